Source: an optimization exercise on an open RTL-to-GDS flow (aim: small area, a short achievable clock period and few clock cycles per item). Production flows keep margins and buffers that such runs may drop.
Only simulation tests tie the RTL to the original design; equivalence was not proved.
The runs stand in the order in which they began. Some may have run side by side, so a run need not build on the results above it, and the first need not be the original design.
Some runs may be left out. An edit can pass the tests and still lose a function that they never use.
The flow treats the clock pin as an ideal source, which a real chip does not have.
No activity file was given, so power comes from the tool's default toggle rates.

[run.sh]
#!/bin/bash
# synth_recipe.tcl (not shown) runs the flow's synth.tcl, then flattens the netlist and writes it again
# the make line also repeats each setting of config.mk as NAME=value (left out here)
make -C /OpenROAD-flow-scripts/flow DESIGN_CONFIG=/design/flow/config.mk WORK_HOME=/design/flow/orfs CLKGATE_MAP_FILE= SYNTH_SCRIPT=/design/flow/synth_recipe.tcl finish
[design.v]
module m31_mul (
    input  wire [30:0] a,
    input  wire [30:0] b,
    output wire [30:0] y
);
    wire [61:0] prod  = a * b;
    wire [31:0] fold1 = {1'b0, prod[30:0]} + {1'b0, prod[61:31]};
    wire [30:0] fold2 = fold1[30:0] + {30'd0, fold1[31]};
    assign y = (fold2 == 31'h7fffffff) ? 31'd0 : fold2;
endmodule
module m31_add (
    input  wire [30:0] a,
    input  wire [30:0] b,
    output wire [30:0] y
);
    wire [31:0] sum   = {1'b0, a} + {1'b0, b};
    wire [30:0] fold  = sum[30:0] + {30'd0, sum[31]};
    assign y = (fold == 31'h7fffffff) ? 31'd0 : fold;
endmodule
module rpe_rom (
    input  wire [3:0]  mds_idx,
    output reg  [30:0] mds_val,
    input  wire [6:0]  rc_idx,
    output reg  [30:0] rc_val
);
    always @(*) begin
        case (mds_idx)
            4'd0: mds_val = 31'h00000157;
            4'd1: mds_val = 31'h7ffffe70;
            4'd2: mds_val = 31'h00000039;
            4'd3: mds_val = 31'h00004c5f;
            4'd4: mds_val = 31'h7fffa87f;
            4'd5: mds_val = 31'h00000b22;
            4'd6: mds_val = 31'h000eea8e;
            4'd7: mds_val = 31'h7feef260;
            4'd8: mds_val = 31'h00022312;
            default: mds_val = 31'h0;
        endcase
    end
    always @(*) begin
        case (rc_idx)
            7'd0: rc_val = 31'h49a3fae5;
            7'd1: rc_val = 31'h414197d8;
            7'd2: rc_val = 31'h7064b410;
            7'd3: rc_val = 31'h1364d603;
            7'd4: rc_val = 31'h3f0fc31c;
            7'd5: rc_val = 31'h3178745f;
            7'd6: rc_val = 31'h398b9ddd;
            7'd7: rc_val = 31'h4bba371c;
            7'd8: rc_val = 31'h04b5c0a0;
            7'd9: rc_val = 31'h5780f473;
            7'd10: rc_val = 31'h3f768c93;
            7'd11: rc_val = 31'h2130214b;
            7'd12: rc_val = 31'h72f1683f;
            7'd13: rc_val = 31'h63c6b702;
            7'd14: rc_val = 31'h1d90359b;
            7'd15: rc_val = 31'h45abf783;
            7'd16: rc_val = 31'h141a2ea9;
            7'd17: rc_val = 31'h58368e8e;
            7'd18: rc_val = 31'h1f3e72a1;
            7'd19: rc_val = 31'h5dcd4b4e;
            7'd20: rc_val = 31'h7dd2e6d3;
            7'd21: rc_val = 31'h293c53cb;
            7'd22: rc_val = 31'h0fe21d20;
            7'd23: rc_val = 31'h20a63c2b;
            7'd24: rc_val = 31'h167375b8;
            7'd25: rc_val = 31'h7946bc58;
            7'd26: rc_val = 31'h345f7420;
            7'd27: rc_val = 31'h1721e3a8;
            7'd28: rc_val = 31'h6a2245ef;
            7'd29: rc_val = 31'h192ebdc8;
            7'd30: rc_val = 31'h39481a45;
            7'd31: rc_val = 31'h32c78a71;
            7'd32: rc_val = 31'h7d9b2968;
            7'd33: rc_val = 31'h431f26ff;
            7'd34: rc_val = 31'h156ae72e;
            7'd35: rc_val = 31'h1897acf9;
            7'd36: rc_val = 31'h27307302;
            7'd37: rc_val = 31'h3a7446e8;
            7'd38: rc_val = 31'h60d7a3b6;
            7'd39: rc_val = 31'h3e01eaed;
            7'd40: rc_val = 31'h49a487d7;
            7'd41: rc_val = 31'h0fbe29e2;
            7'd42: rc_val = 31'h137328ea;
            7'd43: rc_val = 31'h17400d27;
            7'd44: rc_val = 31'h2a339623;
            7'd45: rc_val = 31'h46292561;
            7'd46: rc_val = 31'h6edbc761;
            7'd47: rc_val = 31'h4b7d0ae4;
            7'd48: rc_val = 31'h1feb908d;
            7'd49: rc_val = 31'h5632e496;
            7'd50: rc_val = 31'h7a01177b;
            7'd51: rc_val = 31'h7cb2a04f;
            7'd52: rc_val = 31'h18a497c2;
            7'd53: rc_val = 31'h1d42f1ec;
            7'd54: rc_val = 31'h1af1720a;
            7'd55: rc_val = 31'h12c70f58;
            7'd56: rc_val = 31'h784a6d50;
            7'd57: rc_val = 31'h1909a279;
            7'd58: rc_val = 31'h453ab4c5;
            7'd59: rc_val = 31'h0453e4b5;
            7'd60: rc_val = 31'h047278b2;
            7'd61: rc_val = 31'h4231062d;
            7'd62: rc_val = 31'h5263e388;
            7'd63: rc_val = 31'h76652ef2;
            7'd64: rc_val = 31'h4ca916e5;
            7'd65: rc_val = 31'h16984f9a;
            7'd66: rc_val = 31'h76290d96;
            7'd67: rc_val = 31'h61e22f74;
            7'd68: rc_val = 31'h48444c8b;
            7'd69: rc_val = 31'h12eae542;
            7'd70: rc_val = 31'h460d17af;
            7'd71: rc_val = 31'h61b17d48;
            7'd72: rc_val = 31'h261e5d8c;
            7'd73: rc_val = 31'h36d897a6;
            7'd74: rc_val = 31'h10980883;
            7'd75: rc_val = 31'h2749c3f6;
            7'd76: rc_val = 31'h466c023d;
            7'd77: rc_val = 31'h0bae8424;
            7'd78: rc_val = 31'h2b6dda5b;
            7'd79: rc_val = 31'h48649b43;
            7'd80: rc_val = 31'h2994f854;
            7'd81: rc_val = 31'h494dcf9d;
            7'd82: rc_val = 31'h0b759001;
            7'd83: rc_val = 31'h41d6ecc6;
            default: rc_val = 31'h0;
        endcase
    end
endmodule
module rpe_m31 (
    input  wire        clk,
    input  wire        rst,
    input  wire        in_valid,
    output wire        in_ready,
    input  wire [30:0] in_x0,
    input  wire [30:0] in_x1,
    input  wire [30:0] in_x2,
    output wire        out_valid,
    input  wire        out_ready,
    output wire [30:0] out_x0,
    output wire [30:0] out_x1,
    output wire [30:0] out_x2
);
    localparam [30:0] ALPHA     = 31'd5;
    localparam [30:0] ALPHA_INV = 31'h66666665;
    localparam [4:0]  ALPHA_TOP = 5'd2;     
    localparam [4:0]  AINV_TOP  = 5'd30;    
    localparam [3:0]  LAST_ROUND = 4'd13;
    localparam [1:0] S_IDLE = 2'd0,
                     S_SBOX = 2'd1,
                     S_MDS  = 2'd2,
                     S_DONE = 2'd3;
    reg  [1:0]  state;
    reg  [3:0]  round;
    reg         half;        
    reg  [30:0] x [0:2];     
    reg  [30:0] y0, y1;      
    reg  [30:0] acc;         
    reg  [1:0]  elem;        
    reg  [1:0]  col;         
    reg  [4:0]  bitpos;      
    reg         mulstep;     
    wire [30:0] exponent = half ? ALPHA_INV : ALPHA;
    wire [4:0]  exp_top  = half ? AINV_TOP : ALPHA_TOP;
    wire [30:0] mds_val;
    wire [30:0] rc_val;
    wire [3:0]  mds_idx = elem * 4'd3 + {2'b00, col};
    wire [6:0]  rc_idx  = round * 7'd6 + (half ? 7'd3 : 7'd0) + {5'd0, elem};
    rpe_rom u_rom (
        .mds_idx (mds_idx),
        .mds_val (mds_val),
        .rc_idx  (rc_idx),
        .rc_val  (rc_val)
    );
    reg  [30:0] mul_a, mul_b;
    wire [30:0] mul_y;
    wire [30:0] sum_y;
    always @(*) begin
        if (state == S_MDS) begin
            mul_a = mds_val;
            mul_b = x[col];
        end else begin
            mul_a = acc;
            mul_b = mulstep ? x[elem] : acc;
        end
    end
    m31_mul u_mul (.a(mul_a), .b(mul_b), .y(mul_y));
    m31_add u_add (.a((col == 2'd0) ? rc_val : acc), .b(mul_y), .y(sum_y));
    assign in_ready  = (state == S_IDLE);
    assign out_valid = (state == S_DONE);
    assign out_x0    = x[0];
    assign out_x1    = x[1];
    assign out_x2    = x[2];
    always @(posedge clk) begin
        if (rst) begin
            state   <= S_IDLE;
            round   <= 4'd0;
            half    <= 1'b0;
            elem    <= 2'd0;
            col     <= 2'd0;
            bitpos  <= 5'd0;
            mulstep <= 1'b0;
        end else begin
            case (state)
            S_IDLE: begin
                if (in_valid) begin
                    x[0]    <= in_x0;
                    x[1]    <= in_x1;
                    x[2]    <= in_x2;
                    acc     <= in_x0;
                    round   <= 4'd0;
                    half    <= 1'b0;
                    elem    <= 2'd0;
                    col     <= 2'd0;
                    bitpos  <= ALPHA_TOP - 5'd1;
                    mulstep <= 1'b0;
                    state   <= S_SBOX;
                end
            end
            S_SBOX: begin
                acc <= mul_y;
                if (mulstep == 1'b0 && exponent[bitpos]) begin
                    mulstep <= 1'b1;
                end else begin
                    mulstep <= 1'b0;
                    if (bitpos != 5'd0) begin
                        bitpos <= bitpos - 5'd1;
                    end else begin
                        x[elem] <= mul_y;
                        bitpos  <= exp_top - 5'd1;
                        if (elem != 2'd2) begin
                            elem <= elem + 2'd1;
                            acc  <= x[elem + 2'd1];
                        end else begin
                            elem  <= 2'd0;
                            col   <= 2'd0;
                            state <= S_MDS;
                        end
                    end
                end
            end
            S_MDS: begin
                acc <= sum_y;
                if (col != 2'd2) begin
                    col <= col + 2'd1;
                end else begin
                    col <= 2'd0;
                    if (elem == 2'd0) begin
                        y0   <= sum_y;
                        elem <= 2'd1;
                    end else if (elem == 2'd1) begin
                        y1   <= sum_y;
                        elem <= 2'd2;
                    end else begin
                        x[0] <= y0;
                        x[1] <= y1;
                        x[2] <= sum_y;
                        acc  <= y0;
                        elem <= 2'd0;
                        if (half == 1'b0) begin
                            half   <= 1'b1;
                            bitpos <= AINV_TOP - 5'd1;
                            state  <= S_SBOX;
                        end else if (round != LAST_ROUND) begin
                            half   <= 1'b0;
                            round  <= round + 4'd1;
                            bitpos <= ALPHA_TOP - 5'd1;
                            state  <= S_SBOX;
                        end else begin
                            half  <= 1'b0;
                            state <= S_DONE;
                        end
                    end
                end
            end
            S_DONE: begin
                if (out_ready)
                    state <= S_IDLE;
            end
            endcase
        end
    end
endmodule
[config.mk]
export PLATFORM = sky130hd
export DESIGN_NAME = rpe_m31
export DESIGN_NICKNAME = rpe_m31
export VERILOG_FILES = /design/flow/design.v
export SDC_FILE = /design/flow/constraint.sdc
export NUM_CORES = 4
export LEC_CHECK = 0
export CAP_MARGIN = 20
export CORE_MARGIN = 2
export CORE_UTILIZATION = 40
export PLACE_DENSITY = 0.6
export SLEW_MARGIN = 20
[constraint.sdc]
create_clock -name core_clock -period 25.0 [get_ports {clk}]
set_input_delay 5.0000 -clock core_clock [delete_from_list [all_inputs] [get_ports {clk}]]
set_output_delay 5.0000 -clock core_clock [all_outputs]
set_load 0.01 [all_outputs]
==> results by group, run 1 <==
Layout
  – P&R area growth vs syn: 10.8%
  – Share of cells above drive strength 1: 8.56%
  – Core Util, Final: 44.6%
  – Fin cells: 8,324
  – Fin nets: 7,802

Global route
  – M1 GR Usage: 42.5%
  – GRT Util Overall: 32.8%
  – Met3 GRT Util: 7.75%
  – Vias in the first global route: 50,800
  – Largest net degree at the start of global routing: 86
  – Top Usage Layer GRT: met2
  – Initial antenna violation count: 12
  – Met2 GRT Util: 51.6%
  – GRT overflow: 0
  – First-pass GRT wire length: 342,000 um

CTS
  – Cts hold-fix bufs: 0
  – CTS Buf Count: 25
  – H-tree Lvls: 1
  – Worst-skew pair later-pin latency: 0.58 ns
  – Clock transition at path regs: 0.07 ns
  – CTS Buffer Depth: 3
  – Root Driver: clkbuf_16
  – Clk sink count: 238
  – CTS tree: done

STA
  – Fin crit share: 95.6%
  – Final hold vios: 0
  – Post-layout min period: 23.90 ns
  – Setup Skew: 0.0190 ns
  – Relative slew slack: 17.1%
  – Hold slack: 0.485 ns
  – Fmax: 41.8 MHz
  – Final Max Slew Viols: 0
  – Actual slew at the worst max-slew pin: 1.24 ns
  – RSZ-0062 raised after global routing: false
  – Setup-failing EPs final: 0
  – Setup TNS: 0 ns

Yosys
  – Synth top area cells: fa_1 (31%), edfxtp_1 (12%), ha_1 (7.9%), nand2_1 (5.9%), inv_1 (5.9%)
  – Count of different cell masters after synthesis: 110
  – Async set-or-reset flop fraction in the synthesized netlist: 0%
  – Yosys reg bits: 238
  – Gate Count Post-Synth: 6,426
  – Largest area contributor in the netlist: fa_1
  – Top_reg_cell synth: edfxtp_1
  – Sequential share of the synthesized area: 12.6%
  – Post-Syn Area per Cell: 8.58 um2
  – Post-synth EDFFs: 217
  – Synthesis Warnings: 2
  – Syn Std Cell Area: 55,200 um2
  – Syn Nets: 7,717
  – Share of Yosys cell area claimed by the top area cell type: 30.6%

Detailed routing
  – Vias: 50,500
  – Routed WL per cell: 28.2 um
  – Detailed Routing Iterations Pass 1: 6
  – DRC: 0
  – Routed WL: 235,000 um
  – 1st-iter DRT viols: 5,930
  – ANT nets after route: 0
  – Vias per inst: 6.07

Setup path
  – Largest stage delay on the critical path: 0.59 ns
  – Worst endpoint required time: 25.33 ns
  – Setup crit end kind: flop
  – Most frequent CP cell: fa_1
  – Setup CP Type: flop to flop
  – CP Data Arrival Time: 24.23 ns
  – Slowest CP cell: fa_2
  – Crit Path Max Fanout: 24
  – Worst setup SP type: flop

Die
  – Die Area: 141,000 um2
  – Die W: 375 um
  – Core footprint: 137,000 um2
  – Vert. Die Dim: 375 um
  – Starting Density: 40.2%
  – FP Rows: 136
  – Boundary Pins: 192

Place
  – Port bufs: 191
  – Final RePlAce weighted congestion: 1.02
  – Hpwl dp: 186,000 um
  – Placed cells: 8,260

Min path
  – Hold WC Path Type: flop to flop

Job
  – Number of max-cap violations: 0

Status
  – Status: finished clean
routing by layer:
| metal | vias up | share of wire, % |
|---|---|---|
| met5 | - | 0.060 |
| met4 | 22 | 6.0 |
| met3 | 585 | 11 |
| met2 | 2917 | 45 |
| met1 | 25500 | 38 |
| li1 | 21500 | - |
final timing paths:
| kind | slack, ns | start | to | depth (start not counted) |
|---|---|---|---|---|
| setup / recovery | 1.10 | elem[0] | acc[7] | 110 |
| hold / removal | 0.48 | bitpos[1] | bitpos[1] | 2 |
| setup reg to reg | 1.10 | elem[0] | acc[7] | 110 |
| hold reg to reg | 0.48 | bitpos[1] | bitpos[1] | 2 |
cells in the mapped netlist (27+ instances only):
cell and count:
nor4_1 28, a21o_1 53, fa_1 844, edfxtp_1 217, nand4_1 40, o21ai_1 40, nor2_1 781, a221o_1 30
xnor2_1 124, o31ai_1 27, a21oi_1 281, o211ai_1 47, and2_1 46, mux2i_1 93, nand2_1 872, o21a_1 64
ha_1 350, buf_1 37, clkbuf_1 328, inv_1 869, nand2b_1 48, o21ai_0 177, and3_1 27, nor2b_1 32
mux4_2 98, or3_1 35, xor2_1 53, a31oi_1 77, nor3_1 114, nand3_1 106, o22a_1 30
layout make-up:
class,count,area (um2)
Antenna cell,1,2.50
Sequential cell,238,6940
Timing Repair Buffer,454,4030
Clock inverter,14,101
Multi-Input combinational cell,4918,43900
Tap cell,1794,2240
Fill cell,13600,76000
Clock buffer,31,648
Inverter,874,3280
logic make-up after synthesis:
| logic type | Yosys count | synth area share (%) |
|---|---|---|
| simple gates | 2226 | 17.6 |
| flops | 238 | 12.6 |
| xor+xnor | 180 | 2.90 |
| fa+ha+maj | 1204 | 38.7 |
| compound gates | 1109 | 13.5 |
| mux | 199 | 5.85 |
| buf+inv | 1270 | 8.77 |
sequential cells by signal, summed over array words and instances, names as in the netlist, named ones only:
name	count
round	4
col	2
x	124
acc	31
y0	31
y1	31
bitpos	5
half	1
mulstep	1
state	2
elem	2
stage by stage:
stage / instance area (um2) / worst slack (ns)
CTS: 60700 / 0.143
floorplan: 55200 / 0.931
global placement: 59900 / 0.585
global route: 61100 / 0.0101
detailed placement: 59900 / 0.333
finish: 61100 / 1.10
cells in the final DEF (no fill, tap or decap), drive strengths merged, types with 34 or more instances in the layout:
cell             n
nand2          872
inv            871
fa             844
nor2           781
ha             350
a21oi          282
buf            260
edfxtp         217
o21ai          217
clkdlybuf4s50  191
xnor2          125
nor3           115
nand3          107
mux4            98
mux2i           93
a31oi           77
o21a            64
xor2            55
a21o            53
and2            49
nand2b          48
o211ai          47
nand4           41
nor4            36
or3             35
clkbuf          34
critical path: cells and delay by family, from the launching register on:
| kind | cells | cell delay, ns |
|---|---|---|
| xor+xnor | 3 | 0.52 |
| buf+inv | 15 | 1.83 |
| mux | 1 | 0.19 |
| fa+ha+maj | 20 | 7.76 |
| simple gates | 36 | 6.41 |
| compound gates | 35 | 6.53 |
| flops | 1 | 0.35 |
timing repair:
item / in CTS / in global routing
setup buffers: 0 / 15
gates resized for setup: 0 / 75
setup endpoints to repair: 0 / 124
Testbench counts, summed over its fixed seeds: cycles 145,280, items 64.
Power of run 1 is not shown: default switching activity piles up to over one toggle a cycle in this logic, so the estimate is an artifact.
==> run 2: too many edits to list; what changed since run 1 <==
design.v: 283 -> 1859 lines; modules unchanged: 0
  m31_mac_cs: new, 1562 lines, shown in part
  m31_cpa: new, 9 lines
  rpe_rom: edited, 110 -> 112 lines
  rpe_m31: edited, 154 -> 176 lines
  removed: m31_mul, m31_add
==> module m31_mac_cs as of run 2, first 38 of 1562 lines <==
module m31_mac_cs (
    input  wire [30:0] a,
    input  wire [30:0] b,
    input  wire [30:0] c,
    output wire [30:0] s,
    output wire [30:0] t
);
    wire [31:0] bx = {1'b0, b};
    wire [15:0] one, two, neg;
    assign one[0] = bx[0] ^ 1'b0;
    assign two[0] = (bx[1] & ~bx[0] & ~1'b0) | (~bx[1] & bx[0] & 1'b0);
    assign neg[0] = bx[1] & ~(bx[0] & 1'b0);
    assign one[1] = bx[2] ^ bx[1];
    assign two[1] = (bx[3] & ~bx[2] & ~bx[1]) | (~bx[3] & bx[2] & bx[1]);
    assign neg[1] = bx[3] & ~(bx[2] & bx[1]);
    assign one[2] = bx[4] ^ bx[3];
    assign two[2] = (bx[5] & ~bx[4] & ~bx[3]) | (~bx[5] & bx[4] & bx[3]);
    assign neg[2] = bx[5] & ~(bx[4] & bx[3]);
    assign one[3] = bx[6] ^ bx[5];
    assign two[3] = (bx[7] & ~bx[6] & ~bx[5]) | (~bx[7] & bx[6] & bx[5]);
    assign neg[3] = bx[7] & ~(bx[6] & bx[5]);
    assign one[4] = bx[8] ^ bx[7];
    assign two[4] = (bx[9] & ~bx[8] & ~bx[7]) | (~bx[9] & bx[8] & bx[7]);
    assign neg[4] = bx[9] & ~(bx[8] & bx[7]);
    assign one[5] = bx[10] ^ bx[9];
    assign two[5] = (bx[11] & ~bx[10] & ~bx[9]) | (~bx[11] & bx[10] & bx[9]);
    assign neg[5] = bx[11] & ~(bx[10] & bx[9]);
    assign one[6] = bx[12] ^ bx[11];
    assign two[6] = (bx[13] & ~bx[12] & ~bx[11]) | (~bx[13] & bx[12] & bx[11]);
    assign neg[6] = bx[13] & ~(bx[12] & bx[11]);
    assign one[7] = bx[14] ^ bx[13];
    assign two[7] = (bx[15] & ~bx[14] & ~bx[13]) | (~bx[15] & bx[14] & bx[13]);
    assign neg[7] = bx[15] & ~(bx[14] & bx[13]);
    assign one[8] = bx[16] ^ bx[15];
    assign two[8] = (bx[17] & ~bx[16] & ~bx[15]) | (~bx[17] & bx[16] & bx[15]);
    assign neg[8] = bx[17] & ~(bx[16] & bx[15]);
    assign one[9] = bx[18] ^ bx[17];
    assign two[9] = (bx[19] & ~bx[18] & ~bx[17]) | (~bx[19] & bx[18] & bx[17]);
==> module m31_cpa as of run 2 <==
module m31_cpa (
    input  wire [30:0] s,
    input  wire [30:0] t,
    output wire [30:0] y
);
    wire [31:0] sum0 = {1'b0, s} + {1'b0, t};
    wire [32:0] sum1 = {1'b0, s, 1'b1} + {1'b0, t, 1'b1};    
    assign y = sum1[32] ? sum1[31:1] : sum0[30:0];
endmodule
==> module rpe_rom as of run 2 <==
module rpe_rom (
    input  wire [1:0]  row,
    input  wire [1:0]  off,
    output reg  [30:0] mds_val,
    input  wire [3:0]  round,
    input  wire        half,
    output reg  [30:0] rc_val
);
    always @(*) begin
        case ({row, off})
            4'd0: mds_val = 31'h00000157;    
            4'd1: mds_val = 31'h7ffffe70;    
            4'd2: mds_val = 31'h00000039;    
            4'd4: mds_val = 31'h7fffa87f;    
            4'd5: mds_val = 31'h00000b22;    
            4'd6: mds_val = 31'h00004c5f;    
            4'd8: mds_val = 31'h00022312;    
            4'd9: mds_val = 31'h000eea8e;    
            4'd10: mds_val = 31'h7feef260;    
            default: mds_val = 31'h00000001;
        endcase
    end
    always @(*) begin
        case ({round, half, row})
            7'd0: rc_val = 31'h49a3fae5;    
            7'd1: rc_val = 31'h414197d8;    
            7'd2: rc_val = 31'h7064b410;    
            7'd4: rc_val = 31'h1364d603;    
            7'd5: rc_val = 31'h3f0fc31c;    
            7'd6: rc_val = 31'h3178745f;    
            7'd8: rc_val = 31'h398b9ddd;    
            7'd9: rc_val = 31'h4bba371c;    
            7'd10: rc_val = 31'h04b5c0a0;    
            7'd12: rc_val = 31'h5780f473;    
            7'd13: rc_val = 31'h3f768c93;    
            7'd14: rc_val = 31'h2130214b;    
            7'd16: rc_val = 31'h72f1683f;    
            7'd17: rc_val = 31'h63c6b702;    
            7'd18: rc_val = 31'h1d90359b;    
            7'd20: rc_val = 31'h45abf783;    
            7'd21: rc_val = 31'h141a2ea9;    
            7'd22: rc_val = 31'h58368e8e;    
            7'd24: rc_val = 31'h1f3e72a1;    
            7'd25: rc_val = 31'h5dcd4b4e;    
            7'd26: rc_val = 31'h7dd2e6d3;    
            7'd28: rc_val = 31'h293c53cb;    
            7'd29: rc_val = 31'h0fe21d20;    
            7'd30: rc_val = 31'h20a63c2b;    
            7'd32: rc_val = 31'h167375b8;    
            7'd33: rc_val = 31'h7946bc58;    
            7'd34: rc_val = 31'h345f7420;    
            7'd36: rc_val = 31'h1721e3a8;    
            7'd37: rc_val = 31'h6a2245ef;    
            7'd38: rc_val = 31'h192ebdc8;    
            7'd40: rc_val = 31'h39481a45;    
            7'd41: rc_val = 31'h32c78a71;    
            7'd42: rc_val = 31'h7d9b2968;    
            7'd44: rc_val = 31'h431f26ff;    
            7'd45: rc_val = 31'h156ae72e;    
            7'd46: rc_val = 31'h1897acf9;    
            7'd48: rc_val = 31'h27307302;    
            7'd49: rc_val = 31'h3a7446e8;    
            7'd50: rc_val = 31'h60d7a3b6;    
            7'd52: rc_val = 31'h3e01eaed;    
            7'd53: rc_val = 31'h49a487d7;    
            7'd54: rc_val = 31'h0fbe29e2;    
            7'd56: rc_val = 31'h137328ea;    
            7'd57: rc_val = 31'h17400d27;    
            7'd58: rc_val = 31'h2a339623;    
            7'd60: rc_val = 31'h46292561;    
            7'd61: rc_val = 31'h6edbc761;    
            7'd62: rc_val = 31'h4b7d0ae4;    
            7'd64: rc_val = 31'h1feb908d;    
            7'd65: rc_val = 31'h5632e496;    
            7'd66: rc_val = 31'h7a01177b;    
            7'd68: rc_val = 31'h7cb2a04f;    
            7'd69: rc_val = 31'h18a497c2;    
            7'd70: rc_val = 31'h1d42f1ec;    
            7'd72: rc_val = 31'h1af1720a;    
            7'd73: rc_val = 31'h12c70f58;    
            7'd74: rc_val = 31'h784a6d50;    
            7'd76: rc_val = 31'h1909a279;    
            7'd77: rc_val = 31'h453ab4c5;    
            7'd78: rc_val = 31'h0453e4b5;    
            7'd80: rc_val = 31'h047278b2;    
            7'd81: rc_val = 31'h4231062d;    
            7'd82: rc_val = 31'h5263e388;    
            7'd84: rc_val = 31'h76652ef2;    
            7'd85: rc_val = 31'h4ca916e5;    
            7'd86: rc_val = 31'h16984f9a;    
            7'd88: rc_val = 31'h76290d96;    
            7'd89: rc_val = 31'h61e22f74;    
            7'd90: rc_val = 31'h48444c8b;    
            7'd92: rc_val = 31'h12eae542;    
            7'd93: rc_val = 31'h460d17af;    
            7'd94: rc_val = 31'h61b17d48;    
            7'd96: rc_val = 31'h261e5d8c;    
            7'd97: rc_val = 31'h36d897a6;    
            7'd98: rc_val = 31'h10980883;    
            7'd100: rc_val = 31'h2749c3f6;    
            7'd101: rc_val = 31'h466c023d;    
            7'd102: rc_val = 31'h0bae8424;    
            7'd104: rc_val = 31'h2b6dda5b;    
            7'd105: rc_val = 31'h48649b43;    
            7'd106: rc_val = 31'h2994f854;    
            7'd108: rc_val = 31'h494dcf9d;    
            7'd109: rc_val = 31'h0b759001;    
            7'd110: rc_val = 31'h41d6ecc6;    
            default: rc_val = 31'h0;
        endcase
    end
endmodule
==> module rpe_m31 as of run 2 <==
module rpe_m31 (
    input  wire        clk,
    input  wire        rst,
    input  wire        in_valid,
    output wire        in_ready,
    input  wire [30:0] in_x0,
    input  wire [30:0] in_x1,
    input  wire [30:0] in_x2,
    output wire        out_valid,
    input  wire        out_ready,
    output wire [30:0] out_x0,
    output wire [30:0] out_x1,
    output wire [30:0] out_x2
);
    localparam [3:0] LAST_ROUND = 4'd13;
    localparam [5:0] LAST_OP    = 6'd47;
    reg         idle;        
    reg         done;        
    wire        run = ~idle & ~done;
    reg  [1:0]  c_slot;
    reg  [5:0]  c_op;        
    reg  [3:0]  c_round;
    reg         c_pro;       
    reg         c_fin;       
    reg         k_aconst;    
    reg         k_brd, k_bx0, k_bx1, k_bx2, k_bx3;    
    reg         k_crc, k_crd;                       
    reg         k_wx, k_wx3;                        
    reg         k_last;
    reg  [1:0]  k_row;       
    reg  [1:0]  k_off;       
    reg  [3:0]  k_round;
    reg         k_half;
    reg  [30:0] xr  [0:2];   
    reg  [30:0] x3r [0:2];   
    reg  [30:0] cs_s, cs_t;  
    reg  [30:0] r;           
    reg  [30:0] r_d;         
    wire [30:0] mds_val;
    wire [30:0] rc_val;
    rpe_rom u_rom (
        .row     (k_row),
        .off     (k_off),
        .mds_val (mds_val),
        .round   (k_round),
        .half    (k_half),
        .rc_val  (rc_val)
    );
    wire [30:0] op_a = k_aconst ? mds_val : r_d;
    wire [30:0] op_b = ({31{k_brd}} & r_d)
                     | ({31{k_bx0}} & xr[0])
                     | ({31{k_bx1}} & xr[1])
                     | ({31{k_bx2}} & xr[2])
                     | ({31{k_bx3}} & x3r[0]);
    wire [30:0] op_c = ({31{k_crc}} & rc_val)
                     | ({31{k_crd}} & r_d);
    wire [30:0] mac_s, mac_t, sum;
    m31_mac_cs u_mac (.a(op_a), .b(op_b), .c(op_c), .s(mac_s), .t(mac_t));
    m31_cpa    u_cpa (.s(cs_s), .t(cs_t), .y(sum));
    always @(posedge clk) begin
        cs_s <= mac_s;
        cs_t <= mac_t;
        r    <= sum;
        r_d  <= r;
    end
    wire [30:0] r_w = (&r_d) ? 31'd0 : r_d;
    always @(posedge clk) begin
        x3r[0] <= x3r[1];
        x3r[1] <= x3r[2];
        x3r[2] <= k_wx3 ? r_w : x3r[0];
    end
    always @(posedge clk) begin
        if (idle) begin
            xr[0] <= in_x0;
            xr[1] <= in_x1;
            xr[2] <= in_x2;
        end else if (run) begin
            xr[0] <= xr[1];
            xr[1] <= xr[2];
            xr[2] <= k_wx ? r_w : xr[0];
        end
    end
    assign in_ready  = idle;
    assign out_valid = done;
    assign out_x0    = xr[0];
    assign out_x1    = xr[1];
    assign out_x2    = xr[2];
    reg         d_aconst, d_brd, d_bx0, d_bx1, d_bx2, d_bx3, d_crc, d_crd, d_wx, d_wx3, d_last;
    reg  [1:0]  d_off;
    always @(*) begin
        d_aconst = 1'b0;
        d_brd = 1'b1; d_bx0 = 1'b0; d_bx1 = 1'b0; d_bx2 = 1'b0; d_bx3 = 1'b0;
        d_crc = 1'b0; d_crd = 1'b0;
        d_wx = 1'b0; d_wx3 = 1'b0; d_last = 1'b0;
        d_off = 2'd0;
        if (c_pro) begin
            d_aconst = 1'b1; d_off = 2'd3;
            d_brd = 1'b0; d_bx0 = 1'b1;
        end else if (c_fin) begin
            d_wx = 1'b1;
            d_last = (c_slot == 2'd2);
        end else begin
            case (c_op)
            6'd0, 6'd6: d_wx = 1'b1;                       
            6'd1, 6'd9, 6'd10, 6'd11, 6'd38, 6'd39, 6'd40, 6'd42, 6'd43: ;   
            6'd13, 6'd14, 6'd15, 6'd16, 6'd18, 6'd19, 6'd20, 6'd21: ;       
            6'd23, 6'd24, 6'd25, 6'd26, 6'd28, 6'd29, 6'd30, 6'd31: ;       
            6'd33, 6'd34, 6'd35, 6'd36: ;                                   
            6'd8: d_wx3 = 1'b1;                            
            6'd2, 6'd7, 6'd41, 6'd44: begin                
                d_brd = 1'b0; d_bx0 = 1'b1;
            end
            6'd12, 6'd17, 6'd22, 6'd27, 6'd32, 6'd37: begin    
                d_brd = 1'b0; d_bx3 = 1'b1;
            end
            6'd3, 6'd45: begin                             
                d_aconst = 1'b1; d_off = 2'd0;
                d_crc = 1'b1; d_wx = 1'b1;
            end
            6'd4, 6'd46: begin                             
                d_aconst = 1'b1; d_off = 2'd1;
                d_brd = 1'b0; d_bx1 = 1'b1; d_crd = 1'b1;
            end
            6'd5, 6'd47: begin                             
                d_aconst = 1'b1; d_off = 2'd2;
                d_brd = 1'b0; d_bx2 = 1'b1; d_crd = 1'b1;
            end
            default: ;
            endcase
        end
    end
    always @(posedge clk) begin
        if (rst) begin
            idle <= 1'b1;
            done <= 1'b0;
        end else if (idle) begin
            if (in_valid) idle <= 1'b0;
        end else if (done) begin
            if (out_ready) begin
                done <= 1'b0;
                idle <= 1'b1;
            end
        end else if (k_last) begin
            done <= 1'b1;
        end
    end
    always @(posedge clk) begin
        if (idle) begin
            k_aconst <= 1'b1; k_off <= 2'd3; k_row <= 2'd0;
            k_brd <= 1'b0; k_bx0 <= 1'b1; k_bx1 <= 1'b0; k_bx2 <= 1'b0; k_bx3 <= 1'b0;
            k_crc <= 1'b0; k_crd <= 1'b0; k_wx <= 1'b0; k_wx3 <= 1'b0; k_last <= 1'b0;
            k_round <= 4'd0; k_half <= 1'b0;
            c_slot <= 2'd1; c_op <= 6'd0; c_round <= 4'd0; c_pro <= 1'b1; c_fin <= 1'b0;
        end else begin
            k_aconst <= d_aconst; k_off <= d_off; k_row <= c_slot;
            k_brd <= d_brd; k_bx0 <= d_bx0; k_bx1 <= d_bx1; k_bx2 <= d_bx2; k_bx3 <= d_bx3;
            k_crc <= d_crc; k_crd <= d_crd; k_wx <= d_wx; k_wx3 <= d_wx3;
            k_last <= d_last & run;
            k_round <= c_round; k_half <= (c_op >= 6'd6);
            if (c_slot != 2'd2) begin
                c_slot <= c_slot + 2'd1;
            end else begin
                c_slot <= 2'd0;
                if (c_pro) begin
                    c_pro <= 1'b0;
                end else if (c_op != LAST_OP) begin
                    c_op <= c_op + 6'd1;
                end else begin
                    c_op <= 6'd0;
                    if (c_round != LAST_ROUND) c_round <= c_round + 4'd1;
                    else c_fin <= 1'b1;
                end
            end
        end
    end
endmodule
==> run 2 against run 1 <==
Against the previous run: setup slack improved by 17 ns; maximum frequency rose to 3.5 times the previous value; final cell count down 35%; non-clock buffer count is 144 lower; core utilization rose by 0.75 points; first-iteration DRC count is 22% lower.
==> results by group, run 2 <==
Place
  – Hpwl dp: 108,000 um
  – Post-place instance area: 41,300 um2
  – Port bufs: 191
  – Final RePlAce weighted congestion: 1.00

Power
  – Max VDD drop: 0.0942 mV
  – Tot Pwr: 0.00615 W
  – Switching share of total power: 51.0%
  – Switching power: 0.00314 W
  – Comb power frac: 72.0%
  – Clock power share: 11.3%
  – Seq pwr share: 16.6%
  – PwrDens: 143 nW/um2
  – P_leak: 16.6 nW
  – Internal: 0.00301 W

Die
  – Die W: 313 um
  – Vert. Die Dim: 313 um
  – Core footprint: 94,700 um2
  – Starting Density: 40.2%
  – Boundary Pins: 192
  – Die Area: 97,700 um2
  – FP Rows: 113

Global route
  – Vias in the first global route: 34,100
  – Initial antenna violation count: 4
  – Largest net degree at the start of global routing: 76
  – First-pass GRT wire length: 233,000 um
  – GRT Util Overall: 32.0%
  – GRT overflow: 0

Detailed routing
  – Routed WL: 158,000 um
  – Detailed Routing Iterations Pass 1: 7
  – 1st-iter DRT viols: 4,642
  – DRC: 0
  – Vias: 34,000
  – Routed WL per cell: 29.2 um
  – ANT nets after route: 0
  – Vias per inst: 6.27

STA
  – Setup-failing EPs final: 0
  – Hold slack: 0.312 ns
  – Post-layout min period: 6.86 ns
  – Final hold vios: 0
  – Relative slew slack: 27.7%
  – Fmax: 146 MHz
  – Actual slew at the worst max-slew pin: 1.07 ns
  – Setup Skew: 0.0445 ns
  – Fin crit share: 27.5%
  – RSZ-0062 raised after global routing: false
  – Final Max Slew Viols: 0
  – Setup TNS: 0 ns

Layout
  – Multi-input gate area: 26,600 um2
  – Final std cell area, no fill: 42,900 um2
  – Top Registers: x3r (93), xr (93)
  – Share of cells above drive strength 1: 8.23%
  – Fin nets: 4,755
  – Most frequent cells in the layout: a22oi_1 (538), inv_1 (481), fa_1 (467)
  – P&R area growth vs syn: 12.8%
  – FILL cells: 9,168
  – Register area: 8590 um2
  – Commonest non-fill, non-tap cell in the layout: a22oi_1

Yosys
  – Sequential share of the synthesized area: 22.5%
  – Top_reg_cell synth: dfxtp_1
  – Syn Nets: 4,778
  – Most common cell in the netlist: a22oi_1
  – Async set-or-reset flop fraction in the synthesized netlist: 0%
  – Synth top area cells: fa_1 (25%), dfxtp_1 (15%), a22oi_1 (11%), xor2_1 (9.8%), edfxtp_1 (7.3%)
  – Post-Syn Area per Cell: 9.18 um2
  – Count of different cell masters after synthesis: 74
  – Syn Std Cell Area: 38,100 um2
  – Gate Count Post-Synth: 4,145
  – Post-synth EDFFs: 93
  – Yosys reg bits: 382
  – Largest area contributor in the netlist: fa_1
  – Share of Yosys cell area claimed by the top area cell type: 24.6%
  – Synth top cells by count: a22oi_1 (538), inv_1 (481), fa_1 (467)
  – Synthesis Warnings: 4

CTS
  – CTS Buf Count: 43
  – Post-CTS Setup Repair Bufs: 0
  – CTS Buffer Depth: 3
  – Cts hold-fix bufs: 0
  – Root Driver: clkbuf_16
  – CTS tree: done
  – Clk sink count: 382
  – CTS resizes: 0
  – Worst-skew pair later-pin latency: 0.62 ns
  – Clock transition at path regs: 0.06 ns
  – H-tree Lvls: 2

Setup path
  – Cell family with most CP delay: flip-flops
  – Setup crit end kind: output pin
  – Setup CP Type: flop to output pin
  – CP Cell Sequence: clkdlybuf4s50_1
  – Slowest CP cell: dfxtp_4
  – CP Data Arrival Time: 1.86 ns
  – Worst setup SP type: flop
  – Crit Path Max Fanout: 40
  – Largest stage delay on the critical path: 0.65 ns
  – RR Startpoint: k_bx1
  – Reg2Reg Depth: 21
  – Critical path startpoint: idle
  – Critical path buffer and inverter count: 1
  – Crit path depth: 1
  – Worst endpoint required time: 20.00 ns

Status
  – Status: finished clean

Min path
  – Hold depth: 0
  – Hold WC Path Type: flop to flop
  – Hold wc startpoint: x3r[1][30]

Job
  – Number of max-cap violations: 0
## run 2: cell types whose count changed after synthesis, sizes merged, moves of 74 or more
cell and delta:
a22oi +518, fa -377, xnor2 -81, nand2 -613
mux4 -97, mux2i -74, edfxtp -124, dfxtp +268
a21oi -147, nor2 -642, inv -390, ha -281
xor2 +370
## run 2: final timing paths
path                                    to  slack [ns]
worst max-delay path              in_ready       18.14
worst min-delay path            x3r[0][30]        0.31
worst min register to register  x3r[0][30]        0.31
worst max register to register     cs_s[0]       18.78
## run 2: through the flow
stage	util, %	worst slack (ns)	instances
2_1_floorplan	-	19.27	4145
3_3_place_gp	43.6	18.74	5341
3_5_place_dp	43.6	18.72	5341
4_1_cts	45.3	18.10	5421
5_1_grt	45.3	18.08	5424
6_report	45.3	18.14	5424
## run 2: power by group through the flow
stage          logic (W)  registers [W]  clock network [W]
2_1_floorplan    0.00284       0.000966                  0
3_3_place_gp     0.00424        0.00103                  0
3_5_place_dp     0.00433        0.00103                  0
4_1_cts          0.00440        0.00102           0.000710
5_1_grt          0.00502        0.00103           0.000731
6_report         0.00443        0.00102           0.000696
## run 2: kinds of logic after synthesis
| family | synth area share (%) |
|---|---|
| AOI/OAI and AO/OA | 20.6 |
| buffers and inverters | 8.52 |
| and+or+nand+nor | 8.23 |
| adders and majority gates | 26.8 |
| xor gates and xnor gates | 10.8 |
| DFF | 22.5 |
| muxes | 2.51 |
## run 2: cell type report
class / instances / share of cell area, %
Tap cell: 1265 / 3.69
Sequential cell: 382 / 20.0
Inverter: 484 / 4.23
Timing Repair Buffer: 310 / 6.58
Antenna cell: 2 / 0.0117
Clock inverter: 23 / 0.641
Clock buffer: 57 / 3.00
Multi-Input combinational cell: 2901 / 61.9
## run 2: metal layers
layer | wire length, um | GRT usage, %
met3 | 18200 | 9.24
met2 | 72200 | 50.7
met1 | 58700 | 39.8
met5 | 20 | 0
met4 | 9390 | 16.1
Testbench counts for the RTL of run 2, summed over its fixed seeds: cycles 129,536, items 64.
--- run 3: outline of the changes from run 2 ---
design.v: 1859 -> 1859 lines; modules unchanged: 3
  m31_mac_cs: edited, 1562 -> 1562 lines, shown in part
==> module m31_mac_cs as of run 3, first 38 of 1562 lines <==
module m31_mac_cs (
    input  wire [30:0] a,
    input  wire [30:0] b,
    input  wire [30:0] c,
    output wire [30:0] s,
    output wire [30:0] t
);
    wire [31:0] bx = {1'b0, b};
    wire [15:0] one, two, neg;
    assign one[0] = bx[0] ^ 1'b0;
    assign two[0] = (bx[1] & ~bx[0] & ~1'b0) | (~bx[1] & bx[0] & 1'b0);
    assign neg[0] = bx[1] & ~(bx[0] & 1'b0);
    assign one[1] = bx[2] ^ bx[1];
    assign two[1] = (bx[3] & ~bx[2] & ~bx[1]) | (~bx[3] & bx[2] & bx[1]);
    assign neg[1] = bx[3] & ~(bx[2] & bx[1]);
    assign one[2] = bx[4] ^ bx[3];
    assign two[2] = (bx[5] & ~bx[4] & ~bx[3]) | (~bx[5] & bx[4] & bx[3]);
    assign neg[2] = bx[5] & ~(bx[4] & bx[3]);
    assign one[3] = bx[6] ^ bx[5];
    assign two[3] = (bx[7] & ~bx[6] & ~bx[5]) | (~bx[7] & bx[6] & bx[5]);
    assign neg[3] = bx[7] & ~(bx[6] & bx[5]);
    assign one[4] = bx[8] ^ bx[7];
    assign two[4] = (bx[9] & ~bx[8] & ~bx[7]) | (~bx[9] & bx[8] & bx[7]);
    assign neg[4] = bx[9] & ~(bx[8] & bx[7]);
    assign one[5] = bx[10] ^ bx[9];
    assign two[5] = (bx[11] & ~bx[10] & ~bx[9]) | (~bx[11] & bx[10] & bx[9]);
    assign neg[5] = bx[11] & ~(bx[10] & bx[9]);
    assign one[6] = bx[12] ^ bx[11];
    assign two[6] = (bx[13] & ~bx[12] & ~bx[11]) | (~bx[13] & bx[12] & bx[11]);
    assign neg[6] = bx[13] & ~(bx[12] & bx[11]);
    assign one[7] = bx[14] ^ bx[13];
    assign two[7] = (bx[15] & ~bx[14] & ~bx[13]) | (~bx[15] & bx[14] & bx[13]);
    assign neg[7] = bx[15] & ~(bx[14] & bx[13]);
    assign one[8] = bx[16] ^ bx[15];
    assign two[8] = (bx[17] & ~bx[16] & ~bx[15]) | (~bx[17] & bx[16] & bx[15]);
    assign neg[8] = bx[17] & ~(bx[16] & bx[15]);
    assign one[9] = bx[18] ^ bx[17];
    assign two[9] = (bx[19] & ~bx[18] & ~bx[17]) | (~bx[19] & bx[18] & bx[17]);
removed: run.sh
==> flow/run.sh (new file) <==
#!/bin/bash
# The standard layout (standard.sh: ORFS with the standard synthesis),
# with timing repair asked to leave more setup slack than the 25 ns clock needs,
# so that it also works on paths that are fine at 25 ns but set the achieved
# period. The clock, the constraints and every other step stay as they are.
set -o pipefail
bash standard.sh SETUP_SLACK_MARGIN=19.0 finish > standard_flow.log 2>&1
==> standard.sh (new file) <==
#!/bin/bash
# synth_recipe.tcl (not shown) runs the flow's synth.tcl, then flattens the netlist and writes it again
# the make line also repeats each setting of config.mk as NAME=value (left out here)
make -C /OpenROAD-flow-scripts/flow DESIGN_CONFIG=/design/flow/config.mk WORK_HOME=/design/flow/orfs CLKGATE_MAP_FILE= SYNTH_SCRIPT=/design/flow/synth_recipe.tcl "${@:-finish}"
==> run 3 against run 2 <==
Against the previous run: via count up 2.0%; core utilization up 1.1 points; cell area is 0.40% higher; final cell count fell by 2.1%; clock power barely moved; clock skew rose by 0.0043 ns; critical path depth unchanged.
==> results by group, run 3 <==
Detailed routing
  – Vias per inst: 6.53
  – 1st-iter DRT viols: 5,393
  – Routed WL: 165,000 um
  – ANT nets after route: 0
  – Detailed Routing Iterations Pass 1: 10
  – Routed WL per cell: 31.1 um
  – Vias: 34,700
  – DRC: 0

Layout
  – Antenna Diode Count: 0
  – Top Registers: x3r (93), xr (93)
  – Core Util, Final: 46.4%
  – Commonest non-fill, non-tap cell in the layout: a22oi_1
  – Final std cell area, no fill: 43,100 um2
  – Share of cells above drive strength 1: 15.0%
  – Fin nets: 4,655
  – Most frequent cells in the layout: a22oi_1 (537), fa_1 (467), xor2_1 (450)
  – P&R area growth vs syn: 15.5%

Setup path
  – Largest stage delay on the critical path: 0.46 ns
  – Crit Path Max Fanout: 2
  – Cell family with most CP delay: flip-flops
  – Slowest CP cell: edfxtp_1
  – CP Data Arrival Time: 1.26 ns
  – Setup crit end kind: output pin
  – Worst endpoint required time: 20.00 ns
  – CP Cell Sequence: buf_2
  – Worst setup SP type: flop
  – Critical path buffer and inverter count: 1
  – Setup CP Type: flop to output pin

STA
  – Setup TNS: 0 ns
  – Actual slew at the worst max-slew pin: 1.07 ns
  – Final hold vios: 0
  – Setup Skew: 0.0489 ns
  – Fin crit share: 25.0%
  – Final Max Slew Viols: 0
  – Fmax: 160 MHz
  – Post-layout min period: 6.26 ns
  – RSZ-0062 raised after global routing: true
  – Setup-failing EPs final: 0
  – Relative slew slack: 28.6%

Die
  – Die W: 309 um
  – FP Rows: 112
  – Vert. Die Dim: 309 um
  – Starting Density: 40.2%
  – Core footprint: 92,900 um2
  – Die Area: 95,700 um2
  – Boundary Pins: 192

CTS
  – Clock transition at path regs: 0.07 ns
  – H-tree Lvls: 2
  – CTS tree: done
  – Clk sink count: 382
  – CTS Buffer Depth: 3
  – Root Driver: clkbuf_16
  – Worst-skew pair later-pin latency: 0.64 ns
  – CTS Buf Count: 44

Yosys
  – Async set-or-reset flop fraction in the synthesized netlist: 0%
  – Sequential share of the synthesized area: 23.0%
  – Yosys reg bits: 382
  – Post-Syn Area per Cell: 9.54 um2
  – Top_reg_cell synth: dfxtp_1
  – Share of Yosys cell area claimed by the top area cell type: 25.1%
  – Post-synth EDFFs: 93
  – Most common cell in the netlist: a22oi_1
  – Synth top cells by count: a22oi_1 (538), fa_1 (467), xor2_1 (450)
  – Synth top area cells: fa_1 (25%), dfxtp_1 (16%), a22oi_1 (11%), xor2_1 (11%), edfxtp_1 (7.5%)
  – Gate Count Post-Synth: 3,910
  – Synthesis Warnings: 4
  – Count of different cell masters after synthesis: 82
  – Syn Nets: 4,544
  – Largest area contributor in the netlist: fa_1
  – Syn Std Cell Area: 37,300 um2

Place
  – Post-place instance area: 40,400 um2
  – Final RePlAce weighted congestion: 0.987
  – Port bufs: 191
  – Hpwl dp: 106,000 um

Global route
  – Initial antenna violation count: 3
  – Largest net degree at the start of global routing: 68
  – Vias in the first global route: 34,400
  – GRT Util Overall: 33.5%
  – GRT overflow: 0
  – First-pass GRT wire length: 237,000 um

Status
  – Status: finished clean

Power
  – PwrDens: 137 nW/um2
  – Max VDD drop: 0.0931 mV
  – P_leak: 15.9 nW

Min path
  – Hold WC Path Type: flop to flop

Job
  – Number of max-cap violations: 0
## run 3: changes by cell type after synthesis, sizes merged, moves of 15 or more
cell and delta:
a21oi +46, a31oi -15, and2 +15, inv -271, nand3 -15, o21ai +17, xnor2 -22, xor2 +25
## run 3: power by group
| group | switching, W | total, W | internal, W |
|---|---|---|---|
| registers | 0.000146 | 0.00103 | 0.000885 |
| logic | 0.00248 | 0.00418 | 0.00170 |
| clock network | 0.000300 | 0.000695 | 0.000395 |
| total | 0.00292 | 0.00590 | 0.00298 |
## run 3: layout make-up
cell class              count  area (um2)
well taps                1254        1570
multi-input cells        2940       27100
repair buffers            441        3520
inverters                 212         801
flip-flops and latches    382        8600
fillers                  8788       49800
clock inverters            24         250
clock buffers              57        1300
## run 3: metal layers
metal / wire [um] / part of all wire [%] / global-route usage (%)
met4: 11200 / 6.8 / 17.6
met3: 21800 / 13 / 10.7
met5: 57 / 0.034 / 1.11
met1: 60800 / 37 / 42.3
met2: 71400 / 43 / 51.0
## run 3: final timing paths
check	from	endpoint	slack (ns)	depth (start not counted)
worst max register to register	xr[0][19]	cs_t[8]	19.11	15
worst max-delay path	xr[2][25]	out_x2[25]	18.74	1
worst min-delay path	x3r[2][3]	x3r[1][3]	0.31	0
worst min register to register	x3r[2][3]	x3r[1][3]	0.31	0
## run 3: cells by family (layout without fill, tap and decap cells)
| family | after synthesis | count (layout) | share of synthesized area (%) |
|---|---|---|---|
| and+or+nand+nor | 657 | 657 | 8.09 |
| buffers and inverters | 597 | 734 | 6.21 |
| xor gates and xnor gates | 472 | 472 | 11.1 |
| DFF | 382 | 382 | 23.0 |
| muxes | 81 | 81 | 2.39 |
| AOI/OAI and AO/OA | 1184 | 1193 | 21.8 |
| adders and majority gates | 537 | 537 | 27.4 |
## run 3: timing repair
| item | CTS | global route |
|---|---|---|
| endpoints found under the hold margin | 0 | 0 |
| hold buffers | 0 | 0 |
| setup endpoints to repair | 157 | 157 |
| gates cloned | 0 | 9 |
| gates resized for setup | 416 | 46 |
| setup buffers | 92 | 60 |
| pin swaps | 0 | 6 |
## run 3: per-stage QoR
stage / hold WS, ns / setup WS, ns / total power (W) / cells
5_1_grt: 0.320 / 18.72 / 0.00645 / 5310
4_1_cts: 0.305 / 18.70 / 0.00582 / 5240
3_3_place_gp: 0.310 / 18.65 / 0.00497 / 5066
2_1_floorplan: 0.310 / 19.49 / 0.00378 / 3910
6_report: 0.312 / 18.74 / 0.00590 / 5310
3_5_place_dp: 0.312 / 18.51 / 0.00509 / 5067
Testbench counts for the RTL of run 3, summed over its fixed seeds: cycles 129,536, items 64.
==> inputs of run 4 (changes only) <==
==> run.sh (new file) <==
#!/bin/bash
# synth_recipe.tcl (not shown) runs the flow's synth.tcl, then flattens the netlist and writes it again
# the make line also repeats each setting of config.mk as NAME=value (left out here)
make -C /OpenROAD-flow-scripts/flow DESIGN_CONFIG=/design/flow/config.mk WORK_HOME=/design/flow/orfs CLKGATE_MAP_FILE= SYNTH_SCRIPT=/design/flow/synth_recipe.tcl finish
removed: flow/run.sh
removed: standard.sh
==> run 4 against run 3 <==
Against the previous run: still clean on timing, DRC and antenna; sequential share of layout area is 0.54 points higher; final cell count fell by 3.0%; core utilization down 1.3 points; clock power about the same; hold slack worse by 0.0041 ns; routed wire length down 3.3%; critical path depth unchanged; non-clock buffer count down 152; maximum frequency down 9.4%; critical path type unchanged; largest power group unchanged.
==> results by group, run 4 <==
Detailed routing
  – DRC: 0
  – Vias: 33,800
  – 1st-iter DRT viols: 5,220
  – Detailed Routing Iterations Pass 1: 8
  – Vias per inst: 6.56
  – Routed WL per cell: 31.0 um
  – Routed WL: 160,000 um
  – ANT nets after route: 0

Setup path
  – Crit Path Max Fanout: 37
  – CP Data Arrival Time: 1.91 ns
  – Largest stage delay on the critical path: 0.65 ns
  – Reg2Reg Depth: 16
  – Critical path buffer and inverter count: 1
  – Worst endpoint required time: 20.00 ns
  – Worst setup SP type: flop
  – Cell family with most CP delay: flip-flops
  – Critical path startpoint: idle
  – Setup crit end kind: output pin
  – CP Cell Sequence: clkdlybuf4s50_1
  – Setup CP Type: flop to output pin
  – RR Startpoint: k_bx0
  – Slowest CP cell: dfxtp_4
  – Crit path depth: 1

Yosys
  – Sequential share of the synthesized area: 23.0%
  – Share of Yosys cell area claimed by the top area cell type: 25.1%
  – Syn Nets: 4,544
  – Synthesis Warnings: 4
  – Async set-or-reset flop fraction in the synthesized netlist: 0%
  – Syn Std Cell Area: 37,300 um2
  – Top_reg_cell synth: dfxtp_1
  – Post-synth EDFFs: 93
  – Synth top area cells: fa_1 (25%), dfxtp_1 (16%), a22oi_1 (11%), xor2_1 (11%), edfxtp_1 (7.5%)
  – Post-Syn Area per Cell: 9.54 um2
  – Count of different cell masters after synthesis: 82
  – Largest area contributor in the netlist: fa_1
  – Synth top cells by count: a22oi_1 (538), fa_1 (467), xor2_1 (450)
  – Most common cell in the netlist: a22oi_1
  – Gate Count Post-Synth: 3,910
  – Yosys reg bits: 382

Global route
  – Vias in the first global route: 33,900
  – Initial antenna violation count: 3
  – First-pass GRT wire length: 234,000 um
  – GRT overflow: 0
  – GRT Util Overall: 33.1%
  – Largest net degree at the start of global routing: 68

CTS
  – Worst-skew pair later-pin latency: 0.63 ns
  – Clk sink count: 382
  – CTS resizes: 0
  – Clock transition at path regs: 0.06 ns
  – CTS tree: done
  – Root Driver: clkbuf_16
  – Post-CTS Setup Repair Bufs: 0
  – Cts hold-fix bufs: 0
  – CTS Buffer Depth: 3
  – CTS Buf Count: 44
  – H-tree Lvls: 2

Place
  – Post-place instance area: 40,400 um2
  – Final RePlAce weighted congestion: 0.987
  – Placed cells: 5,067
  – Hpwl dp: 106,000 um
  – Port bufs: 191
  – DP Worst Slack: 18.51 ns

Layout
  – Most frequent cells in the layout: a22oi_1 (538), fa_1 (467), xor2_1 (450)
  – Fin nets: 4,494
  – Share of cells above drive strength 1: 8.78%
  – FILL cells: 8,893
  – Final std cell area, no fill: 41,900 um2
  – Commonest non-fill, non-tap cell in the layout: a22oi_1
  – Top Registers: x3r (93), xr (93)
  – Fin cells: 5,152
  – P&R area growth vs syn: 12.4%

STA
  – Post-layout min period: 6.91 ns
  – Final hold vios: 0
  – Final Max Slew Viols: 0
  – Fin crit share: 27.6%
  – RSZ-0062 raised after global routing: false
  – Setup-failing EPs final: 0
  – Setup Skew: 0.0417 ns
  – Setup TNS: 0 ns
  – Relative slew slack: 17.1%
  – Actual slew at the worst max-slew pin: 1.24 ns
  – Fmax: 145 MHz
  – Final setup margin: 18.09 ns

Die
  – Starting Density: 40.2%
  – Core footprint: 92,900 um2
  – Vert. Die Dim: 309 um
  – FP Rows: 112
  – Die W: 309 um
  – Boundary Pins: 192
  – Die Area: 95,700 um2

Power
  – PwrDens: 140 nW/um2
  – Tot Pwr: 0.00586 W
  – Max VDD drop: 0.0943 mV
  – P_leak: 15.0 nW

Job
  – Number of max-cap violations: 0

Min path
  – Hold wc startpoint: x3r[2][3]
  – Hold WC Path Type: flop to flop
  – Hold depth: 0

Status
  – Status: finished clean
## run 4: path summary, 6_finish.rpt
path,end,slack [ns]
worst max register to register,cs_t[4],18.39
worst min-delay path,x3r[1][3],0.31
worst min register to register,x3r[1][3],0.31
worst max-delay path,in_ready,18.09
## run 4: cells by family (layout without fill, tap and decap cells)
logic type | count (synthesis) | count (layout) | synth area share [%]
buffers and inverters | 597 | 582 | 6.21
adder cells (fa/ha/maj) | 537 | 537 | 27.4
multiplexers | 81 | 81 | 2.39
flip-flops | 382 | 382 | 23.0
XOR/XNOR | 472 | 472 | 11.1
AO/OA/AOI/OAI | 1184 | 1184 | 21.8
other | 0 | 3 | 0
AND/OR/NAND/NOR | 657 | 657 | 8.09
## run 4: final cells by class
class                      count  area, um2  share of cell area (%)
sequential                   382       8590                    20.5
multi-input combinational   2931      26800                    63.8
antenna                        3       7.51                  0.0179
clock inverter                24        250                   0.597
tap                         1254       1570                    3.74
inverter                     212        796                    1.90
timing repair buffer         289       2650                    6.31
clock buffer                  57       1300                    3.11
## run 4: where the power goes
part	switching, W	internal (W)	leakage, nW
sequential	0.000148	0.000886	3.38
combinational	0.00245	0.00168	10.8
clock	0.000298	0.000395	0.780
total	0.00290	0.00296	15.0
## run 4: through the flow
| stage | hold WS, ns | util [%] |
|---|---|---|
| after detailed placement | 0.312 | 43.4 |
| final | 0.308 | 45.1 |
| after CTS | 0.305 | 45.1 |
| after floorplan | 0.310 | - |
| after global routing | 0.320 | 45.1 |
| after global placement | 0.310 | 43.4 |
## run 4: layer usage
layer | routed length [um] | vias to the layer above | global-route usage, %
met1 | 59500 | 16800 | 41.9
met3 | 19800 | 720 | 10.5
met4 | 10600 | 8 | 17.9
met2 | 69800 | 2566 | 50.1
li1 | - | 13700 | -
met5 | 181 | - | 1.37
==> inputs of run 5 (changes only) <==
--- a/design.v
+++ b/design.v
@@ -1565,9 +1565,144 @@
     input  wire [30:0] t,
     output wire [30:0] y
 );
-    wire [31:0] sum0 = {1'b0, s} + {1'b0, t};
-    wire [32:0] sum1 = {1'b0, s, 1'b1} + {1'b0, t, 1'b1};    
-    assign y = sum1[32] ? sum1[31:1] : sum0[30:0];
+    wire [30:0] p = s ^ t;
+    wire [30:0] g = s & t;
+    wire pg0 = g[1] | (p[1] & g[0]);
+    wire pp0_ = p[1] & p[0];
+    wire pg1 = g[3] | (p[3] & g[2]);
+    wire pp1_ = p[3] & p[2];
+    wire pg2 = g[5] | (p[5] & g[4]);
+    wire pp2_ = p[5] & p[4];
+    wire pg3 = g[7] | (p[7] & g[6]);
+    wire pp3_ = p[7] & p[6];
+    wire pg4 = g[9] | (p[9] & g[8]);
+    wire pp4_ = p[9] & p[8];
+    wire pg5 = g[11] | (p[11] & g[10]);
+    wire pp5_ = p[11] & p[10];
+    wire pg6 = g[13] | (p[13] & g[12]);
+    wire pp6_ = p[13] & p[12];
+    wire pg7 = g[15] | (p[15] & g[14]);
+    wire pp7_ = p[15] & p[14];
+    wire pg8 = g[17] | (p[17] & g[16]);
+    wire pp8_ = p[17] & p[16];
+    wire pg9 = g[19] | (p[19] & g[18]);
+    wire pp9_ = p[19] & p[18];
+    wire pg10 = g[21] | (p[21] & g[20]);
+    wire pp10_ = p[21] & p[20];
+    wire pg11 = g[23] | (p[23] & g[22]);
+    wire pp11_ = p[23] & p[22];
+    wire pg12 = g[25] | (p[25] & g[24]);
+    wire pp12_ = p[25] & p[24];
+    wire pg13 = g[27] | (p[27] & g[26]);
+    wire pp13_ = p[27] & p[26];
+    wire pg14 = g[29] | (p[29] & g[28]);
+    wire pp14_ = p[29] & p[28];
+    wire pg15 = pg1 | (pp1_ & pg0);
+    wire pp15_ = pp1_ & pp0_;
+    wire pg16 = pg3 | (pp3_ & pg2);
+    wire pp16_ = pp3_ & pp2_;
+    wire pg17 = pg5 | (pp5_ & pg4);
+    wire pp17_ = pp5_ & pp4_;
+    wire pg18 = pg7 | (pp7_ & pg6);
+    wire pp18_ = pp7_ & pp6_;
+    wire pg19 = pg9 | (pp9_ & pg8);
+    wire pp19_ = pp9_ & pp8_;
+    wire pg20 = pg11 | (pp11_ & pg10);
+    wire pp20_ = pp11_ & pp10_;
+    wire pg21 = pg13 | (pp13_ & pg12);
+    wire pp21_ = pp13_ & pp12_;
+    wire pg22 = pg16 | (pp16_ & pg15);
+    wire pp22_ = pp16_ & pp15_;
+    wire pg23 = pg18 | (pp18_ & pg17);
+    wire pp23_ = pp18_ & pp17_;
+    wire pg24 = pg20 | (pp20_ & pg19);
+    wire pp24_ = pp20_ & pp19_;
+    wire pg25 = pg23 | (pp23_ & pg22);
+    wire pp25_ = pp23_ & pp22_;
+    wire pg26 = pg24 | (pp24_ & pg25);
+    wire pp26_ = pp24_ & pp25_;
+    wire pg27 = pg17 | (pp17_ & pg22);
+    wire pp27_ = pp17_ & pp22_;
+    wire pg28 = pg19 | (pp19_ & pg25);
+    wire pp28_ = pp19_ & pp25_;
+    wire pg29 = pg21 | (pp21_ & pg26);
+    wire pp29_ = pp21_ & pp26_;
+    wire pg30 = pg2 | (pp2_ & pg15);
+    wire pp30_ = pp2_ & pp15_;
+    wire pg31 = pg4 | (pp4_ & pg22);
+    wire pp31_ = pp4_ & pp22_;
+    wire pg32 = pg6 | (pp6_ & pg27);
+    wire pp32_ = pp6_ & pp27_;
+    wire pg33 = pg8 | (pp8_ & pg25);
+    wire pp33_ = pp8_ & pp25_;
+    wire pg34 = pg10 | (pp10_ & pg28);
+    wire pp34_ = pp10_ & pp28_;
+    wire pg35 = pg12 | (pp12_ & pg26);
+    wire pp35_ = pp12_ & pp26_;
+    wire pg36 = pg14 | (pp14_ & pg29);
+    wire pp36_ = pp14_ & pp29_;
+    wire pg37 = g[2] | (p[2] & pg0);
+    wire pp37_ = p[2] & pp0_;
+    wire pg38 = g[4] | (p[4] & pg15);
+    wire pp38_ = p[4] & pp15_;
+    wire pg39 = g[6] | (p[6] & pg30);
+    wire pp39_ = p[6] & pp30_;
+    wire pg40 = g[8] | (p[8] & pg22);
+    wire pp40_ = p[8] & pp22_;
+    wire pg41 = g[10] | (p[10] & pg31);
+    wire pp41_ = p[10] & pp31_;
+    wire pg42 = g[12] | (p[12] & pg27);
+    wire pp42_ = p[12] & pp27_;
+    wire pg43 = g[14] | (p[14] & pg32);
+    wire pp43_ = p[14] & pp32_;
+    wire pg44 = g[16] | (p[16] & pg25);
+    wire pp44_ = p[16] & pp25_;
+    wire pg45 = g[18] | (p[18] & pg33);
+    wire pp45_ = p[18] & pp33_;
+    wire pg46 = g[20] | (p[20] & pg28);
+    wire pp46_ = p[20] & pp28_;
+    wire pg47 = g[22] | (p[22] & pg34);
+    wire pp47_ = p[22] & pp34_;
+    wire pg48 = g[24] | (p[24] & pg26);
+    wire pp48_ = p[24] & pp26_;
+    wire pg49 = g[26] | (p[26] & pg35);
+    wire pp49_ = p[26] & pp35_;
+    wire pg50 = g[28] | (p[28] & pg29);
+    wire pp50_ = p[28] & pp29_;
+    wire pg51 = g[30] | (p[30] & pg36);
+    wire pp51_ = p[30] & pp36_;
+    wire gall = pg51;    
+    assign y[0] = p[0] ^ gall;
+    assign y[1] = p[1] ^ (g[0] | (p[0] & gall));
+    assign y[2] = p[2] ^ (pg0 | (pp0_ & gall));
+    assign y[3] = p[3] ^ (pg37 | (pp37_ & gall));
+    assign y[4] = p[4] ^ (pg15 | (pp15_ & gall));
+    assign y[5] = p[5] ^ (pg38 | (pp38_ & gall));
+    assign y[6] = p[6] ^ (pg30 | (pp30_ & gall));
+    assign y[7] = p[7] ^ (pg39 | (pp39_ & gall));
+    assign y[8] = p[8] ^ (pg22 | (pp22_ & gall));
+    assign y[9] = p[9] ^ (pg40 | (pp40_ & gall));
+    assign y[10] = p[10] ^ (pg31 | (pp31_ & gall));
+    assign y[11] = p[11] ^ (pg41 | (pp41_ & gall));
+    assign y[12] = p[12] ^ (pg27 | (pp27_ & gall));
+    assign y[13] = p[13] ^ (pg42 | (pp42_ & gall));
+    assign y[14] = p[14] ^ (pg32 | (pp32_ & gall));
+    assign y[15] = p[15] ^ (pg43 | (pp43_ & gall));
+    assign y[16] = p[16] ^ (pg25 | (pp25_ & gall));
+    assign y[17] = p[17] ^ (pg44 | (pp44_ & gall));
+    assign y[18] = p[18] ^ (pg33 | (pp33_ & gall));
+    assign y[19] = p[19] ^ (pg45 | (pp45_ & gall));
+    assign y[20] = p[20] ^ (pg28 | (pp28_ & gall));
+    assign y[21] = p[21] ^ (pg46 | (pp46_ & gall));
+    assign y[22] = p[22] ^ (pg34 | (pp34_ & gall));
+    assign y[23] = p[23] ^ (pg47 | (pp47_ & gall));
+    assign y[24] = p[24] ^ (pg26 | (pp26_ & gall));
+    assign y[25] = p[25] ^ (pg48 | (pp48_ & gall));
+    assign y[26] = p[26] ^ (pg35 | (pp35_ & gall));
+    assign y[27] = p[27] ^ (pg49 | (pp49_ & gall));
+    assign y[28] = p[28] ^ (pg29 | (pp29_ & gall));
+    assign y[29] = p[29] ^ (pg50 | (pp50_ & gall));
+    assign y[30] = p[30] ^ (pg36 | (pp36_ & gall));
 endmodule
 module rpe_rom (
     input  wire [1:0]  row,
@@ -1592,91 +1727,91 @@
         endcase
     end
     always @(*) begin
-        case ({round, half, row})
+        case ({row, half, round})
             7'd0: rc_val = 31'h49a3fae5;    
-            7'd1: rc_val = 31'h414197d8;    
-            7'd2: rc_val = 31'h7064b410;    
-            7'd4: rc_val = 31'h1364d603;    
-            7'd5: rc_val = 31'h3f0fc31c;    
-            7'd6: rc_val = 31'h3178745f;    
-            7'd8: rc_val = 31'h398b9ddd;    
-            7'd9: rc_val = 31'h4bba371c;    
-            7'd10: rc_val = 31'h04b5c0a0;    
-            7'd12: rc_val = 31'h5780f473;    
-            7'd13: rc_val = 31'h3f768c93;    
-            7'd14: rc_val = 31'h2130214b;    
-            7'd16: rc_val = 31'h72f1683f;    
-            7'd17: rc_val = 31'h63c6b702;    
-            7'd18: rc_val = 31'h1d90359b;    
-            7'd20: rc_val = 31'h45abf783;    
-            7'd21: rc_val = 31'h141a2ea9;    
-            7'd22: rc_val = 31'h58368e8e;    
-            7'd24: rc_val = 31'h1f3e72a1;    
-            7'd25: rc_val = 31'h5dcd4b4e;    
-            7'd26: rc_val = 31'h7dd2e6d3;    
-            7'd28: rc_val = 31'h293c53cb;    
-            7'd29: rc_val = 31'h0fe21d20;    
-            7'd30: rc_val = 31'h20a63c2b;    
-            7'd32: rc_val = 31'h167375b8;    
-            7'd33: rc_val = 31'h7946bc58;    
-            7'd34: rc_val = 31'h345f7420;    
-            7'd36: rc_val = 31'h1721e3a8;    
-            7'd37: rc_val = 31'h6a2245ef;    
-            7'd38: rc_val = 31'h192ebdc8;    
-            7'd40: rc_val = 31'h39481a45;    
-            7'd41: rc_val = 31'h32c78a71;    
-            7'd42: rc_val = 31'h7d9b2968;    
-            7'd44: rc_val = 31'h431f26ff;    
-            7'd45: rc_val = 31'h156ae72e;    
-            7'd46: rc_val = 31'h1897acf9;    
-            7'd48: rc_val = 31'h27307302;    
-            7'd49: rc_val = 31'h3a7446e8;    
-            7'd50: rc_val = 31'h60d7a3b6;    
-            7'd52: rc_val = 31'h3e01eaed;    
-            7'd53: rc_val = 31'h49a487d7;    
-            7'd54: rc_val = 31'h0fbe29e2;    
-            7'd56: rc_val = 31'h137328ea;    
-            7'd57: rc_val = 31'h17400d27;    
-            7'd58: rc_val = 31'h2a339623;    
-            7'd60: rc_val = 31'h46292561;    
-            7'd61: rc_val = 31'h6edbc761;    
-            7'd62: rc_val = 31'h4b7d0ae4;    
-            7'd64: rc_val = 31'h1feb908d;    
-            7'd65: rc_val = 31'h5632e496;    
-            7'd66: rc_val = 31'h7a01177b;    
-            7'd68: rc_val = 31'h7cb2a04f;    
-            7'd69: rc_val = 31'h18a497c2;    
-            7'd70: rc_val = 31'h1d42f1ec;    
-            7'd72: rc_val = 31'h1af1720a;    
-            7'd73: rc_val = 31'h12c70f58;    
-            7'd74: rc_val = 31'h784a6d50;    
-            7'd76: rc_val = 31'h1909a279;    
-            7'd77: rc_val = 31'h453ab4c5;    
-            7'd78: rc_val = 31'h0453e4b5;    
-            7'd80: rc_val = 31'h047278b2;    
-            7'd81: rc_val = 31'h4231062d;    
-            7'd82: rc_val = 31'h5263e388;    
-            7'd84: rc_val = 31'h76652ef2;    
-            7'd85: rc_val = 31'h4ca916e5;    
-            7'd86: rc_val = 31'h16984f9a;    
-            7'd88: rc_val = 31'h76290d96;    
-            7'd89: rc_val = 31'h61e22f74;    
-            7'd90: rc_val = 31'h48444c8b;    
-            7'd92: rc_val = 31'h12eae542;    
-            7'd93: rc_val = 31'h460d17af;    
-            7'd94: rc_val = 31'h61b17d48;    
-            7'd96: rc_val = 31'h261e5d8c;    
-            7'd97: rc_val = 31'h36d897a6;    
-            7'd98: rc_val = 31'h10980883;    
-            7'd100: rc_val = 31'h2749c3f6;    
-            7'd101: rc_val = 31'h466c023d;    
-            7'd102: rc_val = 31'h0bae8424;    
-            7'd104: rc_val = 31'h2b6dda5b;    
-            7'd105: rc_val = 31'h48649b43;    
-            7'd106: rc_val = 31'h2994f854;    
-            7'd108: rc_val = 31'h494dcf9d;    
-            7'd109: rc_val = 31'h0b759001;    
-            7'd110: rc_val = 31'h41d6ecc6;    
+            7'd32: rc_val = 31'h414197d8;    
+            7'd64: rc_val = 31'h7064b410;    
+            7'd16: rc_val = 31'h1364d603;    
+            7'd48: rc_val = 31'h3f0fc31c;    
+            7'd80: rc_val = 31'h3178745f;    
+            7'd1: rc_val = 31'h398b9ddd;    
+            7'd33: rc_val = 31'h4bba371c;    
+            7'd65: rc_val = 31'h04b5c0a0;    
+            7'd17: rc_val = 31'h5780f473;    
+            7'd49: rc_val = 31'h3f768c93;    
+            7'd81: rc_val = 31'h2130214b;    
+            7'd2: rc_val = 31'h72f1683f;    
+            7'd34: rc_val = 31'h63c6b702;    
+            7'd66: rc_val = 31'h1d90359b;    
+            7'd18: rc_val = 31'h45abf783;    
+            7'd50: rc_val = 31'h141a2ea9;    
+            7'd82: rc_val = 31'h58368e8e;    
+            7'd3: rc_val = 31'h1f3e72a1;    
+            7'd35: rc_val = 31'h5dcd4b4e;    
+            7'd67: rc_val = 31'h7dd2e6d3;    
+            7'd19: rc_val = 31'h293c53cb;    
+            7'd51: rc_val = 31'h0fe21d20;    
+            7'd83: rc_val = 31'h20a63c2b;    
+            7'd4: rc_val = 31'h167375b8;    
+            7'd36: rc_val = 31'h7946bc58;    
+            7'd68: rc_val = 31'h345f7420;    
+            7'd20: rc_val = 31'h1721e3a8;    
+            7'd52: rc_val = 31'h6a2245ef;    
+            7'd84: rc_val = 31'h192ebdc8;    
+            7'd5: rc_val = 31'h39481a45;    
+            7'd37: rc_val = 31'h32c78a71;    
+            7'd69: rc_val = 31'h7d9b2968;    
+            7'd21: rc_val = 31'h431f26ff;    
+            7'd53: rc_val = 31'h156ae72e;    
+            7'd85: rc_val = 31'h1897acf9;    
+            7'd6: rc_val = 31'h27307302;    
+            7'd38: rc_val = 31'h3a7446e8;    
+            7'd70: rc_val = 31'h60d7a3b6;    
+            7'd22: rc_val = 31'h3e01eaed;    
+            7'd54: rc_val = 31'h49a487d7;    
+            7'd86: rc_val = 31'h0fbe29e2;    
+            7'd7: rc_val = 31'h137328ea;    
+            7'd39: rc_val = 31'h17400d27;    
+            7'd71: rc_val = 31'h2a339623;    
+            7'd23: rc_val = 31'h46292561;    
+            7'd55: rc_val = 31'h6edbc761;    
+            7'd87: rc_val = 31'h4b7d0ae4;    
+            7'd8: rc_val = 31'h1feb908d;    
+            7'd40: rc_val = 31'h5632e496;    
+            7'd72: rc_val = 31'h7a01177b;    
+            7'd24: rc_val = 31'h7cb2a04f;    
+            7'd56: rc_val = 31'h18a497c2;    
+            7'd88: rc_val = 31'h1d42f1ec;    
+            7'd9: rc_val = 31'h1af1720a;    
+            7'd41: rc_val = 31'h12c70f58;    
+            7'd73: rc_val = 31'h784a6d50;    
+            7'd25: rc_val = 31'h1909a279;    
+            7'd57: rc_val = 31'h453ab4c5;    
+            7'd89: rc_val = 31'h0453e4b5;    
+            7'd10: rc_val = 31'h047278b2;    
+            7'd42: rc_val = 31'h4231062d;    
+            7'd74: rc_val = 31'h5263e388;    
+            7'd26: rc_val = 31'h76652ef2;    
+            7'd58: rc_val = 31'h4ca916e5;    
+            7'd90: rc_val = 31'h16984f9a;    
+            7'd11: rc_val = 31'h76290d96;    
+            7'd43: rc_val = 31'h61e22f74;    
+            7'd75: rc_val = 31'h48444c8b;    
+            7'd27: rc_val = 31'h12eae542;    
+            7'd59: rc_val = 31'h460d17af;    
+            7'd91: rc_val = 31'h61b17d48;    
+            7'd12: rc_val = 31'h261e5d8c;    
+            7'd44: rc_val = 31'h36d897a6;    
+            7'd76: rc_val = 31'h10980883;    
+            7'd28: rc_val = 31'h2749c3f6;    
+            7'd60: rc_val = 31'h466c023d;    
+            7'd92: rc_val = 31'h0bae8424;    
+            7'd13: rc_val = 31'h2b6dda5b;    
+            7'd45: rc_val = 31'h48649b43;    
+            7'd77: rc_val = 31'h2994f854;    
+            7'd29: rc_val = 31'h494dcf9d;    
+            7'd61: rc_val = 31'h0b759001;    
+            7'd93: rc_val = 31'h41d6ecc6;    
             default: rc_val = 31'h0;
         endcase
     end
@@ -1752,16 +1887,11 @@
         x3r[1] <= x3r[2];
         x3r[2] <= k_wx3 ? r_w : x3r[0];
     end
+    wire [30:0] xr2_rot = k_wx ? r_w : xr[0];
     always @(posedge clk) begin
-        if (idle) begin
-            xr[0] <= in_x0;
-            xr[1] <= in_x1;
-            xr[2] <= in_x2;
-        end else if (run) begin
-            xr[0] <= xr[1];
-            xr[1] <= xr[2];
-            xr[2] <= k_wx ? r_w : xr[0];
-        end
+        xr[0] <= ({31{idle}} & in_x0) | ({31{run}} & xr[1])  | ({31{done}} & xr[0]);
+        xr[1] <= ({31{idle}} & in_x1) | ({31{run}} & xr[2])  | ({31{done}} & xr[1]);
+        xr[2] <= ({31{idle}} & in_x2) | ({31{run}} & xr2_rot) | ({31{done}} & xr[2]);
     end
     assign in_ready  = idle;
     assign out_valid = done;
==> flow/run.sh (new file) <==
#!/bin/bash
# The standard layout (standard.sh: ORFS with the standard synthesis),
# with timing repair asked to leave more setup slack than the 25 ns clock needs,
# so that it also works on paths that are fine at 25 ns but set the achieved
# period. The clock, the constraints and every other step stay as they are.
set -o pipefail
bash standard.sh SETUP_SLACK_MARGIN=19.1 finish > standard_flow.log 2>&1
==> standard.sh (new file) <==
#!/bin/bash
# synth_recipe.tcl (not shown) runs the flow's synth.tcl, then flattens the netlist and writes it again
# the make line also repeats each setting of config.mk as NAME=value (left out here)
make -C /OpenROAD-flow-scripts/flow DESIGN_CONFIG=/design/flow/config.mk WORK_HOME=/design/flow/orfs CLKGATE_MAP_FILE= SYNTH_SCRIPT=/design/flow/synth_recipe.tcl "${@:-finish}"
removed: run.sh
==> run 5 against run 4 <==
Against the previous run: still clean on timing, DRC and antenna; maximum frequency increased by 13%; core utilization increased by 2.4 points; sequential share of layout area decreased by 2.4 points; critical path depth unchanged; count of clock-buffer cells in the layout increased by 3; register-to-register slack improved by 0.83 ns; via count increased by 3.1%; clock power increased by about 10%; power decreased by 0.24%; hold slack improved by 0.00050 ns; highest routed layer unchanged.
==> results by group, run 5 <==
STA
  – Setup TNS: 0 ns
  – Final hold vios: 0
  – Actual slew at the worst max-slew pin: 1.25 ns
  – Setup Skew: 0.0624 ns
  – Relative slew slack: 16.1%
  – Setup-failing EPs final: 0
  – Post-layout min period: 6.10 ns
  – RSZ-0062 raised after global routing: true
  – Final Max Slew Viols: 0
  – Fin crit share: 24.4%
  – Fmax: 164 MHz

CTS
  – Worst-skew pair later-pin latency: 0.63 ns
  – H-tree Lvls: 2
  – Root Driver: clkbuf_16
  – Clk sink count: 382
  – CTS Buf Count: 46
  – Clock transition at path regs: 0.07 ns
  – CTS tree: done
  – CTS Buffer Depth: 3

Setup path
  – Largest stage delay on the critical path: 0.38 ns
  – CP Cell Sequence: buf_6
  – Crit Path Max Fanout: 2
  – Worst endpoint required time: 20.00 ns
  – Setup CP Type: flop to output pin
  – Critical path buffer and inverter count: 1
  – CP Data Arrival Time: 1.10 ns
  – FF-to-FF End: cs_t[6]
  – Worst setup SP type: flop
  – Cell family with most CP delay: flip-flops
  – Setup crit end kind: output pin
  – RR Startpoint: k_brd
  – R2R Setup Slk: 19.22 ns
  – Slowest CP cell: dfxtp_4
  – Reg2Reg Depth: 16

Die
  – Die W: 309 um
  – Boundary Pins: 192
  – Die Area: 95,200 um2
  – Core footprint: 91,800 um2
  – Starting Density: 40.4%
  – Vert. Die Dim: 309 um
  – FP Rows: 111

Yosys
  – Syn Std Cell Area: 37,100 um2
  – Largest area contributor in the netlist: fa_1
  – Largest family of logic cells by synthesized area: adder cells
  – Async set-or-reset flop fraction in the synthesized netlist: 0%
  – Simple-gate share of the synthesized area: 8.60%
  – Gate Count Post-Synth: 4,042
  – Mux share of post-synthesis cell area: 1.23%
  – Synth top cells by count: a22oi_1 (649), fa_1 (469), xor2_1 (444)
  – Synthesis Warnings: 4
  – Adder-Cell Fraction of Synth Area: 28.2%
  – Top_reg_cell synth: dfxtp_1
  – Yosys reg bits: 382
  – Post-synthesis compound-gate area fraction: 24.0%
  – XOR/XNOR Fraction of Synth Area: 11.0%
  – Most common cell in the netlist: a22oi_1
  – Post-synth EDFFs: 0
  – Syn Nets: 4,694
  – Count of different cell masters after synthesis: 84
  – Synth top area cells: fa_1 (25%), dfxtp_1 (21%), a22oi_1 (13%), xor2_1 (10%), clkbuf_1 (3.3%)
  – Post-Syn Area per Cell: 9.18 um2
  – Sequential share of the synthesized area: 20.6%
  – Share of Yosys cell area claimed by the top area cell type: 25.3%

Detailed routing
  – Routed WL: 159,000 um
  – Vias per inst: 6.44
  – 1st-iter DRT viols: 4,996
  – Detailed Routing Iterations Pass 1: 8
  – Routed WL per cell: 29.5 um
  – Vias: 34,800
  – DRC: 0
  – ANT nets after route: 0

Layout
  – Core Util, Final: 47.5%
  – Fin nets: 4,772
  – Top Registers: x3r (93), xr (93)
  – Most frequent cells in the layout: a22oi_1 (645), fa_1 (469), xor2_1 (444)
  – Commonest non-fill, non-tap cell in the layout: a22oi_1
  – P&R area growth vs syn: 17.6%
  – Share of cells above drive strength 1: 14.9%

Global route
  – Vias in the first global route: 35,000
  – GRT Util Overall: 33.1%
  – GRT overflow: 0
  – First-pass GRT wire length: 236,000 um
  – Largest net degree at the start of global routing: 71
  – Initial antenna violation count: 4

Min path
  – Hold depth: 0
  – Hold Path Sink: x3r[1][16]
  – Hold WC Path Type: flop to flop
  – Hold wc startpoint: x3r[2][16]

Place
  – Final RePlAce weighted congestion: 0.961
  – Port bufs: 191
  – Hpwl dp: 102,000 um

Power
  – PwrDens: 134 nW/um2
  – P_leak: 16.2 nW
  – Max VDD drop: 0.0993 mV

Job
  – Number of max-cap violations: 0

Status
  – Status: finished clean
[run 5: cell count changes in the layout (fill, tap and decap cells not counted), moves of 41 or more]
cell	before	now
mux2_2	65	3
dfxtp_4	3	44
a22oi_1	538	645
buf_4	97	200
nand2_1	245	297
edfxtp_1	93	0
buf_6	0	122
clkdlybuf4s50_1	191	96
dfxtp_2	3	57
[run 5: cells by family after synthesis]
family	count (synthesis)
AO/OA/AOI/OAI	1282
XOR/XNOR	467
adder cells (fa/ha/maj)	555
buffers and inverters	614
flip-flops	382
multiplexers	44
AND/OR/NAND/NOR	698
[run 5: where the power goes]
| part | switching [W] | total [W] | internal [W] |
|---|---|---|---|
| Sequential | 0.000131 | 0.000990 | 0.000860 |
| Combinational | 0.00239 | 0.00409 | 0.00170 |
| Clock | 0.000299 | 0.000763 | 0.000464 |
| Total | 0.00282 | 0.00584 | 0.00303 |
[run 5: what timing repair did]
action                     CTS  global route
hold buffers                 0             0
cloned                       2             2
setup buffers              112            11
pin swaps                    7             6
resized for setup          641            58
setup endpoints to repair  157           157
[run 5: worst max-delay path by stage]
stage	start	end	depth (start not counted)
2_1_floorplan	out_ready	idle	2
3_3_place_gp	idle	in_ready	1
3_5_place_dp	idle	in_ready	1
4_1_cts	xr[2][27]	out_x2[27]	1
5_1_grt	xr[2][27]	out_x2[27]	1
6_report	xr[2][27]	out_x2[27]	1
[run 5: stage by stage]
step / setup WS [ns] / total power (W) / cell area [um2] / cells / hold WS (ns)
floorplan: 19.51 / 0.00361 / 37100 / 4042 / 0.310
global placement: 18.61 / 0.00490 / 40200 / 5186 / 0.310
detailed placement: 18.59 / 0.00495 / 40200 / 5186 / 0.312
CTS: 18.88 / 0.00581 / 43200 / 5386 / 0.310
global route: 18.87 / 0.00641 / 43600 / 5403 / 0.321
finish: 18.90 / 0.00584 / 43600 / 5405 / 0.308
[run 5: area by class of cell]
cell class | instances | area [um2]
Sequential cell | 382 | 7880
Tap cell | 1243 | 1560
Clock buffer | 60 | 1330
Multi-Input combinational cell | 3050 | 27600
Clock inverter | 26 | 414
Fill cell | 8667 | 48200
Antenna cell | 4 | 10.0
Timing Repair Buffer | 429 | 4020
Inverter | 211 | 792
[run 5: per-layer routing]
| metal | global-route usage [%] | up-vias | part of all wire, % |
|---|---|---|---|
| met5 | 0 | - | 0.0063 |
| met4 | 15.7 | 2 | 6.2 |
| met3 | 9.37 | 704 | 12 |
| met2 | 51.3 | 2453 | 44 |
| met1 | 42.7 | 17200 | 38 |
| li1 | - | 14400 | - |
Testbench counts for the RTL of run 5, summed over its fixed seeds: cycles 129,536, items 64.
==> inputs of run 6 (changes only) <==
==> flow/run.sh (replaced) <==
#!/bin/bash
# The standard layout (standard.sh: ORFS with the standard synthesis),
# with two changes to how it is made:
#  - timing repair is asked to leave more setup slack than the 25 ns clock
#    needs, so that it also works on the paths that set the achieved period;
#  - the port buffers that every input and output gets start as buf_1 cells
#    (timing repair upsizes the ones on critical paths).
# The clock, the constraints and every other step stay as they are.
set -o pipefail
bash standard.sh SETUP_SLACK_MARGIN=18.9 \
  "BUFFER_PORTS_ARGS=-buffer_cell sky130_fd_sc_hd__buf_1" \
  finish > standard_flow.log 2>&1
==> run 6 against run 5 <==
Against the previous run: still clean; setup slack improved by 0.0029 ns; clock power shrank 14%; sequential power shrank 0.5%; clock skew decreased by 0.024 ns; critical path depth did not move.
==> results by group, run 6 <==
Layout
  – Fin nets: 4,749
  – Commonest non-fill, non-tap cell in the layout: a22oi_1
  – Most frequent cells in the layout: a22oi_1 (649), fa_1 (469), xor2_1 (444)
  – P&R area growth vs syn: 13.9%
  – Share of cells above drive strength 1: 14.2%
  – Top Registers: x3r (93), xr (93)

Setup path
  – Reg2Reg Depth: 15
  – Cell family with most CP delay: flip-flops
  – Setup crit end kind: output pin
  – Crit Path Max Fanout: 2
  – Worst endpoint required time: 20.00 ns
  – Setup CP Type: flop to output pin
  – RR Startpoint: k_bx0
  – Critical path startpoint: xr[2][24]
  – CP Cell Sequence: buf_6
  – Largest stage delay on the critical path: 0.36 ns
  – R2R Setup Slk: 19.05 ns
  – Critical path buffer and inverter count: 1
  – Slowest CP cell: dfxtp_4
  – Worst setup SP type: flop
  – CP Data Arrival Time: 1.10 ns
  – FF-to-FF End: cs_t[13]

Yosys
  – Count of different cell masters after synthesis: 84
  – Syn Nets: 4,694
  – Top_reg_cell synth: dfxtp_1
  – Async set-or-reset flop fraction in the synthesized netlist: 0%
  – Largest area contributor in the netlist: fa_1
  – Post-synth EDFFs: 0
  – Syn Std Cell Area: 37,100 um2
  – Share of Yosys cell area claimed by the top area cell type: 25.3%
  – Most common cell in the netlist: a22oi_1
  – Gate Count Post-Synth: 4,042
  – Post-Syn Area per Cell: 9.18 um2
  – Synth top cells by count: a22oi_1 (649), fa_1 (469), xor2_1 (444)
  – Sequential share of the synthesized area: 20.6%
  – Synthesis Warnings: 4
  – Yosys reg bits: 382
  – Synth top area cells: fa_1 (25%), dfxtp_1 (21%), a22oi_1 (13%), xor2_1 (10%), clkbuf_1 (3.3%)

CTS
  – Clock transition at path regs: 0.07 ns
  – H-tree Lvls: 2
  – Worst-skew pair later-pin latency: 0.61 ns
  – CTS Buffer Depth: 3
  – Cts hold-fix bufs: 0
  – Root Driver: clkbuf_16
  – CTS tree: done
  – CTS Buf Count: 44
  – Clk sink count: 382

Power
  – P_leak: 15.6 nW
  – Max VDD drop: 0.106 mV
  – PwrDens: 135 nW/um2

Detailed routing
  – DRC: 0
  – Vias: 34,700
  – Routed WL: 157,000 um
  – Routed WL per cell: 29.3 um
  – Vias per inst: 6.46
  – ANT nets after route: 0
  – Detailed Routing Iterations Pass 1: 7
  – 1st-iter DRT viols: 4,760

STA
  – Fmax: 164 MHz
  – Final hold vios: 0
  – Actual slew at the worst max-slew pin: 1.11 ns
  – Setup Skew: 0.0385 ns
  – Setup TNS: 0 ns
  – Relative slew slack: 25.9%
  – Setup-failing EPs final: 0
  – Post-layout min period: 6.10 ns
  – Fin crit share: 24.4%
  – Hold slack: 0.312 ns
  – Final Max Slew Viols: 0
  – RSZ-0062 raised after global routing: true

Global route
  – GRT overflow: 0
  – GRT Util Overall: 32.2%
  – Met3 GRT Util: 9.06%
  – First-pass GRT wire length: 231,000 um
  – M1 GR Usage: 41.4%
  – Top Usage Layer GRT: met2
  – Initial antenna violation count: 2
  – Largest net degree at the start of global routing: 85
  – Vias in the first global route: 34,900
  – Met2 GRT Util: 49.2%

Place
  – Hpwl dp: 103,000 um
  – Final RePlAce weighted congestion: 1.01
  – Port bufs: 191

Min path
  – Hold wc startpoint: x3r[2][8]
  – Hold WC Path Type: flop to flop
  – Hold Path Sink: x3r[1][8]
  – Hold depth: 0

Die
  – Die W: 309 um
  – Core footprint: 91,800 um2
  – Die Area: 95,200 um2
  – Vert. Die Dim: 309 um
  – FP Rows: 111
  – Boundary Pins: 192
  – Starting Density: 40.4%

Job
  – Number of max-cap violations: 0

Status
  – Status: finished clean
-- run 6: cell types whose count changed in the layout (fill, tap and decap cells not counted), sizes merged --
cell / before / now
buf: 331 / 407
o21ai: 199 / 201
clkbuf: 62 / 52
diode: 4 / 2
clkinv: 10 / 21
nor2: 144 / 143
inv: 216 / 214
a31o: 3 / 2
clkdlybuf4s50: 96 / 0
bufinv: 8 / 2
clkinvlp: 3 / 4
-- run 6: area by class of cell --
| class | instances | area, um2 |
|---|---|---|
| repair buffers | 408 | 2930 |
| multi-input cells | 3050 | 27600 |
| flip-flops and latches | 382 | 7940 |
| well taps | 1243 | 1560 |
| fillers | 8886 | 49600 |
| clock buffers | 51 | 1190 |
| diodes | 2 | 5.00 |
| inverters | 211 | 792 |
| clock inverters | 30 | 273 |
-- run 6: what timing repair did --
action | in CTS | in global routing
pin swaps | 0 | 8
setup buffers | 96 | 8
hold endpoints to repair | 0 | 0
setup endpoints to repair | 95 | 73
gates resized for setup | 322 | 20
gates cloned | 0 | 4
-- run 6: layer usage --
metal	wire (um)	part of all wire, %
met3	19200	12
met1	58700	37
met2	69300	44
met4	10100	6.4
met5	0	0
-- run 6: kinds of logic after synthesis --
kind of cell	Yosys count	share of synthesized area, %
adders and majority gates	555	28.2
and+or+nand+nor	698	8.60
xor gates and xnor gates	467	11.0
buffers and inverters	614	6.37
muxes	44	1.23
AOI/OAI and AO/OA	1282	24.0
DFF	382	20.6
-- run 6: worst max path at each step --
stage | endpoint | slack [ns] | cells past startpoint
detailed placement | cs_t[3] | 18.94 | 14
global placement | in_ready | 18.96 | 1
global route | out_x2[27] | 18.89 | 1
floorplan | idle | 19.51 | 2
finish | out_x2[24] | 18.90 | 1
CTS | out_x2[27] | 18.88 | 1
-- run 6: report_power, final --
| part | internal, W | total, W | switching [W] |
|---|---|---|---|
| sequential | 0.000860 | 0.000985 | 0.000126 |
| clock | 0.000369 | 0.000655 | 0.000286 |
| combinational | 0.00167 | 0.00406 | 0.00239 |
| total | 0.00290 | 0.00570 | 0.00280 |
-- run 6: per-stage QoR --
stage	setup slack (ns)	instances	total power [W]	instance area, um2	utilization [%]
detailed placement	18.94	5186	0.00493	39000	42.5
global placement	18.96	5186	0.00481	39000	42.5
global route	18.89	5375	0.00628	42200	46.0
finish	18.90	5377	0.00570	42200	46.0
floorplan	19.51	4042	0.00361	37100	-
CTS	18.88	5363	0.00568	42000	45.8
==> inputs of run 7 (changes only) <==
--- a/config.mk
+++ b/config.mk
@@ -7,6 +7,6 @@
 export LEC_CHECK = 0
 export CAP_MARGIN = 20
 export CORE_MARGIN = 2
-export CORE_UTILIZATION = 40
-export PLACE_DENSITY = 0.6
+export CORE_UTILIZATION = 60
+export PLACE_DENSITY = 0.75
 export SLEW_MARGIN = 20
==> run 7 against run 6 <==
Against the previous run: still clean on timing, DRC and antenna; critical path depth up 12; via count increased by 4.0%; first-iteration DRC count is 29% higher; non-clock buffer count fell by 20; synthesized area did not move; power is 0.38% lower; clock skew increased by 0.016 ns; sequential cell count unchanged; final cell count shrank 8.8%; hold slack worse by 0.022 ns; setup slack worse by 0.21 ns; cell area is 1.6% lower; highest routed layer is now met5.
==> results by group, run 7 <==
STA
  – RSZ-0062 raised after global routing: true
  – Final hold vios: 0
  – Fmax: 158 MHz
  – Actual slew at the worst max-slew pin: 1.34 ns
  – Setup Skew: 0.0546 ns
  – Setup TNS: 0 ns
  – Relative slew slack: 10.3%
  – Setup-failing EPs final: 0
  – Fin crit share: 25.2%
  – Post-layout min period: 6.31 ns
  – Final Max Slew Viols: 0

Power
  – PwrDens: 137 nW/um2
  – Clock power share: 12.4%
  – Seq pwr share: 17.8%
  – Tot Pwr: 0.00568 W
  – Switching power: 0.00276 W
  – Internal: 0.00292 W
  – Max VDD drop: 0.108 mV
  – P_leak: 15.5 nW
  – Comb power frac: 69.8%
  – Switching share of total power: 48.6%

Job
  – Number of max-cap violations: 0

Global route
  – First-pass GRT wire length: 226,000 um
  – GRT Util Overall: 47.1%
  – Largest net degree at the start of global routing: 89
  – Initial antenna violation count: 7
  – GRT overflow: 0
  – Vias in the first global route: 36,100

Setup path
  – CP Cell Sequence: buf_4 -> a222oi_1 -> nand3_1 -> o22ai_4 -> a22oi_1 -> xor2_1 -> fa_1 -> fa_1 -> fa_1 -> fa_1 -> inv_1 -> fa_1 -> fa_1
  – FF-to-FF End: cs_t[24]
  – Worst endpoint required time: 25.46 ns
  – Critical path buffer and inverter count: 2
  – CP Data Arrival Time: 6.78 ns
  – RR Startpoint: k_brd
  – Setup CP Type: flop to flop
  – Most frequent CP cell: fa_1
  – R2R Setup Slk: 18.69 ns
  – Largest stage delay on the critical path: 0.78 ns
  – Setup crit end kind: flop
  – Cell family with most CP delay: adder cells
  – Slowest CP cell: o22ai_4
  – Crit Path Max Fanout: 27
  – Reg2Reg Depth: 13
  – Worst setup SP type: flop

Status
  – Status: finished clean

Yosys
  – Largest area contributor in the netlist: fa_1
  – Async set-or-reset flop fraction in the synthesized netlist: 0%
  – Post-Syn Area per Cell: 9.18 um2
  – Count of different cell masters after synthesis: 84
  – Synth top cells by count: a22oi_1 (649), fa_1 (469), xor2_1 (444)
  – Most common cell in the netlist: a22oi_1
  – Synth top area cells: fa_1 (25%), dfxtp_1 (21%), a22oi_1 (13%), xor2_1 (10%), clkbuf_1 (3.3%)
  – Yosys reg bits: 382
  – Share of Yosys cell area claimed by the top area cell type: 25.3%
  – Gate Count Post-Synth: 4,042
  – Top_reg_cell synth: dfxtp_1
  – Syn Std Cell Area: 37,100 um2
  – Syn Nets: 4,694
  – Post-synth EDFFs: 0
  – Synthesis Warnings: 4
  – Sequential share of the synthesized area: 20.6%

Detailed routing
  – 1st-iter DRT viols: 6,155
  – Routed WL: 155,000 um
  – DRC: 0
  – Routed WL per cell: 31.5 um
  – Vias: 36,100
  – Vias per inst: 7.37
  – ANT nets after route: 0
  – Detailed Routing Iterations Pass 1: 10

Die
  – Starting Density: 60.5%
  – Boundary Pins: 192
  – Die Area: 63,800 um2
  – FP Rows: 91
  – Core footprint: 61,400 um2
  – Die W: 253 um
  – Vert. Die Dim: 253 um

Layout
  – Share of cells above drive strength 1: 13.7%
  – Multi-input gate area: 27,600 um2
  – Most frequent cells in the layout: a22oi_1 (649), fa_1 (469), xor2_1 (444)
  – Fin nets: 4,728
  – P&R area growth vs syn: 12.1%
  – FILL cells: 4,758
  – Register area: 7890 um2
  – Top Registers: x3r (93), xr (93)
  – Commonest non-fill, non-tap cell in the layout: a22oi_1

CTS
  – CTS Buffer Depth: 3
  – Worst-skew pair later-pin latency: 0.62 ns
  – H-tree Lvls: 2
  – CTS Buf Count: 43
  – Root Driver: clkbuf_16
  – Clock transition at path regs: 0.07 ns
  – CTS tree: done
  – Clk sink count: 382

Place
  – Final RePlAce weighted congestion: 1.05
  – Hpwl dp: 96,300 um
  – Port bufs: 191

Min path
  – Hold depth: 0
  – Hold Path Sink: r_d[7]
  – Hold wc startpoint: r[7]
  – Hold WC Path Type: flop to flop
-- run 7: cell counts after synthesis --
Identical to the previous run, type by type.
-- run 7: cell type report --
class	count	area share, %
Timing Repair Buffer	388	6.46
Clock inverter	21	0.870
Multi-Input combinational cell	3050	66.5
Antenna cell	5	0.0301
Tap cell	790	2.38
Inverter	211	1.90
Clock buffer	57	2.91
Sequential cell	382	19.0
-- run 7: worst max-delay path by stage --
stage | startpoint | to | slack [ns] | depth (start not counted)
floorplan | out_ready | idle | 19.51 | 2
global placement | k_bx0 | cs_t[12] | 18.75 | 13
detailed placement | k_brd | cs_t[23] | 18.85 | 14
CTS | xr[0][27] | out_x0[27] | 18.90 | 1
global route | k_bx2 | cs_s[0] | 18.73 | 14
finish | k_brd | cs_t[24] | 18.69 | 13
-- run 7: logic make-up after synthesis --
logic type      synth area share [%]
simple gates                    8.60
compound gates                  24.0
xor+xnor                        11.0
flops                           20.6
fa+ha+maj                       28.2
buf+inv                         6.37
mux                             1.23
-- run 7: power by group through the flow --
stage	registers, W	clock network, W	logic [W]
final	0.00101	0.000703	0.00397
after CTS	0.000991	0.000702	0.00386
after global placement	0.00101	0	0.00360
after global routing	0.00101	0.000728	0.00447
after floorplan	0.000939	0	0.00267
after detailed placement	0.00101	0	0.00377
-- run 7: per-layer routing --
| metal | global-route usage [%] | vias to the layer above | part of all wire, % | wire length (um) |
|---|---|---|---|---|
| met5 | 3.94 | - | 0.11 | 169 |
| met4 | 35.3 | 6 | 9.8 | 15200 |
| met3 | 18.4 | 1160 | 15 | 23600 |
| met2 | 69.0 | 3380 | 42 | 64600 |
| met1 | 55.6 | 17200 | 33 | 51100 |
| li1 | - | 14400 | - | - |
-- run 7: repair_timing --
action | CTS | global route
setup endpoints to repair | 114 | 89
setup buffers | 71 | 17
gates cloned | 0 | 4
resized for setup | 253 | 52
hold buffers | 0 | 0
pin swaps | 0 | 11
-- run 7: per-stage QoR --
step                utilization [%]  area [um2]  std cells  hold slack (ns)  setup slack, ns
floorplan                         -       37100       4042            0.310            19.51
global placement               62.6       38400       4725            0.310            18.75
detailed placement             62.7       38500       4727            0.312            18.85
CTS                            66.9       41000       4876            0.306            18.90
global route                   67.7       41600       4902            0.320            18.73
finish                         67.8       41600       4904            0.290            18.69
==> inputs of run 8 (changes only) <==
--- a/design.v
+++ b/design.v
@@ -1830,11 +1830,18 @@
     output wire [30:0] out_x1,
     output wire [30:0] out_x2
 );
+    localparam integer NL = 4;             
+    localparam integer CW = 3;             
     localparam [3:0] LAST_ROUND = 4'd13;
     localparam [5:0] LAST_OP    = 6'd47;
-    reg         idle;        
-    reg         done;        
-    wire        run = ~idle & ~done;
+    reg           fill;      
+    reg           run;       
+    reg           outp;      
+    reg  [CW-1:0] cnt;       
+    reg           in_rdy;    
+    reg           out_vld;   
+    wire take_in  = in_rdy & in_valid;
+    wire take_out = out_vld & out_ready;
     reg  [1:0]  c_slot;
     reg  [5:0]  c_op;        
     reg  [3:0]  c_round;
@@ -1849,11 +1856,6 @@
     reg  [1:0]  k_off;       
     reg  [3:0]  k_round;
     reg         k_half;
-    reg  [30:0] xr  [0:2];   
-    reg  [30:0] x3r [0:2];   
-    reg  [30:0] cs_s, cs_t;  
-    reg  [30:0] r;           
-    reg  [30:0] r_d;         
     wire [30:0] mds_val;
     wire [30:0] rc_val;
     rpe_rom u_rom (
@@ -1864,40 +1866,37 @@
         .half    (k_half),
         .rc_val  (rc_val)
     );
-    wire [30:0] op_a = k_aconst ? mds_val : r_d;
-    wire [30:0] op_b = ({31{k_brd}} & r_d)
-                     | ({31{k_bx0}} & xr[0])
-                     | ({31{k_bx1}} & xr[1])
-                     | ({31{k_bx2}} & xr[2])
-                     | ({31{k_bx3}} & x3r[0]);
-    wire [30:0] op_c = ({31{k_crc}} & rc_val)
-                     | ({31{k_crd}} & r_d);
-    wire [30:0] mac_s, mac_t, sum;
-    m31_mac_cs u_mac (.a(op_a), .b(op_b), .c(op_c), .s(mac_s), .t(mac_t));
-    m31_cpa    u_cpa (.s(cs_s), .t(cs_t), .y(sum));
-    always @(posedge clk) begin
-        cs_s <= mac_s;
-        cs_t <= mac_t;
-        r    <= sum;
-        r_d  <= r;
-    end
-    wire [30:0] r_w = (&r_d) ? 31'd0 : r_d;
-    always @(posedge clk) begin
-        x3r[0] <= x3r[1];
-        x3r[1] <= x3r[2];
-        x3r[2] <= k_wx3 ? r_w : x3r[0];
-    end
-    wire [30:0] xr2_rot = k_wx ? r_w : xr[0];
-    always @(posedge clk) begin
-        xr[0] <= ({31{idle}} & in_x0) | ({31{run}} & xr[1])  | ({31{done}} & xr[0]);
-        xr[1] <= ({31{idle}} & in_x1) | ({31{run}} & xr[2])  | ({31{done}} & xr[1]);
-        xr[2] <= ({31{idle}} & in_x2) | ({31{run}} & xr2_rot) | ({31{done}} & xr[2]);
-    end
-    assign in_ready  = idle;
-    assign out_valid = done;
-    assign out_x0    = xr[0];
-    assign out_x1    = xr[1];
-    assign out_x2    = xr[2];
+    wire [31*3*(NL+1)-1:0] lane_x;         
+    assign lane_x[93*NL +: 93] = {93{1'b0}};
+    genvar gi;
+    generate
+        for (gi = 0; gi < NL; gi = gi + 1) begin : g_lane
+            wire ld_in   = fill & (cnt == gi);
+            wire ld_next = take_out;
+            wire hold    = ~ld_in & ~ld_next & ~run;
+            rpe_lane u_lane (
+                .clk      (clk),
+                .k_aconst (k_aconst),
+                .k_brd    (k_brd), .k_bx0 (k_bx0), .k_bx1 (k_bx1), .k_bx2 (k_bx2), .k_bx3 (k_bx3),
+                .k_crc    (k_crc), .k_crd (k_crd),
+                .k_wx     (k_wx),  .k_wx3 (k_wx3),
+                .mds_val  (mds_val),
+                .rc_val   (rc_val),
+                .ld_in    (ld_in),
+                .ld_next  (ld_next),
+                .rot      (run),
+                .hold     (hold),
+                .in_x     ({in_x2, in_x1, in_x0}),
+                .next_x   (lane_x[93*(gi+1) +: 93]),
+                .x        (lane_x[93*gi +: 93])
+            );
+        end
+    endgenerate
+    assign in_ready  = in_rdy;
+    assign out_valid = out_vld;
+    assign out_x0    = lane_x[0  +: 31];
+    assign out_x1    = lane_x[31 +: 31];
+    assign out_x2    = lane_x[62 +: 31];
     reg         d_aconst, d_brd, d_bx0, d_bx1, d_bx2, d_bx3, d_crc, d_crd, d_wx, d_wx3, d_last;
     reg  [1:0]  d_off;
     always @(*) begin
@@ -1944,21 +1943,45 @@
     end
     always @(posedge clk) begin
         if (rst) begin
-            idle <= 1'b1;
-            done <= 1'b0;
-        end else if (idle) begin
-            if (in_valid) idle <= 1'b0;
-        end else if (done) begin
+            fill    <= 1'b1;
+            run     <= 1'b0;
+            outp    <= 1'b0;
+            cnt     <= {CW{1'b0}};
+            in_rdy  <= 1'b1;
+            out_vld <= 1'b0;
+        end else if (fill) begin
+            if (take_in) begin
+                cnt <= cnt + 1'b1;
+                if (cnt == NL - 1) begin
+                    fill   <= 1'b0;
+                    run    <= 1'b1;
+                    in_rdy <= 1'b0;
+                end
+            end else if (cnt != {CW{1'b0}}) begin
+                fill   <= 1'b0;
+                run    <= 1'b1;
+                in_rdy <= 1'b0;
+            end
+        end else if (run) begin
+            if (k_last) begin
+                run     <= 1'b0;
+                outp    <= 1'b1;
+                out_vld <= 1'b1;
+            end
+        end else if (outp) begin
             if (out_ready) begin
-                done <= 1'b0;
-                idle <= 1'b1;
+                cnt <= cnt - 1'b1;
+                if (cnt == 1) begin
+                    outp    <= 1'b0;
+                    out_vld <= 1'b0;
+                    fill    <= 1'b1;
+                    in_rdy  <= 1'b1;
+                end
             end
-        end else if (k_last) begin
-            done <= 1'b1;
         end
     end
     always @(posedge clk) begin
-        if (idle) begin
+        if (~run) begin
             k_aconst <= 1'b1; k_off <= 2'd3; k_row <= 2'd0;
             k_brd <= 1'b0; k_bx0 <= 1'b1; k_bx1 <= 1'b0; k_bx2 <= 1'b0; k_bx3 <= 1'b0;
             k_crc <= 1'b0; k_crd <= 1'b0; k_wx <= 1'b0; k_wx3 <= 1'b0; k_last <= 1'b0;
@@ -1968,7 +1991,7 @@
             k_aconst <= d_aconst; k_off <= d_off; k_row <= c_slot;
             k_brd <= d_brd; k_bx0 <= d_bx0; k_bx1 <= d_bx1; k_bx2 <= d_bx2; k_bx3 <= d_bx3;
             k_crc <= d_crc; k_crd <= d_crd; k_wx <= d_wx; k_wx3 <= d_wx3;
-            k_last <= d_last & run;
+            k_last <= d_last;
             k_round <= c_round; k_half <= (c_op >= 6'd6);
             if (c_slot != 2'd2) begin
                 c_slot <= c_slot + 2'd1;
@@ -1987,3 +2010,58 @@
         end
     end
 endmodule
+module rpe_lane (
+    input  wire        clk,
+    input  wire        k_aconst,
+    input  wire        k_brd, k_bx0, k_bx1, k_bx2, k_bx3,
+    input  wire        k_crc, k_crd,
+    input  wire        k_wx, k_wx3,
+    input  wire [30:0] mds_val,
+    input  wire [30:0] rc_val,
+    input  wire        ld_in,        
+    input  wire        ld_next,      
+    input  wire        rot,          
+    input  wire        hold,         
+    input  wire [92:0] in_x,
+    input  wire [92:0] next_x,
+    output wire [92:0] x
+);
+    reg  [30:0] xr  [0:2];   
+    reg  [30:0] x3r [0:2];   
+    reg  [30:0] cs_s, cs_t;  
+    reg  [30:0] r;           
+    reg  [30:0] r_d;         
+    wire [30:0] op_a = k_aconst ? mds_val : r_d;
+    wire [30:0] op_b = ({31{k_brd}} & r_d)
+                     | ({31{k_bx0}} & xr[0])
+                     | ({31{k_bx1}} & xr[1])
+                     | ({31{k_bx2}} & xr[2])
+                     | ({31{k_bx3}} & x3r[0]);
+    wire [30:0] op_c = ({31{k_crc}} & rc_val)
+                     | ({31{k_crd}} & r_d);
+    wire [30:0] mac_s, mac_t, sum;
+    m31_mac_cs u_mac (.a(op_a), .b(op_b), .c(op_c), .s(mac_s), .t(mac_t));
+    m31_cpa    u_cpa (.s(cs_s), .t(cs_t), .y(sum));
+    always @(posedge clk) begin
+        cs_s <= mac_s;
+        cs_t <= mac_t;
+        r    <= sum;
+        r_d  <= r;
+    end
+    wire [30:0] r_w = (&r_d) ? 31'd0 : r_d;
+    always @(posedge clk) begin
+        x3r[0] <= x3r[1];
+        x3r[1] <= x3r[2];
+        x3r[2] <= k_wx3 ? r_w : x3r[0];
+    end
+    wire [30:0] xr2_rot = k_wx ? r_w : xr[0];
+    always @(posedge clk) begin
+        xr[0] <= ({31{ld_in}} & in_x[0  +: 31]) | ({31{ld_next}} & next_x[0  +: 31])
+               | ({31{rot}} & xr[1])  | ({31{hold}} & xr[0]);
+        xr[1] <= ({31{ld_in}} & in_x[31 +: 31]) | ({31{ld_next}} & next_x[31 +: 31])
+               | ({31{rot}} & xr[2])  | ({31{hold}} & xr[1]);
+        xr[2] <= ({31{ld_in}} & in_x[62 +: 31]) | ({31{ld_next}} & next_x[62 +: 31])
+               | ({31{rot}} & xr2_rot) | ({31{hold}} & xr[2]);
+    end
+    assign x = {xr[2], xr[1], xr[0]};
+endmodule
==> flow/run.sh (replaced) <==
#!/bin/bash
# The standard layout (standard.sh: ORFS with the standard synthesis),
# with changes only to how hard timing repair works and to the port buffers:
#  - the port buffers that every input and output gets start as buf_1 cells
#    (timing repair upsizes the ones on critical paths);
#  - timing repair is asked to leave more setup slack than the 25 ns clock
#    needs, so that it also works on the paths that set the achieved period:
#    up to CTS it aims at 6.5 ns; after CTS the paths to the output ports are
#    measured (clock tree delay, flip-flop and port buffer), and the repair after
#    global routing aims just below that floor, since the internal paths need
#    not be faster than the output paths.
# The clock, the constraints and every other step stay as they are.
set -o pipefail
BUF="BUFFER_PORTS_ARGS=-buffer_cell sky130_fd_sc_hd__buf_1"
bash standard.sh SETUP_SLACK_MARGIN=18.5 "$BUF" cts > flow_to_cts.log 2>&1 || exit 1
openroad -no_init -exit flow/measure.tcl > measure.log 2>&1
M=$(awk '/^OUTSLACK/ { m = $2 + 0.05; if (m > 19.3) m = 19.3; if (m < 15) m = 15; printf "%.2f", m }' measure.log)
if [ -z "$M" ]; then M=18.5; fi
echo "margin after CTS: $M" > margin.log
bash standard.sh SETUP_SLACK_MARGIN=$M "$BUF" finish > flow_finish.log 2>&1
==> flow/measure.tcl (new file) <==
# Worst setup slack of the paths to the output ports after CTS (placement
# parasitics): the output paths set a floor on the period that timing repair
# of the internal paths cannot lower.
set res orfs/results/sky130hd/rpe_m31/base
set plat $::env(FLOW_HOME)/platforms/sky130hd
read_db $res/4_cts.odb
read_liberty $plat/lib/sky130_fd_sc_hd__tt_025C_1v80.lib
read_sdc $res/4_cts.sdc
source $plat/setRC.tcl
estimate_parasitics -placement
set_propagated_clock [all_clocks]
set paths [find_timing_paths -path_delay max -to [all_outputs] -group_path_count 1]
puts "OUTSLACK [get_property [lindex $paths 0] slack]"
puts "WORSTSLACK [sta::worst_slack_cmd max]"
--- a/config.mk
+++ b/config.mk
@@ -7,6 +7,6 @@
 export LEC_CHECK = 0
 export CAP_MARGIN = 20
 export CORE_MARGIN = 2
-export CORE_UTILIZATION = 60
-export PLACE_DENSITY = 0.75
+export CORE_UTILIZATION = 40
+export PLACE_DENSITY = 0.6
 export SLEW_MARGIN = 20
==> run 8 against run 7 <==
Against the previous run: still clean; sequential share of layout area is essentially flat; hold slack gained 0.013 ns; setup slack lost 0.16 ns; maximum frequency shrank 2.5%; final cell count grew to 3.4 times the previous value; synthesized cell count grew to 3.2 times the previous value; core utilization shrank 24 points; clock skew grew 0.0089 ns; register-to-register slack lost 0.12 ns; sequential cell count grew 936; largest cell class unchanged; count of clock-buffer cells in the layout grew 148.
==> results by group, run 8 <==
Yosys
  – Simple-gate share of the synthesized area: 6.48%
  – Yosys reg bits: 1,318
  – Synth top area cells: fa_1 (29%), dfxtp_1 (21%), xor2_1 (12%), a22oi_1 (12%), a222oi_1 (3.6%)
  – Post-Syn Area per Cell: 9.76 um2
  – Async set-or-reset flop fraction in the synthesized netlist: 0%
  – Syn Std Cell Area: 128,000 um2
  – Largest area contributor in the netlist: fa_1
  – Share of Yosys cell area claimed by the top area cell type: 29.2%
  – Gate Count Post-Synth: 13,100
  – Post-synth EDFFs: 0
  – Top_reg_cell synth: dfxtp_1
  – Adder-Cell Fraction of Synth Area: 31.4%
  – Synth top cells by count: a22oi_1 (2,003), fa_1 (1,867), xor2_1 (1,781)
  – Post-synthesis compound-gate area fraction: 22.4%
  – XOR/XNOR Fraction of Synth Area: 12.7%
  – Count of different cell masters after synthesis: 79
  – Syn Nets: 15,300
  – Largest family of logic cells by synthesized area: adder cells
  – Sequential share of the synthesized area: 20.6%
  – Synthesis Warnings: 5
  – Most common cell in the netlist: a22oi_1
  – Mux share of post-synthesis cell area: 0.439%

CTS
  – Clk sink count: 1,318
  – Root Driver: clkbuf_16
  – CTS Buf Count: 158
  – Worst-skew pair later-pin latency: 0.92 ns
  – Clock transition at path regs: 0.07 ns
  – H-tree Lvls: 4
  – CTS Buffer Depth: 4
  – CTS tree: done

STA
  – RSZ-0062 raised after global routing: true
  – Final hold vios: 0
  – Setup Skew: 0.0635 ns
  – Setup TNS: 0 ns
  – Fin crit share: 25.9%
  – Actual slew at the worst max-slew pin: 1.38 ns
  – Setup-failing EPs final: 0
  – Final Max Slew Viols: 0
  – Relative slew slack: 7.71%
  – Post-layout min period: 6.48 ns
  – Fmax: 154 MHz

Detailed routing
  – 1st-iter DRT viols: 19,400
  – Routed WL per cell: 35.6 um
  – Routed WL: 602,000 um
  – Detailed Routing Iterations Pass 1: 17
  – DRC: 0
  – Vias: 114,000
  – Vias per inst: 6.73
  – ANT nets after route: 0

Setup path
  – Largest stage delay on the critical path: 0.46 ns
  – Setup CP Type: flop to output pin
  – CP Cell Sequence: buf_6
  – Critical path buffer and inverter count: 1
  – Worst endpoint required time: 20.00 ns
  – Setup crit end kind: output pin
  – CP Data Arrival Time: 1.48 ns
  – Cell family with most CP delay: flip-flops
  – Worst setup SP type: flop
  – Crit Path Max Fanout: 2
  – Slowest CP cell: dfxtp_4

Min path
  – Hold WC Path Type: flop to flop

Die
  – Boundary Pins: 192
  – Die W: 570 um
  – Core footprint: 318,000 um2
  – FP Rows: 207
  – Die Area: 325,000 um2
  – Starting Density: 40.2%
  – Vert. Die Dim: 570 um

Global route
  – Vias in the first global route: 113,000
  – GRT overflow: 0
  – Initial antenna violation count: 64
  – GRT Util Overall: 36.2%
  – First-pass GRT wire length: 855,000 um
  – Largest net degree at the start of global routing: 165

Layout
  – Multi-input gate area: 95,800 um2
  – FILL cells: 30,500
  – Register area: 26,600 um2
  – Share of cells above drive strength 1: 9.54%
  – P&R area growth vs syn: 9.72%
  – Commonest non-fill, non-tap cell in the layout: a22oi_1
  – Core Util, Final: 44.1%
  – Top Registers: g_lane.u_lane.x3r (372), g_lane.u_lane.xr (372)
  – Most frequent cells in the layout: a22oi_1 (2,001), fa_1 (1,867), xor2_1 (1,781)
  – Fin nets: 14,700

Status
  – Status: finished clean

Place
  – Final RePlAce weighted congestion: 1.02
  – Port bufs: 191
  – Hpwl dp: 393,000 um

Job
  – Number of max-cap violations: 0
[run 8: final cells by class]
type	instances	share of cell area [%]
diodes	50	0.0890
well taps	4180	3.72
flip-flops and latches	1318	18.9
clock inverters	81	0.660
clock buffers	205	3.13
inverters	628	1.69
repair buffers	663	3.61
multi-input cells	9786	68.2
[run 8: routing by layer]
layer	share of wire [%]	routed length, um	global-route usage [%]	up-vias
met4	10	61800	30.2	24
li1	-	-	-	45400
met2	41	246000	50.7	9489
met1	35	209000	43.9	56400
met5	0.043	256	0.416	-
met3	14	84400	13.6	2438
[run 8: path summary, 6_finish.rpt]
path	depth (start not counted)	slack (ns)	from	endpoint
min	0	0.30	g_lane[1].u_lane.r[11]	g_lane[1].u_lane.r_d[11]
max	1	18.52	g_lane[0].u_lane.xr[0][9]	out_x0[9]
max reg2reg	14	18.57	k_brd	g_lane[0].u_lane.cs_t[26]
min reg2reg	0	0.30	g_lane[1].u_lane.r[11]	g_lane[1].u_lane.r_d[11]
[run 8: stage by stage]
| step | setup slack (ns) | cell area [um2] | cells | hold slack, ns |
|---|---|---|---|---|
| final | 18.52 | 141000 | 16900 | 0.303 |
| after global routing | 18.47 | 140000 | 16900 | 0.303 |
| after CTS | 18.48 | 139000 | 16800 | 0.290 |
| after detailed placement | 17.26 | 133000 | 16500 | 0.312 |
| after global placement | 17.25 | 133000 | 16500 | 0.310 |
| after floorplan | 18.59 | 128000 | 13100 | 0.310 |
[run 8: logic make-up (layout without fill, tap and decap cells)]
family                   Yosys count  in the layout
buffers and inverters           2025           1577
XOR/XNOR                        1857           1857
flip-flops                      1318           1318
multiplexers                      56             56
adder cells (fa/ha/maj)         2097           2097
AO/OA/AOI/OAI                   3965           3972
other                              0             50
AND/OR/NAND/NOR                 1803           1804
[run 8: what timing repair did]
item / 4_1_cts / 5_1_grt
hold endpoints to repair: 0 / 0
setup buffers: 5 / 19
gates resized for setup: 280 / 138
endpoints found under the setup margin: 412 / 352
pin swaps: 3 / 10
hold buffers: 0 / 0
gates cloned: 3 / 5
Testbench counts for the RTL of run 8, summed over its fixed seeds: cycles 32,480, items 64.
Power of run 8 is left out: the tool's default activity adds up to more than one toggle a clock period on the data nets, which glitch-free logic cannot reach.
==> inputs of run 9 (changes only) <==
--- a/design.v
+++ b/design.v
@@ -1830,8 +1830,8 @@
     output wire [30:0] out_x1,
     output wire [30:0] out_x2
 );
-    localparam integer NL = 4;             
-    localparam integer CW = 3;             
+    localparam integer NL = 2;             
+    localparam integer CW = 2;             
     localparam [3:0] LAST_ROUND = 4'd13;
     localparam [5:0] LAST_OP    = 6'd47;
     reg           fill;      
==> run 9 against run 8 <==
Against the previous run: synthesized cell count down 46%; still clean on timing, DRC and antenna; synthesized area down 46%; non-clock buffer count down 227; via count down 45%; maximum frequency up 0.67%; critical endpoint is now out_x1[17].
==> results by group, run 9 <==
Status
  – Status: finished clean

Global route
  – Vias in the first global route: 62,200
  – Initial antenna violation count: 18
  – First-pass GRT wire length: 441,000 um
  – Largest net degree at the start of global routing: 165
  – GRT overflow: 0
  – GRT Util Overall: 34.0%

Layout
  – Commonest non-fill, non-tap cell in the layout: a22oi_1
  – FILL cells: 16,200
  – Most frequent cells in the layout: a22oi_1 (1,007), fa_1 (935), xor2_1 (888)
  – Final std cell area, no fill: 74,400 um2
  – Fin nets: 8,054
  – Top Registers: g_lane.u_lane.x3r (186), g_lane.u_lane.xr (186)
  – Share of cells above drive strength 1: 8.79%
  – P&R area growth vs syn: 8.47%

STA
  – Fin crit share: 25.7%
  – Setup TNS: 0 ns
  – Fmax: 155 MHz
  – Setup-failing EPs final: 0
  – RSZ-0062 raised after global routing: true
  – Post-layout min period: 6.43 ns
  – Setup Skew: 0.0760 ns
  – Actual slew at the worst max-slew pin: 1.26 ns
  – Final Max Slew Viols: 0
  – Relative slew slack: 16.1%
  – Final hold vios: 0
  – Hold slack: 0.287 ns

Yosys
  – Post-Syn Area per Cell: 9.63 um2
  – Synthesis Warnings: 5
  – Gate Count Post-Synth: 7,120
  – Yosys reg bits: 697
  – Async set-or-reset flop fraction in the synthesized netlist: 0%
  – Share of Yosys cell area claimed by the top area cell type: 27.3%
  – Syn Std Cell Area: 68,600 um2
  – Most common cell in the netlist: a22oi_1
  – Top_reg_cell synth: dfxtp_1
  – Synth top area cells: fa_1 (27%), dfxtp_1 (20%), xor2_1 (11%), a22oi_1 (11%), a222oi_1 (3.4%)
  – Synth top cells by count: a22oi_1 (1,007), fa_1 (935), xor2_1 (888)
  – Count of different cell masters after synthesis: 92
  – Post-synth EDFFs: 0
  – Sequential share of the synthesized area: 20.3%
  – Largest area contributor in the netlist: fa_1
  – Syn Nets: 8,286

CTS
  – Root Driver: clkbuf_16
  – Clock transition at path regs: 0.06 ns
  – CTS tree: done
  – CTS Buf Count: 78
  – Worst-skew pair later-pin latency: 0.73 ns
  – Clk sink count: 697
  – Cts hold-fix bufs: 0
  – H-tree Lvls: 3
  – CTS Buffer Depth: 3

Place
  – Post-place instance area: 71,100 um2
  – Port bufs: 191
  – Hpwl dp: 198,000 um
  – Final RePlAce weighted congestion: 1.00

Job
  – Number of max-cap violations: 0

Die
  – Vert. Die Dim: 418 um
  – FP Rows: 151
  – Die W: 418 um
  – Boundary Pins: 192
  – Die Area: 175,000 um2
  – Starting Density: 40.4%
  – Core footprint: 170,000 um2

Setup path
  – Worst setup SP type: flop
  – CP Data Arrival Time: 1.43 ns
  – Setup CP Type: flop to output pin
  – Critical path buffer and inverter count: 1
  – Slowest CP cell: dfxtp_1
  – Worst endpoint required time: 20.00 ns
  – Crit Path Max Fanout: 4
  – Cell family with most CP delay: flip-flops
  – Largest stage delay on the critical path: 0.47 ns
  – CP Cell Sequence: buf_1
  – Setup crit end kind: output pin

Detailed routing
  – Routed WL per cell: 32.9 um
  – 1st-iter DRT viols: 11,000
  – ANT nets after route: 0
  – Vias per inst: 6.81
  – Vias: 62,500
  – Routed WL: 302,000 um
  – Detailed Routing Iterations Pass 1: 13
  – DRC: 0

Min path
  – Hold WC Path Type: flop to flop
[run 9: cell count changes in the layout (fill, tap and decap cells not counted), sizes merged, moves of 96 or more]
cell    delta
ha        -96
inv      -234
fa       -932
a22oi    -936
dfxtp    -621
xor2     -893
a21oi    -208
a222oi   -230
clkbuf    -99
buf      -224
o21ai    -172
nand2    -416
[run 9: worst paths after layout]
| kind | cells past startpoint | slack, ns | to | start |
|---|---|---|---|---|
| worst max-delay path | 1 | 18.57 | out_x1[17] | g_lane[0].u_lane.xr[1][17] |
| worst min-delay path | 0 | 0.29 | g_lane[0].u_lane.x3r[1][19] | g_lane[0].u_lane.x3r[2][19] |
| worst max register to register | 15 | 18.67 | g_lane[1].u_lane.cs_s[0] | k_brd |
| worst min register to register | 0 | 0.29 | g_lane[0].u_lane.x3r[1][19] | g_lane[0].u_lane.x3r[2][19] |
[run 9: repair_timing]
| action | in CTS | in global routing |
|---|---|---|
| setup buffers | 13 | 4 |
| cloned | 1 | 0 |
| endpoints found under the setup margin | 125 | 188 |
| pin swaps | 6 | 3 |
| resized for setup | 16 | 41 |
[run 9: per-layer routing]
layer	wire length [um]	global-route usage, %
met5	258	0
met4	22500	20.8
met3	42600	12.3
met2	126000	48.9
met1	111000	43.2
[run 9: cell type report]
type / instances / area, um2 / area share (%)
diodes: 14 / 35.0 / 0.0471
clock buffers: 109 / 2250 / 3.03
clock inverters: 36 / 548 / 0.737
inverters: 407 / 1540 / 2.07
multi-input cells: 5268 / 50600 / 68.0
flip-flops and latches: 697 / 14000 / 18.8
well taps: 2218 / 2780 / 3.73
repair buffers: 436 / 2660 / 3.57
[run 9: kinds of logic (layout without fill, tap and decap cells)]
logic type / count (synthesis) / count (layout) / share of synthesized area, %
other cells: 0 / 14 / 0
buf+inv: 1156 / 988 / 6.87
mux: 42 / 42 / 0.622
flops: 697 / 697 / 20.3
xor+xnor: 920 / 920 / 11.7
compound gates: 2210 / 2211 / 23.7
simple gates: 1026 / 1026 / 6.94
fa+ha+maj: 1069 / 1069 / 29.7
[run 9: through the flow]
step / worst slack (ns) / util (%) / std cells
after global routing: 18.52 / 43.8 / 9176
after global placement: 17.81 / 41.9 / 9007
after detailed placement: 17.86 / 41.9 / 9008
final: 18.57 / 43.8 / 9185
after floorplan: 18.69 / - / 7120
after CTS: 18.50 / 43.7 / 9167
Testbench counts for the RTL of run 9, summed over its fixed seeds: cycles 64,832, items 64.
Power of run 9 is left out for the same reason.

## what the ideal ports hide
In the flow no input, the clock included, has a driving cell. The finished layouts below were timed again as built, in two steps.
Step 1 sets driving cells, clkbuf_16 on the clock port and buf_2 on the other inputs (assumed; they add their load-dependent delay and slew).
Step 2 moves the port delays by t, midway between the first and last clock arrival at a register: inputs arrive t later, outputs are due t later. That takes back most of the time a late clock gives input paths.
Slacks: ideal / step 1 / step 2; pairs: ideal / step 1.
run	shift t [ns]	setup WS [ns]	worst hold slack (ns)	worst register clock-pin slew, ns
run 1	0.629	1.105 / 1.105 / 1.105	0.485 / 0.485 / 0.485	0.07 / 0.07
run 2	0.666	18.136 / 18.071 / 18.737	0.312 / 0.312 / 0.312	0.07 / 0.07
run 3	0.688	18.739 / 18.667 / 18.955	0.312 / 0.312 / 0.312	0.08 / 0.08
run 4	0.682	18.092 / 18.019 / 18.388	0.308 / 0.308 / 0.308	0.08 / 0.08
run 5	0.661	18.898 / 18.834 / 18.984	0.308 / 0.308 / 0.308	0.07 / 0.07
run 6	0.663	18.900 / 18.832 / 19.052	0.312 / 0.312 / 0.312	0.07 / 0.07
run 7	0.664	18.688 / 18.688 / 18.688	0.290 / 0.290 / 0.290	0.08 / 0.08
run 8	0.994	18.523 / 18.415 / 17.644	0.303 / 0.303 / 0.303	0.08 / 0.08
run 9	0.777	18.566 / 18.483 / 17.961	0.287 / 0.287 / 0.287	0.07 / 0.07
After both steps setup and hold are still met in every run listed. For run 8, which loses most, drivers alone change the setup slack by -0.108 ns; drivers and shift together by -0.879 ns.
